What follows belongs to an exercise in optimizing a design on an open flow for small area; a production flow would make more cautious choices. Only simulation tests tie the RTL to the original design; equivalence was not proved. Runs are listed by start time; runs that overlapped did not see each other's results, and the first one shown may already differ from the original design. Some runs may be left out. An edit can pass the tests and still lose a function that they never use. Power and IR drop assume default switching activity.

### flow/run.sh
#!/bin/bash
# synth_recipe.tcl (not shown) runs the flow's synth.tcl, then flattens the netlist and writes it again
# the make line also repeats each setting of config.mk as NAME=value (left out here)
make -C /OpenROAD-flow-scripts/flow DESIGN_CONFIG=/design/flow/config.mk WORK_HOME=/design/flow/orfs CLKGATE_MAP_FILE= SYNTH_SCRIPT=/design/flow/synth_recipe.tcl finish
### flow/design.v
module tap_fsm (
    input  wire [3:0] state,
    input  wire       c,
    output reg  [3:0] next
);
    localparam TLR    = 4'd0,  RTI    = 4'd1,  SEL_DR = 4'd2,  CAP_DR = 4'd3,
               SH_DR  = 4'd4,  EX1_DR = 4'd5,  PAU_DR = 4'd6,  EX2_DR = 4'd7,
               UPD_DR = 4'd8,  SEL_IR = 4'd9,  CAP_IR = 4'd10, SH_IR  = 4'd11,
               EX1_IR = 4'd12, PAU_IR = 4'd13, EX2_IR = 4'd14, UPD_IR = 4'd15;
    always @(*) begin
        case (state)
            TLR:    next = c ? TLR    : RTI;
            RTI:    next = c ? SEL_DR : RTI;
            SEL_DR: next = c ? SEL_IR : CAP_DR;
            CAP_DR: next = c ? EX1_DR : SH_DR;
            SH_DR:  next = c ? EX1_DR : SH_DR;
            EX1_DR: next = c ? UPD_DR : PAU_DR;
            PAU_DR: next = c ? EX2_DR : PAU_DR;
            EX2_DR: next = c ? UPD_DR : SH_DR;
            UPD_DR: next = c ? SEL_DR : RTI;
            SEL_IR: next = c ? TLR    : CAP_IR;
            CAP_IR: next = c ? EX1_IR : SH_IR;
            SH_IR:  next = c ? EX1_IR : SH_IR;
            EX1_IR: next = c ? UPD_IR : PAU_IR;
            PAU_IR: next = c ? EX2_IR : PAU_IR;
            EX2_IR: next = c ? UPD_IR : SH_IR;
            UPD_IR: next = c ? SEL_DR : RTI;
            default: next = RTI;
        endcase
    end
endmodule
module ir_decode #(
    parameter W = 128
) (
    input  wire [W-1:0] value,
    output reg  [3:0]   code
);
    always @(*) begin
        case (value)
            'h83:    code = 4'd0;    
            'h84:    code = 4'd1;    
            'h85:    code = 4'd2;    
            'h41:    code = 4'd3;    
            'h43:    code = 4'd4;    
            'hFF:    code = 4'd5;    
            'h13:    code = 4'd6;    
            'h14:    code = 4'd7;    
            'h15:    code = 4'd8;    
            'h44:    code = 4'd9;    
            'h46:    code = 4'd10;   
            'h22:    code = 4'd11;   
            'h24:    code = 4'd12;   
            'h61:    code = 4'd13;   
            default: code = 4'd14;   
        endcase
    end
endmodule
module shift_field #(
    parameter W          = 128,
    parameter LW         = 8,
    parameter TT_PREPEND = 0
) (
    input  wire         clk,
    input  wire         rst,
    input  wire         clear,
    input  wire         shift,
    input  wire         t,
    input  wire         h,
    output reg  [W-1:0] tt,
    output reg  [W-1:0] th,
    output reg  [LW-1:0] len
);
    wire [W-1:0] t_at_len = {{(W-1){1'b0}}, t} << len;
    wire [W-1:0] h_at_len = {{(W-1){1'b0}}, h} << len;
    always @(posedge clk) begin
        if (rst) begin
            tt  <= {W{1'b0}};
            th  <= {W{1'b0}};
            len <= {LW{1'b0}};
        end else if (clear) begin
            tt  <= {W{1'b0}};
            th  <= {W{1'b0}};
            len <= {LW{1'b0}};
        end else if (shift) begin
            if (TT_PREPEND) begin
                tt <= tt | t_at_len;
                th <= {th[W-2:0], h};
            end else begin
                tt <= {tt[W-2:0], t};
                th <= th | h_at_len;
            end
            len <= len + 1'b1;
        end
    end
endmodule
module tap_core (
    input  wire         clk,
    input  wire         rst,
    input  wire         frame,
    input  wire         c,
    input  wire         t,
    input  wire         h,
    output wire         ev_valid,
    output wire         ev_kind,
    output wire [127:0] ev_to_target,
    output wire [127:0] ev_to_host,
    output wire [3:0]   ev_instr,
    output wire [1:0]   fault
);
    localparam BUF_MAX = 128;
    localparam LW      = 8;        
    localparam RTI    = 4'd1,  CAP_DR = 4'd3,  SH_DR  = 4'd4,  UPD_DR = 4'd8,
               CAP_IR = 4'd10, SH_IR  = 4'd11, UPD_IR = 4'd15;
    localparam F_NONE = 2'd0, F_CAPACITY = 2'd2;
    reg  [3:0] tap;
    reg  [1:0] fault_q;
    wire [3:0] tap_next;
    wire [BUF_MAX-1:0] dr_tt, dr_th, ir_tt, ir_th;
    wire [LW-1:0]      dr_len, ir_len;
    wire step = frame && (fault_q == F_NONE);
    wire dr_full = (dr_len == BUF_MAX);
    wire ir_full = (ir_len == BUF_MAX);
    wire overflow = step && ((tap == SH_DR && dr_full) || (tap == SH_IR && ir_full));
    wire commit = step && !overflow;
    tap_fsm u_fsm (
        .state (tap),
        .c     (c),
        .next  (tap_next)
    );
    always @(posedge clk) begin
        if (rst) begin
            tap     <= RTI;
            fault_q <= F_NONE;
        end else if (overflow) begin
            fault_q <= F_CAPACITY;
        end else if (commit) begin
            tap     <= tap_next;
        end
    end
    shift_field #(.W(BUF_MAX), .LW(LW), .TT_PREPEND(0)) u_dr (
        .clk   (clk),
        .rst   (rst),
        .clear (commit && tap == CAP_DR),
        .shift (commit && tap == SH_DR),
        .t     (t),
        .h     (h),
        .tt    (dr_tt),
        .th    (dr_th),
        .len   (dr_len)
    );
    shift_field #(.W(BUF_MAX), .LW(LW), .TT_PREPEND(1)) u_ir (
        .clk   (clk),
        .rst   (rst),
        .clear (commit && tap == CAP_IR),
        .shift (commit && tap == SH_IR),
        .t     (t),
        .h     (h),
        .tt    (ir_tt),
        .th    (ir_th),
        .len   (ir_len)
    );
    wire [3:0] ir_code;
    ir_decode #(.W(BUF_MAX)) u_dec (
        .value (ir_tt),
        .code  (ir_code)
    );
    assign ev_valid     = step && (tap == UPD_DR || tap == UPD_IR);
    assign ev_kind      = (tap == UPD_IR);
    assign ev_to_target = ev_kind ? ir_tt : dr_tt;
    assign ev_to_host   = ev_kind ? ir_th : dr_th;
    assign ev_instr     = ev_kind ? ir_code : 4'd0;
    assign fault        = fault_q;
endmodule
### flow/constraint.sdc
create_clock -name core_clock -period 10.0 [get_ports {clk}]
set_input_delay 2.0000 -clock core_clock [delete_from_list [all_inputs] [get_ports {clk}]]
set_output_delay 2.0000 -clock core_clock [all_outputs]
set_load 0.01 [all_outputs]
### flow/config.mk
export PLATFORM = sky130hd
export DESIGN_NAME = tap_core
export DESIGN_NICKNAME = tap_core
export VERILOG_FILES = /design/flow/design.v
export SDC_FILE = /design/flow/constraint.sdc
export NUM_CORES = 4
export LEC_CHECK = 0
export CAP_MARGIN = 20
export CORE_MARGIN = 2
export CORE_UTILIZATION = 40
export SLEW_MARGIN = 20
==> results.json, run 1 <==
{
  "synth_edf_count": 0,
  "grt_pass1_vias": 19320,
  "drc_errors": 0,
  "cp.arrival_ps": 5300,
  "synthAdderAreaFrac": 0.002293,
  "slew_viol_final": 0,
  "timing.slew.headroom": 0.1841,
  "die_h_um": 237.6,
  "async_flop_share": 0,
  "yosys.area_share.simple": 0.3241,
  "pre_cts_slack_ps": 3418,
  "cp_cell_sequence": "inv_1, nor2_1, nand3_4, inv_6, buf_4, nand2_1, nand2_1, clkdlybuf4s50_1",
  "status": "no timing/DRC/antenna violations",
  "worst-path-buf-inv": 4,
  "synth-xor-area-share": 0.006420,
  "hpwlAfterDp_um": 46630,
  "first_pass_iters": 6,
  "maxCapViolCount": 0,
  "cts_buffers": 57,
  "setup_viol": 0,
  "syn_nets": 3125,
  "drive_gt1_frac": 0.04545,
  "cp_top_family": "buffers and inverters",
  "cp_slowest_stage_delay_ps": 960,
  "final_common_cell": "nand2_1",
  "fin_crit_ps": 7298,
  "htree_levels": 2,
  "rows": 85,
  "hp-class": "register to register",
  "portBuffers": 268,
  "power.density_nw_per_um2": 164.4,
  "path_max_fanout": 124,
  "fillers": 5333,
  "hold_viol_final": 0,
  "multi_input_area_um2": 10210,
  "die_x_um": 237.6,
  "ys_top_cells_by_area": "dfxtp_1 49%, nand2_1 22%, a21oi_1 12%, nor2_1 5.6%, buf_2 2.1%",
  "routed_via_density": 5.236,
  "yosys_warnings": 5,
  "cts_tree": "done",
  "grt_use_total": 0.2405,
  "synth.top_cell.area_share": 0.4889,
  "yosysUniqueCellTypes": 51,
  "antenna_found_initial": 1,
  "area_growth_pct": 22.33,
  "layout_common_cells": "1299 x nand2_1, 533 x dfxtp_1, 522 x a21oi_1",
  "synthCells": 3115,
  "drt_iter0_markers": 2005,
  "cts_sinks": 533,
  "final_nets": 3264,
  "synth.yosys.seq_area_share": 0.4889,
  "root_buffer": "clkbuf_16",
  "fmax_mhz": 137.0,
  "clkTransAtPathRegs_ps": 60,
  "grt_start_max_net_pins": 226,
  "avgSynthCellArea_um2": 7.007,
  "final_antenna_net_count": 0,
  "synth_comb_area_leader": "simple AND/OR/NAND/NOR gates",
  "routed_wl_um": 69790,
  "holdWs_ps": 455.6,
  "synth_compound_area_frac": 0.1302,
  "ctsResizeCount": 0,
  "ctsLongestPathBuffers": 3,
  "place.gp.congestion": 0.8484,
  "worstSetupPathType": "register to output pin",
  "end_kind": "output pin",
  "dieArea_um2": 56450,
  "cp.required_ps": 8000,
  "tightest_slew_ps": 1224,
  "start_util": 0.4048,
  "grt_overflow": 0,
  "core_um2": 53920,
  "cp_common_cell": "nand2_1",
  "ys_seq_elements": 533,
  "ir_drop_mv": 0.1466,
  "dominantRegCellSynth": "dfxtp_1",
  "fin_worst_skew_ps": 27.11,
  "rsz0062_at_grt": "no",
  "slowest_stage": "inv_6",
  "p_leak_nw": 10.17,
  "tns_ps": 0,
  "fin_crit_sh": 0.7298,
  "grt_pass1_wl_um": 109100,
  "synth_mux_area_frac": 0.001032,
  "postCtsSetupBuffers": 0,
  "num_vias": 20930,
  "seq_area_um2": 10670,
  "postCtsHoldBufs": 0,
  "synth_area_leader_cell": "dfxtp_1",
  "clk-insertion-delay-late_ps": 610,
  "syn_area_um2": 21830,
  "ioPinCount": 270,
  "setup_ws_ps": 2702,
  "startpoint_type": "register",
  "wl_per_cell_um": 17.46
}
-- worst reg2reg max path, cell delays in order (launching register included) --
cell and delay [ps]:
dfxtp_1 660, nand4bb_1 510, or4_1 670, nand4_1 410, buf_4 650, buf_4 740
nand2_1 200, a21oi_1 180
-- Yosys cell counts (all sizes together), types with 3 or more instances --
cell and instances:
nand3b 6, xor2 9, clkbuf 105, ha 4
nand4 11, and3 8, nor4 40, nand2b 12
nor3b 4, nand3 22, nor3 29, o22ai 3
o21ai 12, or4 5, a21oi 522, nor2b 3
nor2 323, o211ai 4, buf 109, or2 3
nand2 1300, xnor2 7, dfxtp 533, inv 13
-- per-stage QoR --
stage | utilization | power, mW | cells | cell area [µm²]
finish | 0.4952 | 4.389 | 3997 | 26700
global route | 0.4952 | 4.518 | 3997 | 26700
CTS | 0.4950 | 4.425 | 3996 | 26690
detailed placement | 0.4584 | 2.240 | 3891 | 24720
global placement | 0.4578 | 2.238 | 3890 | 24680
floorplan | - | 2.225 | 3115 | 21830
-- cell families (layout without fill, tap and decap cells) --
family	Yosys count	in the layout
AO/OA/AOI/OAI	555	555
XOR/XNOR	16	16
adder cells (fa/ha/maj)	4	4
buffers and inverters	227	412
flip-flops	533	533
multiplexers	2	2
other	1	2
AND/OR/NAND/NOR	1777	1777
-- path summary, 6_finish.rpt --
kind / endpoint / start / depth (start not counted) / slack (ps)
worst max register to register: u_dr.tt[10] / tap[3] / 7 / 5900
worst min-delay path: u_dr.tt[102] / u_dr.tt[101] / 2 / 460
worst min register to register: u_dr.tt[102] / u_dr.tt[101] / 2 / 460
worst max-delay path: ev_to_target[45] / tap[3] / 8 / 2700
-- power breakdown --
group | internal, mW | total (mW) | switching [mW]
clock | 1.32 | 2.20 | 0.876
sequential | 2.12 | 2.13 | 0.00364
combinational | 0.0100 | 0.0655 | 0.0555
-- layout make-up --
type / instances / area share
clock inverter: 21 / 0.009231
antenna: 1 / 0.00009372
inverter: 13 / 0.002015
sequential: 533 / 0.3996
clock buffer: 84 / 0.06471
multi-input combinational: 2355 / 0.3824
tap: 696 / 0.03261
timing repair buffer: 294 / 0.1093
-- state kept, by name (all words and copies together) (netlist names) --
register	count
fault_q	1
tap	4
u_dr.len	8
u_dr.th	128
u_dr.tt	128
u_ir.len	8
u_ir.th	128
u_ir.tt	128
-- routing by layer --
layer	global-route usage	part of all wire
met1	0.3215	0.43
met3	0.02926	0.061
met5	0	0
met2	0.4007	0.47
met4	0.08519	0.031
==> run 2, diff against run 1 <==
==> flow/design.v (replaced) <==
module tap_fsm (
    input  wire [3:0] state,
    input  wire       c,
    output reg  [3:0] next
);
    localparam RTI    = 4'd0,  SEL_DR = 4'd1,  CAP_DR = 4'd2,  SH_DR  = 4'd3,
               EX1_DR = 4'd4,  PAU_DR = 4'd5,  EX2_DR = 4'd6,  UPD_DR = 4'd7,
               TLR    = 4'd8,  SEL_IR = 4'd9,  CAP_IR = 4'd10, SH_IR  = 4'd11,
               EX1_IR = 4'd12, PAU_IR = 4'd13, EX2_IR = 4'd14, UPD_IR = 4'd15;
    always @(*) begin
        case (state)
            TLR:    next = c ? TLR    : RTI;
            RTI:    next = c ? SEL_DR : RTI;
            SEL_DR: next = c ? SEL_IR : CAP_DR;
            CAP_DR: next = c ? EX1_DR : SH_DR;
            SH_DR:  next = c ? EX1_DR : SH_DR;
            EX1_DR: next = c ? UPD_DR : PAU_DR;
            PAU_DR: next = c ? EX2_DR : PAU_DR;
            EX2_DR: next = c ? UPD_DR : SH_DR;
            UPD_DR: next = c ? SEL_DR : RTI;
            SEL_IR: next = c ? TLR    : CAP_IR;
            CAP_IR: next = c ? EX1_IR : SH_IR;
            SH_IR:  next = c ? EX1_IR : SH_IR;
            EX1_IR: next = c ? UPD_IR : PAU_IR;
            PAU_IR: next = c ? EX2_IR : PAU_IR;
            EX2_IR: next = c ? UPD_IR : SH_IR;
            default: next = c ? SEL_DR : RTI;    
        endcase
    end
endmodule
module ir_decode (
    input  wire [7:0] value,
    input  wire       hi_nz,
    output reg  [3:0] code
);
    always @(*) begin
        if (hi_nz) code = 4'd14;
        else case (value)
            8'h83:   code = 4'd0;    
            8'h84:   code = 4'd1;    
            8'h85:   code = 4'd2;    
            8'h41:   code = 4'd3;    
            8'h43:   code = 4'd4;    
            8'hFF:   code = 4'd5;    
            8'h13:   code = 4'd6;    
            8'h14:   code = 4'd7;    
            8'h15:   code = 4'd8;    
            8'h44:   code = 4'd9;    
            8'h46:   code = 4'd10;   
            8'h22:   code = 4'd11;   
            8'h24:   code = 4'd12;   
            8'h61:   code = 4'd13;   
            default: code = 4'd14;   
        endcase
    end
endmodule
module shift_field #(
    parameter W          = 128,
    parameter TT_PREPEND = 0
) (
    input  wire         clk,
    input  wire         clear,
    input  wire         shift,
    input  wire         t,
    input  wire         h,
    input  wire [6:0]   len,
    output reg  [W-1:0] tt,
    output reg  [W-1:0] th
);
    wire         a_in = TT_PREPEND ? h : t;     
    wire         p_in = TT_PREPEND ? t : h;     
    wire [W-1:0] app  = TT_PREPEND ? th : tt;
    wire [W-1:0] pre  = TT_PREPEND ? tt : th;
    wire [7:0]  lo = (shift & p_in) ? (8'd1 << len[2:0]) : 8'd0;
    wire [15:0] hi = 16'd1 << len[6:3];
    wire keep = !clear && !shift;
    wire move = shift;
    reg [W-1:0] app_n, pre_n;
    integer i;
    always @(*) begin
        for (i = 0; i < W; i = i + 1) begin
            app_n[i] = (keep & app[i]) | (move & (i == 0 ? a_in : app[i-1]));
            pre_n[i] = (!clear & pre[i]) | (lo[i % 8] & hi[i / 8]);
        end
    end
    always @(posedge clk) begin
        if (TT_PREPEND) begin
            tt <= pre_n;
            th <= app_n;
        end else begin
            tt <= app_n;
            th <= pre_n;
        end
    end
endmodule
module tap_core (
    input  wire         clk,
    input  wire         rst,
    input  wire         frame,
    input  wire         c,
    input  wire         t,
    input  wire         h,
    output wire         ev_valid,
    output wire         ev_kind,
    output wire [127:0] ev_to_target,
    output wire [127:0] ev_to_host,
    output wire [3:0]   ev_instr,
    output wire [1:0]   fault
);
    localparam BUF_MAX = 128;
    localparam RTI = 4'd0, CAP_DR = 4'd2, SH_DR = 4'd3, CAP_IR = 4'd10, SH_IR = 4'd11;
    reg  [3:0] tap;
    reg        halted;
    wire [3:0] tap_next;
    reg  [7:0] dr_len, ir_len;
    reg        ir_hi;
    wire [BUF_MAX-1:0] dr_tt, dr_th, ir_tt, ir_th;
    wire step = frame && !halted;
    wire at_sh_dr  = (tap == SH_DR);
    wire at_sh_ir  = (tap == SH_IR);
    wire overflow  = step && ((at_sh_dr && dr_len[7]) || (at_sh_ir && ir_len[7]));
    wire commit    = step && !overflow;
    wire cap_dr    = commit && (tap == CAP_DR);
    wire cap_ir    = commit && (tap == CAP_IR);
    wire shift_dr  = commit && at_sh_dr;
    wire shift_ir  = commit && at_sh_ir;
    tap_fsm u_fsm (
        .state (tap),
        .c     (c),
        .next  (tap_next)
    );
    always @(posedge clk) begin
        if (rst) begin
            tap    <= RTI;
            halted <= 1'b0;
        end else begin
            if (overflow) halted <= 1'b1;
            if (commit)   tap    <= tap_next;
        end
    end
    always @(posedge clk) begin
        if (cap_dr)        dr_len <= 8'd0;
        else if (shift_dr) dr_len <= dr_len + 1'b1;
        if (cap_ir)        ir_len <= 8'd0;
        else if (shift_ir) ir_len <= ir_len + 1'b1;
        if (cap_ir)        ir_hi  <= 1'b0;
        else if (shift_ir && t && ir_len[6:3] != 4'd0) ir_hi <= 1'b1;
    end
    shift_field #(.W(BUF_MAX), .TT_PREPEND(0)) u_dr (
        .clk   (clk),
        .clear (cap_dr),
        .shift (shift_dr),
        .t     (t),
        .h     (h),
        .len   (dr_len[6:0]),
        .tt    (dr_tt),
        .th    (dr_th)
    );
    shift_field #(.W(BUF_MAX), .TT_PREPEND(1)) u_ir (
        .clk   (clk),
        .clear (cap_ir),
        .shift (shift_ir),
        .t     (t),
        .h     (h),
        .len   (ir_len[6:0]),
        .tt    (ir_tt),
        .th    (ir_th)
    );
    ir_decode u_dec (
        .value (ir_tt[7:0]),
        .hi_nz (ir_hi),
        .code  (ev_instr)
    );
    assign ev_valid     = step && (tap[2:0] == 3'd7);
    assign ev_kind      = tap[3];
    assign ev_to_target = tap[3] ? ir_tt : dr_tt;
    assign ev_to_host   = tap[3] ? ir_th : dr_th;
    assign fault        = {halted, 1'b0};
endmodule
==> results.json, run 2 <==
{
  "hpwlAfterDp_um": 36980,
  "synth.top_cell.area_share": 0.4971,
  "final_antenna_net_count": 0,
  "ioPinCount": 270,
  "yosysUniqueCellTypes": 59,
  "place.gp.congestion": 0.8116,
  "slowest_stage": "clkdlybuf4s50_1",
  "rows": 84,
  "drc_errors": 0,
  "use_met3": 0.05091,
  "multi_input_area_um2": 9928,
  "syn_area_um2": 21500,
  "grt_start_max_net_pins": 263,
  "fin_crit_ps": 5929,
  "synth.most_common_cell": "nand2_1",
  "seq_area_um2": 10700,
  "grt_pass1_vias": 16220,
  "final_nets": 2479,
  "p_seq_frac": 0.507,
  "start_util": 0.4068,
  "wl_per_cell_um": 18.94,
  "internal_power_mw": 3.303,
  "power.density_nw_per_um2": 162.0,
  "rr_worst_depth": 5,
  "ir_drop_mv": 0.1212,
  "area_growth_pct": 21.57,
  "drt_iter0_markers": 1041,
  "cp_top_family": "buffers and inverters",
  "hp-start": "u_ir.tt[39]",
  "setup_ws_ps": 4071,
  "cp.required_ps": 8000,
  "die_x_um": 235.9,
  "root_buffer": "clkbuf_16",
  "drive_gt1_frac": 0.1510,
  "tns_ps": 0,
  "die_h_um": 235.9,
  "rsz0062_at_grt": "no",
  "placed_area_um2": 24420,
  "pwr-share-comb": 0.025,
  "ctsResizeCount": 0,
  "timing.slew.headroom": 0.1372,
  "r2r-end": "u_ir.th[38]",
  "p_leak_nw": 9.392,
  "ys_seq_elements": 534,
  "grt_pass1_wl_um": 93980,
  "cp_slowest_stage_delay_ps": 570,
  "pre_cts_slack_ps": 4053,
  "dieArea_um2": 55630,
  "cts_tree": "done",
  "layout_common_cells": "587 x nand2_1, 532 x dfxtp_1, 268 x clkdlybuf4s50_1",
  "portBuffers": 268,
  "fin_crit_sh": 0.5929,
  "grt_use_total": 0.2103,
  "yosys-top-cells-count": "587 x nand2_1, 534 x dfxtp_1, 260 x o21ai_0",
  "grt_use_met2": 0.3456,
  "ctsLongestPathBuffers": 3,
  "clk-insertion-delay-late_ps": 610,
  "r2r_slack_ps": 6140,
  "yosys_warnings": 5,
  "async_flop_share": 0,
  "final_area_um2": 26140,
  "grt_overflow": 0,
  "status": "no timing/DRC/antenna violations",
  "dominantRegCellSynth": "dfxtp_1",
  "worstSetupPathType": "input port to output pin",
  "ys_top_cells_by_area": "dfxtp_1 50%, mux2_2 13%, nand2_1 10%, a22o_1 9.1%, o21ai_0 6.1%",
  "final_common_cell": "nand2_1",
  "first_pass_iters": 5,
  "postCtsHoldBufs": 0,
  "grt.met1_usage": 0.2716,
  "cts_sinks": 534,
  "clkTransAtPathRegs_ps": 60,
  "path_max_fanout": 12,
  "fmax_mhz": 168.7,
  "hp-class": "register to register",
  "routed_wl_um": 60310,
  "fin_worst_skew_ps": 17.90,
  "switching_share": 0.2199,
  "avgSynthCellArea_um2": 9.305,
  "core_um2": 52870,
  "end_kind": "output pin",
  "synth.yosys.seq_area_share": 0.4971,
  "antenna_cells": 0,
  "syn_nets": 2329,
  "synth_edf_count": 0,
  "fillers": 4860,
  "startpoint_type": "input port",
  "antenna_found_initial": 0,
  "pwr-share-clk": 0.468,
  "r2r_start": "tap[3]",
  "worst-path-buf-inv": 2,
  "busiest_layer": "met2",
  "p_switching_uw": 931.1,
  "tightest_slew_ps": 1294,
  "maxCapViolCount": 0,
  "slew_viol_final": 0,
  "cp.arrival_ps": 3930,
  "routed_via_density": 5.268,
  "synth_area_leader_cell": "dfxtp_1",
  "htree_levels": 2,
  "hold_end": "u_ir.tt[39]",
  "synthCells": 2311,
  "num_vias": 16780,
  "cp_num_cells": 4,
  "cp_common_cell": "clkdlybuf4s50_1",
  "postCtsSetupBuffers": 0,
  "cts_buffers": 56,
  "hold_viol_final": 0,
  "hold_depth": 2,
  "setup_viol": 0,
  "cp_cell_sequence": "clkdlybuf4s50_1, nor2b_1, and4_1, clkdlybuf4s50_1"
}
==> run 2: kinds of logic after synthesis <==
group,Yosys count,share of synthesized area
buffers and inverters,210,0.04282
flip-flops,534,0.4971
AND/OR/NAND/NOR,737,0.1440
multiplexers,258,0.1350
XOR/XNOR,2,0.0008147
adder cells (fa/ha/maj),12,0.006982
AO/OA/AOI/OAI,557,0.1730
other,1,0.0001744
==> run 2: how the worst max path moves through the flow <==
stage / from / endpoint / slack (ps)
after floorplan: frame / ev_valid / 5410
after global placement: frame / ev_valid / 4070
after detailed placement: frame / ev_valid / 4050
after CTS: frame / ev_valid / 4040
after global routing: frame / ev_valid / 3910
final: frame / ev_valid / 4070
==> run 2: cell type report <==
class / instances / area share
clock buffers: 78 / 0.06025
flip-flops and latches: 534 / 0.4092
inverters: 11 / 0.001579
clock inverters: 16 / 0.005647
multi-input cells: 1567 / 0.3798
well taps: 688 / 0.03293
repair buffers: 291 / 0.1106
==> run 2: tightest hold or removal path, cell delays in order (launching register included) <==
cell	delay, ps
dfxtp_1	320
nand2_1	50
o21ai_0	60
==> run 2: per-layer routing <==
metal / part of all wire / wire, µm / vias to the layer above
met3: 0.062 / 3723 / 98
met5: 0 / 0 / -
li1: - / - / 8328
met2: 0.47 / 28360 / 407
met4: 0.026 / 1571 / 0
met1: 0.44 / 26650 / 7945
==> run 2: stage by stage <==
stage               instances  hold slack [ps]  total power [mW]    util
global route             3185            481.4             4.374  0.4945
detailed placement       3091            443.1             2.299  0.4618
global placement         3091            428.1             2.297  0.4618
CTS                      3185            456.8             4.282  0.4944
floorplan                2311            419.6             2.266       -
finish                   3185            453.2             4.235  0.4945
==> run 2: power by group through the flow <==
stage / registers (mW) / logic, mW / clock network [mW]
floorplan: 2.18 / 0.0828 / 0
global placement: 2.19 / 0.103 / 0
detailed placement: 2.20 / 0.104 / 0
CTS: 2.15 / 0.104 / 2.03
global route: 2.15 / 0.114 / 2.11
finish: 2.15 / 0.104 / 1.98
==> run 3, diff against run 2 <==
==> flow/design.v (replaced) <==
module tap_fsm (
    input  wire [3:0] state,
    input  wire       c,
    output reg  [3:0] next
);
    localparam RTI    = 4'd0,  SEL_DR = 4'd1,  CAP_DR = 4'd2,  SH_DR  = 4'd3,
               EX1_DR = 4'd4,  PAU_DR = 4'd5,  EX2_DR = 4'd6,  UPD_DR = 4'd7,
               TLR    = 4'd8,  SEL_IR = 4'd9,  CAP_IR = 4'd10, SH_IR  = 4'd11,
               EX1_IR = 4'd12, PAU_IR = 4'd13, EX2_IR = 4'd14, UPD_IR = 4'd15;
    always @(*) begin
        case (state)
            TLR:    next = c ? TLR    : RTI;
            RTI:    next = c ? SEL_DR : RTI;
            SEL_DR: next = c ? SEL_IR : CAP_DR;
            CAP_DR: next = c ? EX1_DR : SH_DR;
            SH_DR:  next = c ? EX1_DR : SH_DR;
            EX1_DR: next = c ? UPD_DR : PAU_DR;
            PAU_DR: next = c ? EX2_DR : PAU_DR;
            EX2_DR: next = c ? UPD_DR : SH_DR;
            UPD_DR: next = c ? SEL_DR : RTI;
            SEL_IR: next = c ? TLR    : CAP_IR;
            CAP_IR: next = c ? EX1_IR : SH_IR;
            SH_IR:  next = c ? EX1_IR : SH_IR;
            EX1_IR: next = c ? UPD_IR : PAU_IR;
            PAU_IR: next = c ? EX2_IR : PAU_IR;
            EX2_IR: next = c ? UPD_IR : SH_IR;
            default: next = c ? SEL_DR : RTI;    
        endcase
    end
endmodule
module ir_decode (
    input  wire [7:0] value,
    input  wire       hi_nz,
    output wire [3:0] code
);
    wire [3:0] u = value[7:4], l = value[3:0];
    wire u1 = (u == 4'h1), u2 = (u == 4'h2), u4 = (u == 4'h4), u6 = (u == 4'h6),
         u8 = (u == 4'h8), uF = (u == 4'hF);
    wire l1 = (l == 4'h1), l2 = (l == 4'h2), l3 = (l == 4'h3), l4 = (l == 4'h4),
         l5 = (l == 4'h5), l6 = (l == 4'h6), lF = (l == 4'hF);
    wire m0 = u8 & l3, m1 = u8 & l4, m2 = u8 & l5, m3 = u4 & l1, m4 = u4 & l3,
         m5 = uF & lF, m6 = u1 & l3, m7 = u1 & l4, m8 = u1 & l5, m9 = u4 & l4,
         m10 = u4 & l6, m11 = u2 & l2, m12 = u2 & l4, m13 = u6 & l1;
    wire any = !hi_nz & (m0|m1|m2|m3|m4|m5|m6|m7|m8|m9|m10|m11|m12|m13);
    assign code[3] = !any | m8|m9|m10|m11|m12|m13;
    assign code[2] = !any | m4|m5|m6|m7|m12|m13;
    assign code[1] = !any | m2|m3|m6|m7|m10|m11;
    assign code[0] = any & (m1|m3|m5|m7|m9|m11|m13);
endmodule
module shift_field (
    input  wire move,
    input  wire prev,
    input  wire keep,
    input  wire bit_q,
    input  wire lo_n,
    input  wire hi_n,
    output wire next
);
    assign next = (move & prev) | (keep & bit_q) | !(lo_n | hi_n);
endmodule
module tap_core (
    input  wire         clk,
    input  wire         rst,
    input  wire         frame,
    input  wire         c,
    input  wire         t,
    input  wire         h,
    output wire         ev_valid,
    output wire         ev_kind,
    output wire [127:0] ev_to_target,
    output wire [127:0] ev_to_host,
    output wire [3:0]   ev_instr,
    output wire [1:0]   fault
);
    localparam W = 128;
    localparam RTI = 4'd0;
    reg  [3:0] tap;
    reg        halted;
    wire [3:0] tap_next;
    reg  [7:0] len;
    reg        ir_hi;
    reg  [W-1:0] tt, th;
    wire step     = frame && !halted;
    wire at_cap   = (tap[2:0] == 3'd2);
    wire at_sh    = (tap[2:0] == 3'd3);
    wire overflow = step && at_sh && len[7];
    wire commit   = step && !overflow;
    wire cap      = commit && at_cap;
    wire sh       = commit && at_sh;
    wire sh_dr    = sh && !tap[3];
    wire sh_ir    = sh && tap[3];
    tap_fsm u_fsm (
        .state (tap),
        .c     (c),
        .next  (tap_next)
    );
    always @(posedge clk) begin
        if (rst) begin
            tap    <= RTI;
            halted <= 1'b0;
        end else begin
            if (overflow) halted <= 1'b1;
            if (commit)   tap    <= tap_next;
        end
    end
    always @(posedge clk) begin
        if (cap)     len <= 8'd0;
        else if (sh) len <= len + 1'b1;
        if (cap)     ir_hi <= 1'b0;
        else if (sh_ir && t && len[6:3] != 4'd0) ir_hi <= 1'b1;
    end
    wire       tt_move = sh_dr;
    wire       tt_keep = !cap && !sh_dr;
    wire [7:0] tt_lo_n = ~((sh_ir && t) ? (8'd1 << len[2:0]) : 8'd0);
    wire       th_move = sh_ir;
    wire       th_keep = !cap && !sh_ir;
    wire [7:0] th_lo_n = ~((sh_dr && h) ? (8'd1 << len[2:0]) : 8'd0);
    wire [15:0] hi_n   = ~(16'd1 << len[6:3]);
    wire [W:0]   tt_in = {tt, t};
    wire [W:0]   th_in = {th, h};
    wire [W-1:0] tt_n, th_n;
    genvar i;
    generate
        for (i = 0; i < W; i = i + 1) begin : g_bit
            shift_field u_tt (.move(tt_move), .prev(tt_in[i]), .keep(tt_keep), .bit_q(tt[i]),
                              .lo_n(tt_lo_n[i % 8]), .hi_n(hi_n[i / 8]), .next(tt_n[i]));
            shift_field u_th (.move(th_move), .prev(th_in[i]), .keep(th_keep), .bit_q(th[i]),
                              .lo_n(th_lo_n[i % 8]), .hi_n(hi_n[i / 8]), .next(th_n[i]));
        end
    endgenerate
    always @(posedge clk) begin
        tt <= tt_n;
        th <= th_n;
    end
    ir_decode u_dec (
        .value (tt[7:0]),
        .hi_nz (ir_hi),
        .code  (ev_instr)
    );
    assign ev_valid     = step && (tap[2:0] == 3'd7);
    assign ev_kind      = tap[3];
    assign ev_to_target = tt;
    assign ev_to_host   = th;
    assign fault        = {halted, 1'b0};
endmodule
==> flow/flow/run.sh (new file) <==
#!/bin/bash
# The standard layout (standard.sh, standard synthesis included), with
# the port buffers made of the smallest buffer cell instead of the one
# buffer_ports picks by default. All of make's output goes to
# standard_make.log; ORFS keeps each step's own log under orfs/logs/.
set -uo pipefail
bash standard.sh "BUFFER_PORTS_ARGS=-buffer_cell sky130_fd_sc_hd__buf_1" finish > standard_make.log 2>&1
rc=$?
tail -n 40 standard_make.log
exit $rc
==> flow/standard.sh (new file) <==
#!/bin/bash
# synth_recipe.tcl (not shown) runs the flow's synth.tcl, then flattens the netlist and writes it again
# the make line also repeats each setting of config.mk as NAME=value (left out here)
make -C /OpenROAD-flow-scripts/flow DESIGN_CONFIG=/design/flow/config.mk WORK_HOME=/design/flow/orfs CLKGATE_MAP_FILE= SYNTH_SCRIPT=/design/flow/synth_recipe.tcl "${@:-finish}"
--- a/flow/config.mk
+++ b/flow/config.mk
@@ -8,4 +8,9 @@
 export CAP_MARGIN = 20
 export CORE_MARGIN = 2
 export CORE_UTILIZATION = 40
+export CTS_BUF_LIST = sky130_fd_sc_hd__clkbuf_16
+export CTS_CLUSTER_DIAMETER = 80
+export CTS_CLUSTER_SIZE = 30
 export SLEW_MARGIN = 20
+export SYNTH_HIERARCHICAL = 1
+export SYNTH_MINIMUM_KEEP_SIZE = 0
removed: flow/run.sh
==> results.json, run 3 <==
{
  "clkTransAtPathRegs_ps": 110,
  "synth.yosys.seq_area_share": 0.5345,
  "pwr-share-comb": 0.019,
  "syn_area_um2": 10110,
  "grt_pass1_vias": 8195,
  "ioPinCount": 270,
  "ctsResizeCount": 0,
  "cts_buffers": 14,
  "grt_use_met2": 0.3725,
  "status": "no timing/DRC/antenna violations",
  "tns_ps": 0,
  "hp-start": "tt[127]",
  "synth_area_leader_cell": "dfxtp_1",
  "hp-class": "register to register",
  "synthCells": 976,
  "synth.most_common_cell": "nor2_1",
  "p_switching_uw": 416.1,
  "wl_per_cell_um": 20.85,
  "busiest_layer": "met2",
  "fin_crit_sh": 0.4822,
  "grt_pass1_wl_um": 49460,
  "final_common_cell": "nor2_1",
  "final_nets": 1267,
  "pwr-share-clk": 0.376,
  "p_seq_frac": 0.605,
  "startpoint": "frame",
  "drc_errors": 0,
  "drt_iter0_markers": 1004,
  "hpwlAfterDp_um": 21110,
  "tightest_slew_ps": 1043,
  "internal_power_mw": 1.379,
  "async_flop_share": 0,
  "num_vias": 9354,
  "rsz0062_at_grt": "no",
  "root_buffer": "clkbuf_16",
  "cts_sinks": 270,
  "grt.met1_usage": 0.3390,
  "synth_edf_count": 0,
  "htree_levels": 1,
  "cts_tree": "done",
  "synth.top_cell.area_share": 0.5345,
  "antenna_cells": 0,
  "reg_top3": "th x128, tt x128, len x8",
  "grt_use_total": 0.2358,
  "clk-insertion-delay-late_ps": 510,
  "setup_viol": 0,
  "dominantRegCellSynth": "dfxtp_1",
  "worstSetupPathType": "input port to output pin",
  "core_um2": 25040,
  "portBuffers": 268,
  "use_met3": 0.03733,
  "postCtsHoldBufs": 0,
  "path_max_fanout": 9,
  "die_h_um": 163.0,
  "avgSynthCellArea_um2": 10.36,
  "switching_share": 0.2318,
  "cp.arrival_ps": 2820,
  "place_inst": 1569,
  "start_util": 0.4039,
  "yosys-top-cells-count": "282 x nor2_1, 270 x dfxtp_1, 256 x a221o_1",
  "postCtsSetupBuffers": 0,
  "grt_overflow": 0,
  "instances_no_fill": 1593,
  "ctsLongestPathBuffers": 3,
  "ys_top_cells_by_area": "dfxtp_1 53%, a221o_1 25%, nor2_1 10%, nand2_1 1.1%, ha_1 0.74%",
  "layout_common_cells": "280 x nor2_1, 270 x dfxtp_1, 268 x buf_1",
  "maxCapViolCount": 0,
  "r2r_start": "tap[1]",
  "fmax_mhz": 207.4,
  "routed_wl_um": 33220,
  "place.gp.congestion": 0.8067,
  "rows": 58,
  "power.density_nw_per_um2": 149.6,
  "rr_worst_depth": 7,
  "startpoint_type": "input port",
  "first_pass_iters": 7,
  "fin_util": 0.4793,
  "yosys_warnings": 8,
  "hold_depth": 1,
  "antenna_found_initial": 0,
  "yosysUniqueCellTypes": 55,
  "syn_nets": 988,
  "timing.slew.headroom": 0.3029,
  "dieArea_um2": 26570,
  "end_kind": "output pin",
  "routed_via_density": 5.872,
  "fin_crit_ps": 4822,
  "drive_gt1_frac": 0.03325,
  "grt_start_max_net_pins": 95,
  "ir_drop_mv": 0.1134,
  "final_antenna_net_count": 0,
  "fin_worst_skew_ps": 22.31,
  "die_x_um": 163.0,
  "slew_viol_final": 0,
  "ys_seq_elements": 270,
  "hold_viol_final": 0,
  "area_growth_pct": 18.64,
  "p_leak_nw": 4.173,
  "cp.required_ps": 8000
}
==> run 3: cell count changes after synthesis, moves of 106 or more <==
cell and change:
nor2_1 +251, dfxtp_1 -264, clkbuf_1 -106, a22o_1 -224
a221o_1 +256, nand2_1 -558, mux2_2 -257, o21ai_0 -255
==> run 3: worst paths after layout <==
check / end / slack, ps
setup / recovery: ev_valid / 5180
hold / removal: tt[127] / 500
setup reg to reg: tt[116] / 6610
hold reg to reg: tt[127] / 500
==> run 3: cells by family after synthesis <==
kind of cell,count (synthesis),share of synthesized area
AOI/OAI and AO/OA,287,0.2750
xor gates and xnor gates,6,0.005196
and+or+nand+nor,378,0.1602
adders and majority gates,6,0.007423
buffers and inverters,24,0.01336
DFF,270,0.5345
other,1,0.0003708
muxes,4,0.003959
==> run 3: routing by layer <==
layer / part of all wire / vias up / wire, µm
met2: 0.46 / 336 / 15400
met1: 0.46 / 4563 / 15120
met3: 0.063 / 39 / 2099
met5: 0 / - / 0
li1: - / 4416 / -
met4: 0.018 / 0 / 605
==> run 3: through the flow <==
| stage | worst slack (ps) | power [mW] | cell area (µm²) | hold slack, ps |
|---|---|---|---|---|
| floorplan | 651.4 | 1.133 | 10120 | 479.0 |
| global placement | 5162 | 1.144 | 11510 | 468.2 |
| detailed placement | 5134 | 1.145 | 11550 | 475.1 |
| CTS | 5179 | 1.807 | 12000 | 499.7 |
| global route | 5115 | 1.849 | 12000 | 513.3 |
| finish | 5178 | 1.795 | 12000 | 495.4 |
==> run 3: cell type report <==
cell class,count,area (µm²)
Timing Repair Buffer,277,1092
Sequential cell,270,5405
Clock inverter,9,75.07
Tap cell,330,412.9
Clock buffer,15,375.4
Multi-Input combinational cell,682,4601
Inverter,10,37.54
Fill cell,2430,13040
==> run 3: power by group through the flow <==
| stage | logic (mW) | registers, mW | clock network [mW] |
|---|---|---|---|
| floorplan | 0.0249 | 1.11 | 0 |
| global placement | 0.0336 | 1.11 | 0 |
| detailed placement | 0.0339 | 1.11 | 0 |
| CTS | 0.0339 | 1.09 | 0.686 |
| global route | 0.0378 | 1.09 | 0.724 |
| finish | 0.0339 | 1.09 | 0.675 |
==> run 3: per-module statistics from Yosys (local to each module, per instance) <==
module / cells / cell area (µm²) / flops+latches / copies in the design
ir_decode: 62 / 392.9 / 0 / 1
tap_fsm: 19 / 105.1 / 0 / 1
shift_field: 2 / 13.76 / 0 / 256
tap_core: 383 / 6092 / 270 / 1
==> run 3: critical path: stages <==
cell and delay (ps):
buf_1 110, and4b_1 390, and2_1 170, buf_1 150
==> run 4, diff against run 3 <==
--- a/flow/design.v
+++ b/flow/design.v
@@ -33,11 +33,32 @@
     input  wire       hi_nz,
     output wire [3:0] code
 );
-    wire [3:0] u = value[7:4], l = value[3:0];
-    wire u1 = (u == 4'h1), u2 = (u == 4'h2), u4 = (u == 4'h4), u6 = (u == 4'h6),
-         u8 = (u == 4'h8), uF = (u == 4'hF);
-    wire l1 = (l == 4'h1), l2 = (l == 4'h2), l3 = (l == 4'h3), l4 = (l == 4'h4),
-         l5 = (l == 4'h5), l6 = (l == 4'h6), lF = (l == 4'hF);
+    wire [5:0] uh;    
+    wire [6:0] ul;    
+    ir_nib_hi u_hi (.n(value[7:4]), .d(uh));
+    ir_nib_lo u_lo (.n(value[3:0]), .d(ul));
+    ir_code   u_cd (.uh(uh), .ul(ul), .hi_nz(hi_nz), .code(code));
+endmodule
+module ir_nib_hi (
+    input  wire [3:0] n,
+    output wire [5:0] d
+);
+    assign d = {n == 4'hF, n == 4'h8, n == 4'h6, n == 4'h4, n == 4'h2, n == 4'h1};
+endmodule
+module ir_nib_lo (
+    input  wire [3:0] n,
+    output wire [6:0] d
+);
+    assign d = {n == 4'hF, n == 4'h6, n == 4'h5, n == 4'h4, n == 4'h3, n == 4'h2, n == 4'h1};
+endmodule
+module ir_code (
+    input  wire [5:0] uh,
+    input  wire [6:0] ul,
+    input  wire       hi_nz,
+    output wire [3:0] code
+);
+    wire u1 = uh[0], u2 = uh[1], u4 = uh[2], u6 = uh[3], u8 = uh[4], uF = uh[5];
+    wire l1 = ul[0], l2 = ul[1], l3 = ul[2], l4 = ul[3], l5 = ul[4], l6 = ul[5], lF = ul[6];
     wire m0 = u8 & l3, m1 = u8 & l4, m2 = u8 & l5, m3 = u4 & l1, m4 = u4 & l3,
          m5 = uF & lF, m6 = u1 & l3, m7 = u1 & l4, m8 = u1 & l5, m9 = u4 & l4,
          m10 = u4 & l6, m11 = u2 & l2, m12 = u2 & l4, m13 = u6 & l1;
@@ -57,6 +78,52 @@
     output wire next
 );
     assign next = (move & prev) | (keep & bit_q) | !(lo_n | hi_n);
+endmodule
+module pos_dec (
+    input  wire [6:0]  len,
+    input  wire        tt_set,
+    input  wire        th_set,
+    output wire [7:0]  tt_lo_n,
+    output wire [7:0]  th_lo_n,
+    output wire [15:0] hi_n
+);
+    wire [3:0] a, b, c;
+    wire [1:0] tt_s, th_s;
+    predec2 u_a (.x(len[4:3]), .y(a));
+    predec2 u_b (.x(len[6:5]), .y(b));
+    predec2 u_c (.x(len[1:0]), .y(c));
+    split2  u_tt (.en(tt_set), .x(len[2]), .y(tt_s));
+    split2  u_th (.en(th_set), .x(len[2]), .y(th_s));
+    nand_4x4 u_hi (.a(a), .b(b), .y_n(hi_n));
+    nand_4x2 u_tl (.a(c), .b(tt_s), .y_n(tt_lo_n));
+    nand_4x2 u_hl (.a(c), .b(th_s), .y_n(th_lo_n));
+endmodule
+module predec2 (
+    input  wire [1:0] x,
+    output wire [3:0] y
+);
+    assign y = 4'd1 << x;
+endmodule
+module split2 (
+    input  wire       en,
+    input  wire       x,
+    output wire [1:0] y
+);
+    assign y = {en & x, en & !x};
+endmodule
+module nand_4x4 (
+    input  wire [3:0]  a,
+    input  wire [3:0]  b,
+    output wire [15:0] y_n
+);
+    assign y_n = ~({{4{b[3]}}, {4{b[2]}}, {4{b[1]}}, {4{b[0]}}} & {4{a}});
+endmodule
+module nand_4x2 (
+    input  wire [3:0] a,
+    input  wire [1:0] b,
+    output wire [7:0] y_n
+);
+    assign y_n = ~({{4{b[1]}}, {4{b[0]}}} & {2{a}});
 endmodule
 module tap_core (
     input  wire         clk,
@@ -107,15 +174,22 @@
         if (cap)     len <= 8'd0;
         else if (sh) len <= len + 1'b1;
         if (cap)     ir_hi <= 1'b0;
-        else if (sh_ir && t && len[6:3] != 4'd0) ir_hi <= 1'b1;
-    end
-    wire       tt_move = sh_dr;
-    wire       tt_keep = !cap && !sh_dr;
-    wire [7:0] tt_lo_n = ~((sh_ir && t) ? (8'd1 << len[2:0]) : 8'd0);
-    wire       th_move = sh_ir;
-    wire       th_keep = !cap && !sh_ir;
-    wire [7:0] th_lo_n = ~((sh_dr && h) ? (8'd1 << len[2:0]) : 8'd0);
-    wire [15:0] hi_n   = ~(16'd1 << len[6:3]);
+        else if (sh_ir && t && hi_n[0]) ir_hi <= 1'b1;    
+    end
+    wire tt_move = sh_dr;
+    wire tt_keep = !cap && !sh_dr;
+    wire th_move = sh_ir;
+    wire th_keep = !cap && !sh_ir;
+    wire [7:0]  tt_lo_n, th_lo_n;
+    wire [15:0] hi_n;
+    pos_dec u_pos (
+        .len     (len[6:0]),
+        .tt_set  (sh_ir && t),
+        .th_set  (sh_dr && h),
+        .tt_lo_n (tt_lo_n),
+        .th_lo_n (th_lo_n),
+        .hi_n    (hi_n)
+    );
     wire [W:0]   tt_in = {tt, t};
     wire [W:0]   th_in = {th, h};
     wire [W-1:0] tt_n, th_n;
==> flow/flow/run.sh (replaced) <==
#!/bin/bash
# The standard layout (standard.sh, standard synthesis included),
# with two changes to how it is built:
#  - the port buffers are the smallest buffer cell, not the one buffer_ports
#    picks by default;
#  - the clock tree uses small leaf buffers (clkbuf_4) in clusters of at most
#    10 flip-flops, clkbuf_16 above them, and no dummy loads.
# All of make's output goes to standard_make.log; ORFS keeps each step's own
# log under orfs/logs/.
set -uo pipefail
bash standard.sh \
  "BUFFER_PORTS_ARGS=-buffer_cell sky130_fd_sc_hd__buf_1" \
  "CTS_ARGS=-sink_clustering_enable -repair_clock_nets -dont_use_dummy_load -root_buf sky130_fd_sc_hd__clkbuf_16 -buf_list sky130_fd_sc_hd__clkbuf_4 -sink_clustering_size 10 -sink_clustering_max_diameter 50" \
  finish > standard_make.log 2>&1
rc=$?
tail -n 40 standard_make.log
exit $rc
--- a/flow/config.mk
+++ b/flow/config.mk
@@ -8,9 +8,6 @@
 export CAP_MARGIN = 20
 export CORE_MARGIN = 2
 export CORE_UTILIZATION = 40
-export CTS_BUF_LIST = sky130_fd_sc_hd__clkbuf_16
-export CTS_CLUSTER_DIAMETER = 80
-export CTS_CLUSTER_SIZE = 30
 export SLEW_MARGIN = 20
 export SYNTH_HIERARCHICAL = 1
 export SYNTH_MINIMUM_KEEP_SIZE = 0
==> results.json, run 4 <==
{
  "status": "no timing/DRC/antenna violations",
  "async_flop_share": 0,
  "die_h_um": 162.2,
  "r2r-end": "tt[100]",
  "ioPinCount": 270,
  "routed_wl_um": 33070,
  "r2r_start": "tap[2]",
  "wl_per_cell_um": 20.89,
  "fillers": 2390,
  "grt_overflow": 0,
  "antenna_cells": 0,
  "fmax_mhz": 199.4,
  "cp_slowest_stage_delay_ps": 810,
  "p_leak_nw": 4.087,
  "first_pass_iters": 7,
  "portBuffers": 268,
  "rr_worst_depth": 6,
  "startpoint": "tt[2]",
  "p_switching_uw": 432.0,
  "cts_sinks": 270,
  "setup_viol": 0,
  "dominantRegCellSynth": "dfxtp_1",
  "drive_gt1_frac": 0.05004,
  "ys_top_cells_by_area": "dfxtp_1 54%, a221o_1 26%, nor2_1 10%, nand2_1 1.5%, o21ai_0 0.65%",
  "die_x_um": 162.2,
  "worstSetupPathType": "register to output pin",
  "slowest_stage": "nor4b_1",
  "grt_use_total": 0.2371,
  "synth.yosys.seq_area_share": 0.5401,
  "power.density_nw_per_um2": 148.9,
  "synth.top_cell.area_share": 0.5401,
  "end_kind": "output pin",
  "multi_input_area_um2": 4571,
  "reg_top3": "th x128, tt x128, len x8",
  "fin_crit_ps": 5016,
  "rows": 57,
  "fin_worst_skew_ps": 47.17,
  "synth_edf_count": 0,
  "setup_ws_ps": 4984,
  "grt_pass1_vias": 8325,
  "routed_via_density": 5.953,
  "start_util": 0.4091,
  "yosys-top-cells-count": "270 x dfxtp_1, 266 x nor2_1, 256 x a221o_1",
  "pwr-share-clk": 0.334,
  "pwr-share-comb": 0.042,
  "htree_levels": 2,
  "slew_viol_final": 0,
  "synth.most_common_cell": "dfxtp_1",
  "layout_common_cells": "270 x dfxtp_1, 268 x buf_1, 264 x nor2_1",
  "cts_buffers": 35,
  "synth_area_leader_cell": "dfxtp_1",
  "yosysUniqueCellTypes": 52,
  "hold_depth": 1,
  "hp-class": "register to register",
  "tns_ps": 0,
  "cp.arrival_ps": 3020,
  "grt_start_max_net_pins": 110,
  "ys_seq_elements": 270,
  "antenna_found_initial": 0,
  "timing.slew.headroom": 0.3366,
  "internal_power_mw": 1.329,
  "yosys_warnings": 8,
  "fin_crit_sh": 0.5016,
  "ir_drop_mv": 0.06747,
  "startpoint_type": "register",
  "tightest_slew_ps": 992.7,
  "dieArea_um2": 26300,
  "hpwlAfterDp_um": 20590,
  "avgSynthCellArea_um2": 10.46,
  "drt_iter0_markers": 1023,
  "placed_area_um2": 11440,
  "path_max_fanout": 10,
  "final_antenna_net_count": 0,
  "seq_area_um2": 5405,
  "final_common_cell": "dfxtp_1",
  "postCtsHoldBufs": 0,
  "postCtsSetupBuffers": 0,
  "hold_viol_final": 0,
  "grt_pass1_wl_um": 49500,
  "synthCells": 957,
  "area_growth_pct": 18.20,
  "clkTransAtPathRegs_ps": 100,
  "drc_errors": 0,
  "num_vias": 9423,
  "switching_share": 0.2453,
  "syn_area_um2": 10010,
  "cp_cell_sequence": "nor4b_1, a22oi_1, nand2_1, and4bb_1, or4b_1, buf_1",
  "maxCapViolCount": 0,
  "rsz0062_at_grt": "no",
  "root_buffer": "clkbuf_16",
  "cp.required_ps": 8000,
  "r2r_slack_ps": 6950,
  "cp-endpoint": "ev_instr[2]",
  "ctsLongestPathBuffers": 3,
  "cts_tree": "done",
  "syn_nets": 964,
  "core_um2": 24460,
  "clk-insertion-delay-late_ps": 500,
  "p_seq_frac": 0.624,
  "final_area_um2": 11830,
  "pre_cts_slack_ps": 5256,
  "ctsResizeCount": 0,
  "place.gp.congestion": 0.7527,
  "final_nets": 1268
}
run 4: cell types whose count changed in the layout (fill, tap and decap cells not counted), sizes merged, moves of 6 or more:
cell / change
nand2: +12
o21ai: +8
nor4b: +7
clkbuf: +20
nor2: -18
inv: -9
nand4: -6
run 4: how the worst min path moves through the flow:
stage               slack (ps)       to  startpoint
finish                     490  th[127]     th[127]
global route               510    th[2]       th[1]
CTS                        500    th[2]       th[1]
detailed placement         480  th[127]     th[127]
global placement           470  th[127]     th[127]
floorplan                  490    ir_hi       ir_hi
run 4: area by class of cell:
cell class	count	area share
Timing Repair Buffer	274	0.09118
Sequential cell	270	0.4570
Tap cell	324	0.03427
Multi-Input combinational cell	675	0.3864
Clock buffer	35	0.02962
Inverter	5	0.001587
run 4: kinds of logic (layout without fill, tap and decap cells):
group / Yosys count / after routing / share of synthesized area
AOI/OAI and AO/OA: 296 / 296 / 0.2822
adders and majority gates: 1 / 1 / 0.001250
buffers and inverters: 12 / 314 / 0.006252
DFF: 270 / 270 / 0.5401
muxes: 6 / 6 / 0.006002
other: 1 / 1 / 0.0003747
and+or+nand+nor: 371 / 371 / 0.1638
run 4: worst max-delay path: cells and delay by family, from the launching register on:
kind / cells / cell delay, ps
AOI/OAI and AO/OA: 1 / 250
DFF: 1 / 490
and+or+nand+nor: 4 / 1670
buffers and inverters: 1 / 140
run 4: layer usage:
layer	up-vias	wire length (µm)	track usage	part of all wire
met5	-	0	0	0
met4	0	722	0.07160	0.022
met3	50	1931	0.03779	0.058
met2	357	15590	0.3770	0.47
met1	4605	14830	0.3324	0.45
li1	4411	-	-	-
run 4: per-module statistics from Yosys, one instance, submodules excluded, a selection:
module,cells,flip-flops and latches,times used
nand_4x4,16,0,1
ir_nib_hi,6,0,1
tap_fsm,19,0,1
tap_core,346,270,1
split2,2,0,2
predec2,4,0,3
ir_code,19,0,1
nand_4x2,8,0,2
ir_nib_lo,7,0,1
shift_field,2,0,256
run 4: per-stage QoR:
step | power [mW] | utilization | cells | hold slack [ps]
2_1_floorplan | 1.168 | - | 957 | 486.0
3_3_place_gp | 1.195 | 0.4678 | 1547 | 466.7
3_5_place_dp | 1.196 | 0.4678 | 1547 | 476.0
4_1_cts | 1.778 | 0.4821 | 1582 | 497.9
5_1_grt | 1.832 | 0.4836 | 1583 | 508.4
6_report | 1.761 | 0.4836 | 1583 | 494.5
run 4: power by group through the flow:
stage / clock (mW) / combinational, mW / sequential, mW
2_1_floorplan: 0 / 0.0495 / 1.12
3_5_place_dp: 0 / 0.0729 / 1.12
4_1_cts: 0.606 / 0.0731 / 1.10
6_report: 0.589 / 0.0739 / 1.10
5_1_grt: 0.649 / 0.0820 / 1.10
3_3_place_gp: 0 / 0.0721 / 1.12
==> run 5, diff against run 4 <==
--- a/flow/design.v
+++ b/flow/design.v
@@ -3,10 +3,10 @@
     input  wire       c,
     output reg  [3:0] next
 );
-    localparam RTI    = 4'd0,  SEL_DR = 4'd1,  CAP_DR = 4'd2,  SH_DR  = 4'd3,
-               EX1_DR = 4'd4,  PAU_DR = 4'd5,  EX2_DR = 4'd6,  UPD_DR = 4'd7,
-               TLR    = 4'd8,  SEL_IR = 4'd9,  CAP_IR = 4'd10, SH_IR  = 4'd11,
-               EX1_IR = 4'd12, PAU_IR = 4'd13, EX2_IR = 4'd14, UPD_IR = 4'd15;
+    localparam RTI = 4'd0,  SEL_DR = 4'd4,  CAP_DR = 4'd1,  SH_DR = 4'd3,
+               EX1_DR = 4'd2,  PAU_DR = 4'd6,  EX2_DR = 4'd5,  UPD_DR = 4'd7,
+               TLR = 4'd8,  SEL_IR = 4'd12,  CAP_IR = 4'd9, SH_IR = 4'd11,
+               EX1_IR = 4'd10, PAU_IR = 4'd14, EX2_IR = 4'd13, UPD_IR = 4'd15;
     always @(*) begin
         case (state)
             TLR:    next = c ? TLR    : RTI;
@@ -24,7 +24,8 @@
             EX1_IR: next = c ? UPD_IR : PAU_IR;
             PAU_IR: next = c ? EX2_IR : PAU_IR;
             EX2_IR: next = c ? UPD_IR : SH_IR;
-            default: next = c ? SEL_DR : RTI;    
+            UPD_IR: next = c ? SEL_DR : RTI;
+            default: next = 4'bxxxx;    
         endcase
     end
 endmodule
@@ -148,7 +149,7 @@
     reg        ir_hi;
     reg  [W-1:0] tt, th;
     wire step     = frame && !halted;
-    wire at_cap   = (tap[2:0] == 3'd2);
+    wire at_cap   = (tap[2:0] == 3'd1);
     wire at_sh    = (tap[2:0] == 3'd3);
     wire overflow = step && at_sh && len[7];
     wire commit   = step && !overflow;
==> flow/flow/run.sh (replaced) <==
#!/bin/bash
# The standard layout (standard.sh, standard synthesis included),
# with two changes to how it is built:
#  - the port buffers are the smallest buffer cell, not the one buffer_ports
#    picks by default;
#  - the clock tree uses small leaf buffers (clkbuf_4) in clusters of at most
#    10 flip-flops, clkbuf_8 above them, and no dummy loads.
# All of make's output goes to standard_make.log; ORFS keeps each step's own
# log under orfs/logs/.
set -uo pipefail
bash standard.sh \
  "BUFFER_PORTS_ARGS=-buffer_cell sky130_fd_sc_hd__buf_1" \
  "CTS_ARGS=-sink_clustering_enable -repair_clock_nets -dont_use_dummy_load -root_buf sky130_fd_sc_hd__clkbuf_8 -buf_list sky130_fd_sc_hd__clkbuf_4 -sink_clustering_size 10 -sink_clustering_max_diameter 50" \
  finish > standard_make.log 2>&1
rc=$?
tail -n 40 standard_make.log
exit $rc
==> results.json, run 5 <==
{
  "synth.yosys.seq_area_share": 0.5447,
  "dieArea_um2": 26080,
  "p_switching_uw": 382.7,
  "cp_cell_sequence": "nor4b_1, a22oi_1, nand2_1, and4bb_1, or4b_1, buf_1",
  "die_x_um": 161.5,
  "ys_seq_elements": 270,
  "clkTransAtPathRegs_ps": 100,
  "drt_iter0_markers": 986,
  "layout_common_cells": "271 x nor2_1, 270 x dfxtp_1, 268 x buf_1",
  "dominantRegCellSynth": "dfxtp_1",
  "pwr-share-comb": 0.018,
  "status": "no timing/DRC/antenna violations",
  "tns_ps": 0,
  "grt_start_max_net_pins": 96,
  "setup_viol": 0,
  "ctsResizeCount": 0,
  "core_um2": 24320,
  "place.gp.congestion": 0.7835,
  "rsz0062_at_grt": "no",
  "antenna_cells": 0,
  "end_kind": "output pin",
  "cts_buffers": 35,
  "rows": 57,
  "maxCapViolCount": 0,
  "p_seq_frac": 0.656,
  "syn_nets": 947,
  "synth_area_leader_cell": "dfxtp_1",
  "ir_drop_mv": 0.06539,
  "internal_power_mw": 1.273,
  "synth_edf_count": 0,
  "root_buffer": "clkbuf_8",
  "yosys_warnings": 8,
  "final_common_cell": "nor2_1",
  "p_leak_nw": 4.069,
  "grt_overflow": 0,
  "area_growth_pct": 17.44,
  "cp.arrival_ps": 2960,
  "synth.most_common_cell": "nor2_1",
  "slowest_stage": "nor4b_1",
  "switching_share": 0.2312,
  "drive_gt1_frac": 0.05310,
  "final_nets": 1252,
  "cp.required_ps": 8000,
  "power.total_mw": 1.655,
  "routed_wl_um": 32820,
  "clk-insertion-delay-late_ps": 530,
  "hold_viol_final": 0,
  "setup_ws_ps": 5039,
  "fin_worst_skew_ps": 46.24,
  "wl_per_cell_um": 20.94,
  "final_antenna_net_count": 0,
  "yosys-top-cells-count": "273 x nor2_1, 270 x dfxtp_1, 256 x a221o_1",
  "postCtsSetupBuffers": 0,
  "yosysUniqueCellTypes": 47,
  "pre_cts_slack_ps": 5242,
  "power.density_nw_per_um2": 142.0,
  "reg_top3": "th x128, tt x128, len x8",
  "avgSynthCellArea_um2": 10.56,
  "antenna_found_initial": 0,
  "cp_top_family": "simple AND/OR/NAND/NOR gates",
  "fin_util": 0.4792,
  "grt_use_total": 0.2378,
  "num_vias": 9263,
  "cts_tree": "done",
  "startpoint_type": "register",
  "timing.slew.headroom": 0.3261,
  "fin_crit_sh": 0.4961,
  "slew_viol_final": 0,
  "worst-path-buf-inv": 1,
  "grt_pass1_vias": 8393,
  "fmax_mhz": 201.6,
  "die_h_um": 161.5,
  "ioPinCount": 270,
  "drc_errors": 0,
  "syn_area_um2": 9923,
  "portBuffers": 268,
  "fin_crit_ps": 4961,
  "routed_via_density": 5.911,
  "tightest_slew_ps": 1011,
  "path_max_fanout": 10,
  "ctsLongestPathBuffers": 3,
  "pwr-share-clk": 0.327,
  "grt_pass1_wl_um": 49640,
  "start_util": 0.4080,
  "cp_slowest_stage_delay_ps": 730,
  "hpwlAfterDp_um": 20250,
  "async_flop_share": 0,
  "ys_top_cells_by_area": "dfxtp_1 54%, a221o_1 26%, nor2_1 10%, nand2_1 1.6%, nor4b_1 0.71%",
  "holdWs_ps": 473.9,
  "synth.top_cell.area_share": 0.5447,
  "synthCells": 940,
  "cts_sinks": 270,
  "worstSetupPathType": "register to output pin",
  "first_pass_iters": 7,
  "htree_levels": 2,
  "hp-class": "register to register",
  "postCtsHoldBufs": 0
}
[run 5: cell count changes in the layout (fill, tap and decap cells not counted), sizes merged, moves of 4 or more]
cell	delta
xor2	+5
o21ai	-5
and2	+4
nor2	+7
nand2b	-7
mux2i	-4
nand3	-4
[run 5: worst paths after layout]
path                              from          end  slack [ps]  cells after the start
worst min register to register  th[11]       th[12]         470                      1
worst min-delay path            th[11]       th[12]         470                      1
worst max register to register  tap[2]      th[101]        6630                      6
worst max-delay path             tt[2]  ev_instr[2]        5040                      6
[run 5: power groups by stage]
stage	clock network (mW)	registers [mW]	logic, mW
6_report	0.541	1.09	0.0294
3_5_place_dp	0	1.11	0.0289
3_3_place_gp	0	1.11	0.0288
5_1_grt	0.600	1.09	0.0327
2_1_floorplan	0	1.11	0.0202
4_1_cts	0.556	1.09	0.0291
[run 5: cell families (layout without fill, tap and decap cells)]
family | after synthesis | after routing | synth area share
flip-flops | 270 | 270 | 0.5447
other | 1 | 1 | 0.0003779
buffers and inverters | 8 | 311 | 0.005043
XOR/XNOR | 6 | 6 | 0.005296
multiplexers | 2 | 2 | 0.002017
AND/OR/NAND/NOR | 367 | 367 | 0.1635
adder cells (fa/ha/maj) | 1 | 1 | 0.001261
AO/OA/AOI/OAI | 285 | 285 | 0.2778
[run 5: final cells by class]
cell class                 count  area, µm²
fill                        2453      12670
sequential                   270       5405
multi-input combinational    662       4494
timing repair buffer         273       1044
tap                          324      405.4
clock buffer                  35      294.0
inverter                       3      11.26
[run 5: metrics by stage]
step,instances,cell area [µm²]
global route,1567,11650
finish,1567,11650
detailed placement,1532,11360
floorplan,940,9923
global placement,1532,11360
CTS,1567,11650
[run 5: modules after synthesis (local to each module, per instance), a selection]
module | copies in the design | cells | area, µm² | flip-flops and latches
tap_core | 1 | 331 | 5798 | 270
ir_code | 1 | 19 | 131.4 | 0
ir_nib_lo | 1 | 7 | 73.82 | 0
nand_4x4 | 1 | 16 | 60.06 | 0
nand_4x2 | 2 | 8 | 30.03 | 0
split2 | 2 | 2 | 16.27 | 0
[run 5: worst register-to-register path, stage by stage (launching register included)]
cell     delay [ps]
dfxtp_1         570
and3b_1         320
nor3b_4         210
and2_4          310
nor2_4          740
buf_4           870
a221o_1         330
[run 5: metal layers]
metal,vias to the layer above,part of all wire,global-route usage
li1,4343,-,-
met1,4551,0.44,0.3246
met2,320,0.48,0.3881
met3,49,0.058,0.03903
met4,0,0.023,0.07062
met5,-,0,0
==> run 6, diff against run 5 <==
--- a/flow/design.v
+++ b/flow/design.v
@@ -141,52 +141,56 @@
     output wire [1:0]   fault
 );
     localparam W = 128;
-    localparam RTI = 4'd0;
     reg  [3:0] tap;
     reg        halted;
     wire [3:0] tap_next;
+    wire [15:0] hi_n;
     reg  [7:0] len;
     reg        ir_hi;
     reg  [W-1:0] tt, th;
-    wire step     = frame && !halted;
-    wire at_cap   = (tap[2:0] == 3'd1);
-    wire at_sh    = (tap[2:0] == 3'd3);
-    wire overflow = step && at_sh && len[7];
-    wire commit   = step && !overflow;
-    wire cap      = commit && at_cap;
-    wire sh       = commit && at_sh;
-    wire sh_dr    = sh && !tap[3];
-    wire sh_ir    = sh && tap[3];
+    wire [3:0] tap_n;
+    wire [7:0] len_n;
+    wire       halted_n, ir_hi_n;
+    wire       tt_move, tt_keep, th_move, th_keep, tt_set, th_set;
     tap_fsm u_fsm (
         .state (tap),
         .c     (c),
         .next  (tap_next)
     );
+    tap_ctrl u_ctrl (
+        .tap      (tap),
+        .tap_next (tap_next),
+        .halted   (halted),
+        .len      (len),
+        .ir_hi    (ir_hi),
+        .hi_pos   (hi_n[0]),    
+        .rst      (rst),
+        .frame    (frame),
+        .t        (t),
+        .h        (h),
+        .tap_n    (tap_n),
+        .halted_n (halted_n),
+        .len_n    (len_n),
+        .ir_hi_n  (ir_hi_n),
+        .tt_move  (tt_move),
+        .tt_keep  (tt_keep),
+        .th_move  (th_move),
+        .th_keep  (th_keep),
+        .tt_set   (tt_set),
+        .th_set   (th_set),
+        .ev_valid (ev_valid)
+    );
     always @(posedge clk) begin
-        if (rst) begin
-            tap    <= RTI;
-            halted <= 1'b0;
-        end else begin
-            if (overflow) halted <= 1'b1;
-            if (commit)   tap    <= tap_next;
-        end
+        tap    <= tap_n;
+        halted <= halted_n;
+        len    <= len_n;
+        ir_hi  <= ir_hi_n;
     end
-    always @(posedge clk) begin
-        if (cap)     len <= 8'd0;
-        else if (sh) len <= len + 1'b1;
-        if (cap)     ir_hi <= 1'b0;
-        else if (sh_ir && t && hi_n[0]) ir_hi <= 1'b1;    
-    end
-    wire tt_move = sh_dr;
-    wire tt_keep = !cap && !sh_dr;
-    wire th_move = sh_ir;
-    wire th_keep = !cap && !sh_ir;
     wire [7:0]  tt_lo_n, th_lo_n;
-    wire [15:0] hi_n;
     pos_dec u_pos (
         .len     (len[6:0]),
-        .tt_set  (sh_ir && t),
-        .th_set  (sh_dr && h),
+        .tt_set  (tt_set),
+        .th_set  (th_set),
         .tt_lo_n (tt_lo_n),
         .th_lo_n (th_lo_n),
         .hi_n    (hi_n)
@@ -212,9 +216,111 @@
         .hi_nz (ir_hi),
         .code  (ev_instr)
     );
-    assign ev_valid     = step && (tap[2:0] == 3'd7);
     assign ev_kind      = tap[3];
     assign ev_to_target = tt;
     assign ev_to_host   = th;
     assign fault        = {halted, 1'b0};
 endmodule
+module tap_ctrl (
+    input  wire [3:0] tap,
+    input  wire [3:0] tap_next,
+    input  wire       halted,
+    input  wire [7:0] len,
+    input  wire       ir_hi,
+    input  wire       hi_pos,
+    input  wire       rst,
+    input  wire       frame,
+    input  wire       t,
+    input  wire       h,
+    output wire [3:0] tap_n,
+    output wire       halted_n,
+    output wire [7:0] len_n,
+    output wire       ir_hi_n,
+    output wire       tt_move,
+    output wire       tt_keep,
+    output wire       th_move,
+    output wire       th_keep,
+    output wire       tt_set,
+    output wire       th_set,
+    output wire       ev_valid
+);
+    wire frame_n, step, step_n, tap0_n, col, cap, at_sh_n, len7_n, sh, sh_n, ovf, commit;
+    wire sh_dr, sh_ir, ihx;
+    g_inv   g_fn   (.a(frame), .y(frame_n));
+    g_nor2  g_step (.a(frame_n), .b(halted), .y(step));             
+    g_inv   g_t0n  (.a(tap[0]), .y(tap0_n));
+    g_nor2  g_col  (.a(tap[2]), .b(tap0_n), .y(col));               
+    g_andn3 g_cap  (.a_n(tap[1]), .b(step), .c(col), .y(cap));      
+    g_nand3 g_atsh (.a(step), .b(col), .c(tap[1]), .y(at_sh_n));    
+    g_inv   g_l7n  (.a(len[7]), .y(len7_n));
+    g_nor2  g_sh   (.a(at_sh_n), .b(len[7]), .y(sh));
+    g_nor2  g_ovf  (.a(at_sh_n), .b(len7_n), .y(ovf));
+    g_inv   g_stn  (.a(step), .y(step_n));
+    g_nor2  g_cmt  (.a(step_n), .b(ovf), .y(commit));               
+    g_inv   g_shn  (.a(sh), .y(sh_n));
+    g_nor2  g_shd  (.a(sh_n), .b(tap[3]), .y(sh_dr));
+    g_and2  g_shi  (.a(sh), .b(tap[3]), .y(sh_ir));
+    g_nor2  g_ttk  (.a(cap), .b(sh_dr), .y(tt_keep));
+    g_nor2  g_thk  (.a(cap), .b(sh_ir), .y(th_keep));
+    g_and2  g_tts  (.a(sh_ir), .b(t), .y(tt_set));
+    g_and2  g_ths  (.a(sh_dr), .b(h), .y(th_set));
+    g_and4  g_ev   (.a(step), .b(tap[2]), .c(tap[1]), .d(tap[0]), .y(ev_valid));
+    assign tt_move = sh_dr;
+    assign th_move = sh_ir;
+    wire hl_n;
+    g_nor2 g_hl0 (.a(halted), .b(ovf), .y(hl_n));
+    g_nor2 g_hl1 (.a(rst), .b(hl_n), .y(halted_n));
+    g_a21oi g_ih0 (.a1(tt_set), .a2(hi_pos), .b1(ir_hi), .y(ihx));
+    g_nor2  g_ih1 (.a(cap), .b(ihx), .y(ir_hi_n));
+    genvar i;
+    generate
+        for (i = 0; i < 4; i = i + 1) begin : g_tap
+            wire m_n;
+            g_mux2i g_m (.s(commit), .a0(tap[i]), .a1(tap_next[i]), .y(m_n));
+            g_nor2  g_r (.a(rst), .b(m_n), .y(tap_n[i]));
+        end
+    endgenerate
+    wire [7:0] cy;
+    assign cy[0] = sh;
+    generate
+        for (i = 0; i < 7; i = i + 1) begin : g_len
+            wire x;
+            g_xnor2 g_x (.a(len[i]), .b(cy[i]), .y(x));
+            g_nor2  g_c (.a(cap), .b(x), .y(len_n[i]));
+            g_and2  g_y (.a(len[i]), .b(cy[i]), .y(cy[i+1]));
+        end
+    endgenerate
+    wire l7_n;
+    g_nor2 g_l7a (.a(len[7]), .b(cy[7]), .y(l7_n));
+    g_nor2 g_l7b (.a(cap), .b(l7_n), .y(len_n[7]));
+endmodule
+module g_nor2 (input wire a, input wire b, output wire y);
+    assign y = !(a | b);
+endmodule
+module g_and2 (input wire a, input wire b, output wire y);
+    assign y = a & b;
+endmodule
+module g_inv (input wire a, output wire y);
+    assign y = !a;
+endmodule
+module g_nand3 (input wire a, input wire b, input wire c, output wire y);
+    assign y = !(a & b & c);
+endmodule
+module g_and3 (input wire a, input wire b, input wire c, output wire y);
+    assign y = a & b & c;
+endmodule
+module g_andn3 (input wire a_n, input wire b, input wire c, output wire y);
+    assign y = !a_n & b & c;
+endmodule
+module g_and4 (input wire a, input wire b, input wire c, input wire d, output wire y);
+    assign y = a & b & c & d;
+endmodule
+module g_xnor2 (input wire a, input wire b, output wire y);
+    assign y = !(a ^ b);
+endmodule
+module g_a21oi (input wire a1, input wire a2, input wire b1, output wire y);
+    assign y = !((a1 & a2) | b1);
+endmodule
+module g_mux2i (input wire s, input wire a0, input wire a1, output wire y);
+    assign y = !(s ? a1 : a0);
+endmodule
==> results.json, run 6 <==
{
  "fin_crit_ps": 5077,
  "fin_worst_skew_ps": 66.49,
  "core_um2": 24250,
  "area_growth_pct": 17.80,
  "yosys_warnings": 8,
  "die_h_um": 161.0,
  "slew_viol_final": 0,
  "hp-class": "register to register",
  "syn_nets": 942,
  "die_x_um": 161.0,
  "end_kind": "output pin",
  "tightest_slew_ps": 1142,
  "met2_length_um": 14200,
  "clk-insertion-delay-late_ps": 540,
  "cp_cell_sequence": "nor4b_1, a22oi_1, nand2_1, and4bb_1, or4b_1, buf_1",
  "drt_iter0_markers": 937,
  "grt_overflow": 0,
  "rsz0062_at_grt": "no",
  "ctsLongestPathBuffers": 3,
  "grt_start_max_net_pins": 109,
  "num_vias": 9174,
  "fmax_mhz": 197.0,
  "hpwlAfterDp_um": 19950,
  "cts_buffers": 35,
  "cts_tree": "done",
  "hold_viol_final": 0,
  "met3_length_um": 2569,
  "syn_area_um2": 9853,
  "final_nets": 1249,
  "htree_levels": 2,
  "synthCells": 936,
  "grt_use_total": 0.2366,
  "drive_gt1_frac": 0.05077,
  "antenna_cells": 0,
  "synth.most_common_cell": "nor2_1",
  "multi_input_area_um2": 4420,
  "final_common_cell": "nor2_1",
  "cp_slowest_stage_delay_ps": 840,
  "drc_errors": 0,
  "tns_ps": 0,
  "start_util": 0.4063,
  "path_max_fanout": 10,
  "setup_viol": 0,
  "ctsResizeCount": 0,
  "rr_worst_depth": 11,
  "status": "no timing/DRC/antenna violations",
  "slowest_stage": "nor4b_1",
  "synth_area_leader_cell": "dfxtp_1",
  "avgSynthCellArea_um2": 10.53,
  "dieArea_um2": 25900,
  "ioPinCount": 270,
  "ys_top_cells_by_area": "dfxtp_1 55%, a221o_1 26%, nor2_1 11%, nand2_1 1.4%, and2_1 0.63%",
  "synth.top_cell.area_share": 0.5486,
  "routed_wl_um": 32110,
  "worstSetupPathType": "register to output pin",
  "m1WireLength_um": 14850,
  "fillers": 2391,
  "hold_depth": 1,
  "postCtsHoldBufs": 0,
  "final_antenna_net_count": 0,
  "cp.arrival_ps": 3080,
  "portBuffers": 268,
  "highest_layer": "met4",
  "yosysUniqueCellTypes": 38,
  "routed_via_density": 5.862,
  "fin_crit_sh": 0.5077,
  "antenna_found_initial": 0,
  "grt_pass1_vias": 8308,
  "wl_per_cell_um": 20.52,
  "maxCapViolCount": 0,
  "synth.yosys.seq_area_share": 0.5486,
  "postCtsSetupBuffers": 0,
  "timing.slew.headroom": 0.2388,
  "layout_common_cells": "280 x nor2_1, 270 x dfxtp_1, 268 x buf_1",
  "yosys-top-cells-count": "283 x nor2_1, 270 x dfxtp_1, 256 x a221o_1",
  "place.gp.congestion": 0.8466,
  "root_buffer": "clkbuf_8",
  "rows": 57,
  "cp.required_ps": 8000,
  "synth_edf_count": 0,
  "dominantRegCellSynth": "dfxtp_1",
  "first_pass_iters": 5,
  "startpoint_type": "register",
  "seq_area_um2": 5405,
  "cts_sinks": 270,
  "ys_seq_elements": 270,
  "async_flop_share": 0,
  "clkTransAtPathRegs_ps": 80,
  "reg_top3": "th x128, tt x128, len x8",
  "grt_pass1_wl_um": 49420
}
[run 6: cell types whose count changed after synthesis, sizes merged, moves of 3 or more]
cell,before,now
and2,10,15
xor2,5,0
mux2i,2,5
nor2,273,283
nand2,42,37
inv,3,7
xnor2,1,7
[run 6: logic make-up after synthesis]
group | share of synthesized area
AND/OR/NAND/NOR | 0.1597
AO/OA/AOI/OAI | 0.2747
flip-flops | 0.5486
buffers and inverters | 0.005333
XOR/XNOR | 0.006222
multiplexers | 0.005080
other | 0.0003806
[run 6: per-layer routing]
metal	vias up	GRT usage
met5	-	0
met4	0	0.05601
met3	38	0.05733
met2	380	0.3619
met1	4448	0.3376
li1	4308	-
[run 6: stage by stage]
stage	instance area [µm²]	hold slack (ps)	std cells	worst slack (ps)	utilization
after global routing	11610	493.6	1565	4776	0.4787
after floorplan	9856	462.5	936	617.8	-
after CTS	11590	484.9	1564	5014	0.4779
after detailed placement	11290	473.2	1529	5351	0.4657
final	11610	489.4	1565	4923	0.4787
after global placement	11290	469.1	1529	5392	0.4657
[run 6: path summary, 6_finish.rpt]
check | start | end | slack (ps)
max | tt[2] | ev_instr[2] | 4920
min | tt[21] | tt[22] | 490
max reg2reg | tap[0] | th[25] | 6900
min reg2reg | tt[21] | tt[22] | 490
[run 6: area by class of cell]
type | instances | area share
sequential | 270 | 0.4657
multi-input combinational | 656 | 0.3808
timing repair buffer | 273 | 0.09098
tap | 324 | 0.03493
clock buffer | 35 | 0.02533
inverter | 7 | 0.002264
[run 6: per-module statistics from Yosys (local to each module, per instance), a selection]
| module | cell area, µm² | cells | flops+latches |
|---|---|---|---|
| g_nand3 | 5.005 | 1 | 0 |
| tap_core | 5424 | 273 | 270 |
| ir_nib_hi | 57.56 | 6 | 0 |
| g_inv | 3.754 | 1 | 0 |
| g_nor2 | 3.754 | 1 | 0 |
| g_and4 | 8.758 | 1 | 0 |
| nand_4x4 | 60.06 | 16 | 0 |
| nand_4x2 | 30.03 | 8 | 0 |
| split2 | 16.27 | 2 | 0 |
| tap_fsm | 107.6 | 17 | 0 |
| g_and2 | 6.256 | 1 | 0 |
| ir_nib_lo | 73.82 | 7 | 0 |
| g_andn3 | 8.758 | 1 | 0 |
| g_mux2i | 10.01 | 1 | 0 |
[run 6: worst max-delay path: cells and delay by family, from the launching register on]
kind / cells / cell delay (ps)
flops: 1 / 490
simple gates: 4 / 1710
compound gates: 1 / 250
buf+inv: 1 / 140
Power of run 6 is not shown: the default activity estimate is doubtful for this run.
==> run 7, diff against run 6 <==
--- a/flow/design.v
+++ b/flow/design.v
@@ -103,14 +103,23 @@
     input  wire [1:0] x,
     output wire [3:0] y
 );
-    assign y = 4'd1 << x;
+    wire x0_n, x1_n;
+    g_inv  u_i0 (.a(x[0]), .y(x0_n));
+    g_inv  u_i1 (.a(x[1]), .y(x1_n));
+    g_nor2 u_y0 (.a(x[0]), .b(x[1]), .y(y[0]));
+    g_nor2 u_y1 (.a(x0_n), .b(x[1]), .y(y[1]));
+    g_nor2 u_y2 (.a(x[0]), .b(x1_n), .y(y[2]));
+    g_and2 u_y3 (.a(x[0]), .b(x[1]), .y(y[3]));
 endmodule
 module split2 (
     input  wire       en,
     input  wire       x,
     output wire [1:0] y
 );
-    assign y = {en & x, en & !x};
+    wire en_n;
+    g_inv  u_i  (.a(en), .y(en_n));
+    g_and2 u_y1 (.a(en), .b(x), .y(y[1]));
+    g_nor2 u_y0 (.a(en_n), .b(x), .y(y[0]));
 endmodule
 module nand_4x4 (
     input  wire [3:0]  a,
==> results.json, run 7 <==
{
  "grt_pass1_wl_um": 47990,
  "rows": 57,
  "fillers": 2415,
  "ys_seq_elements": 270,
  "htree_levels": 2,
  "worst-path-buf-inv": 1,
  "synthAdderAreaFrac": 0,
  "root_buffer": "clkbuf_8",
  "end_kind": "output pin",
  "cp_slowest_stage_delay_ps": 780,
  "ctsResizeCount": 0,
  "yosys_warnings": 8,
  "slowest_stage": "nor4b_1",
  "timing.slew.headroom": 0.2389,
  "slew_viol_final": 0,
  "synth_mux_area_frac": 0.005084,
  "portBuffers": 268,
  "final_common_cell": "nor2_1",
  "cts_sinks": 270,
  "rsz0062_at_grt": "no",
  "num_vias": 9113,
  "startpoint_type": "register",
  "routed_wl_um": 31900,
  "maxCapViolCount": 0,
  "ctsLongestPathBuffers": 3,
  "hold_viol_final": 0,
  "synth.top_cell.area_share": 0.5491,
  "place.gp.congestion": 0.7908,
  "syn_nets": 950,
  "clk-insertion-delay-late_ps": 520,
  "ys_top_cells_by_area": "dfxtp_1 55%, a221o_1 26%, nor2_1 11%, nand2_1 1.4%, and2_1 0.95%",
  "grt_overflow": 0,
  "yosysUniqueCellTypes": 36,
  "drt_iter0_markers": 704,
  "grt_start_max_net_pins": 114,
  "synth_edf_count": 0,
  "postCtsSetupBuffers": 0,
  "cp_top_family": "simple AND/OR/NAND/NOR gates",
  "start_util": 0.4060,
  "synth-xor-area-share": 0.006228,
  "dominantRegCellSynth": "dfxtp_1",
  "synth_area_leader_cell": "dfxtp_1",
  "cp.arrival_ps": 2970,
  "synth.yosys.seq_area_share": 0.5491,
  "synth_compound_area_frac": 0.2749,
  "postCtsHoldBufs": 0,
  "avgSynthCellArea_um2": 10.43,
  "final_nets": 1256,
  "fmax_mhz": 201.1,
  "drc_errors": 0,
  "synth_comb_area_leader": "compound AO/OA/AOI/OAI gates",
  "final_antenna_net_count": 0,
  "wl_per_cell_um": 20.29,
  "synthCells": 944,
  "die_x_um": 160.9,
  "status": "no timing/DRC/antenna violations",
  "hpwlAfterDp_um": 19870,
  "async_flop_share": 0,
  "layout_common_cells": "288 x nor2_1, 270 x dfxtp_1, 268 x buf_1",
  "drive_gt1_frac": 0.04167,
  "tightest_slew_ps": 1142,
  "cts_tree": "done",
  "first_pass_iters": 5,
  "dieArea_um2": 25880,
  "worstSetupPathType": "register to output pin",
  "routed_via_density": 5.797,
  "synth.most_common_cell": "nor2_1",
  "antenna_cells": 0,
  "fin_util": 0.4782,
  "grt_use_total": 0.2335,
  "clkTransAtPathRegs_ps": 100,
  "tns_ps": 0,
  "cp.required_ps": 8000,
  "cts_buffers": 34,
  "fin_crit_sh": 0.4973,
  "antenna_found_initial": 0,
  "die_h_um": 160.9,
  "area_growth_pct": 17.78,
  "yosys.area_share.simple": 0.1559,
  "fin_crit_ps": 4973,
  "reg_top3": "th x128, tt x128, len x8",
  "fin_worst_skew_ps": 43.28,
  "yosys-top-cells-count": "291 x nor2_1, 270 x dfxtp_1, 256 x a221o_1",
  "grt_pass1_vias": 8027,
  "path_max_fanout": 10,
  "setup_viol": 0,
  "core_um2": 24250,
  "cp_cell_sequence": "nor4b_1, a22oi_1, nand2_1, and4bb_1, or4b_1, buf_1",
  "ioPinCount": 270,
  "hp-class": "register to register",
  "syn_area_um2": 9844
}
-- run 7: changes by cell type in the layout (fill, tap and decap cells not counted) --
| cell | delta |
|---|---|
| clkbuf_4 | -1 |
| buf_4 | -1 |
| and2_2 | -5 |
| buf_6 | +1 |
| and2b_2 | -5 |
| nor2b_1 | -3 |
| and2_1 | +5 |
| inv_1 | +8 |
| nor2_1 | +8 |
-- run 7: per-module statistics from Yosys (local to each module, per instance), a selection --
module     times used  cells
g_a21oi             1      1
g_andn3             1      1
ir_code             1     19
ir_nib_hi           1      6
nand_4x2            2      8
nand_4x4            1     16
-- run 7: cells by family after synthesis --
family	after synthesis
AOI/OAI and AO/OA	277
xor gates and xnor gates	7
DFF	270
other	1
muxes	5
buffers and inverters	18
and+or+nand+nor	366
-- run 7: path summary, 6_finish.rpt --
path | from | to | slack (ps) | cells after the start
worst max-delay path | tt[2] | ev_instr[2] | 5030 | 6
worst min register to register | tt[10] | tt[11] | 480 | 1
worst min-delay path | tt[10] | tt[11] | 480 | 1
worst max register to register | tap[0] | th[114] | 6830 | 12
-- run 7: stage by stage --
stage          area, µm²  cells  hold WS, ps  worst slack, ps
6_report           11590   1572        476.0             5027
5_1_grt            11590   1572        520.3             4809
4_1_cts            11570   1571        481.2             5045
3_5_place_dp       11280   1537        471.0             5259
3_3_place_gp       11280   1537        468.5             5365
2_1_floorplan       9847    944        462.5            617.8
-- run 7: layout make-up --
| type | count | area (µm²) | share of cell area |
|---|---|---|---|
| sequential | 270 | 5405 | 0.4662 |
| multi-input combinational | 656 | 4382 | 0.3779 |
| timing repair buffer | 273 | 1060 | 0.09140 |
| tap | 324 | 405.4 | 0.03496 |
| clock buffer | 34 | 286.5 | 0.02471 |
| inverter | 15 | 56.30 | 0.004856 |
-- run 7: per-layer routing --
layer | part of all wire | GRT usage | up-vias
li1 | - | - | 4310
met1 | 0.45 | 0.3218 | 4420
met2 | 0.46 | 0.3709 | 324
met3 | 0.063 | 0.04959 | 59
met4 | 0.023 | 0.06696 | 0
met5 | 0 | 0 | -
Power of run 7 is not shown: the default activity estimate is doubtful for this run.
==> run 8, diff against run 7 <==
--- a/flow/config.mk
+++ b/flow/config.mk
@@ -7,7 +7,7 @@
 export LEC_CHECK = 0
 export CAP_MARGIN = 20
 export CORE_MARGIN = 2
-export CORE_UTILIZATION = 40
+export CORE_UTILIZATION = 50
 export SLEW_MARGIN = 20
 export SYNTH_HIERARCHICAL = 1
 export SYNTH_MINIMUM_KEEP_SIZE = 0
==> results.json, run 8 <==
{
  "synth.yosys.seq_area_share": 0.5491,
  "startpoint": "tt[2]",
  "synth.top_cell.area_share": 0.5491,
  "hpwlAfterDp_um": 18820,
  "r2r_start": "tap[0]",
  "synth.most_common_cell": "nor2_1",
  "start_util": 0.5075,
  "layout_common_cells": "288 x nor2_1, 270 x dfxtp_1, 268 x buf_1",
  "clkTransAtPathRegs_ps": 110,
  "end_kind": "output pin",
  "first_pass_iters": 5,
  "place_inst": 1478,
  "final_nets": 1255,
  "postCtsSetupBuffers": 0,
  "path_max_fanout": 10,
  "cts_tree": "done",
  "rsz0062_at_grt": "no",
  "grt_start_max_net_pins": 100,
  "cts_buffers": 34,
  "yosys_warnings": 8,
  "htree_levels": 2,
  "avgSynthCellArea_um2": 10.43,
  "ys_top_cells_by_area": "dfxtp_1 55%, a221o_1 26%, nor2_1 11%, nand2_1 1.4%, and2_1 0.95%",
  "fmax_mhz": 199.7,
  "worstSetupPathType": "register to output pin",
  "hp-class": "register to register",
  "die_x_um": 144.3,
  "ctsResizeCount": 0,
  "clk-insertion-delay-late_ps": 540,
  "syn_nets": 950,
  "async_flop_share": 0,
  "drc_errors": 0,
  "place.gp.congestion": 0.8453,
  "ioPinCount": 270,
  "yosys-top-cells-count": "291 x nor2_1, 270 x dfxtp_1, 256 x a221o_1",
  "r2r_slack_ps": 6540,
  "instances_no_fill": 1512,
  "r2r-end": "th[8]",
  "grt_pass1_vias": 7867,
  "fin_worst_skew_ps": 46.98,
  "dominantRegCellSynth": "dfxtp_1",
  "timing.slew.headroom": 0.3128,
  "portBuffers": 268,
  "area_growth_pct": 16.79,
  "status": "no timing/DRC/antenna violations",
  "tns_ps": 0,
  "drive_gt1_frac": 0.04090,
  "rows": 51,
  "slew_viol_final": 0,
  "dieArea_um2": 20830,
  "synthCells": 944,
  "num_vias": 9174,
  "rr_worst_depth": 12,
  "ys_seq_elements": 270,
  "hold_viol_final": 0,
  "fin_crit_sh": 0.5006,
  "synth_area_leader_cell": "dfxtp_1",
  "die_h_um": 144.3,
  "drt_iter0_markers": 855,
  "routed_wl_um": 30570,
  "final_antenna_net_count": 0,
  "cp.required_ps": 8000,
  "grt_use_total": 0.2782,
  "root_buffer": "clkbuf_8",
  "setup_viol": 0,
  "grt_overflow": 0,
  "postCtsHoldBufs": 0,
  "antenna_found_initial": 0,
  "holdWs_ps": 487.8,
  "final_common_cell": "nor2_1",
  "syn_area_um2": 9844,
  "cp-endpoint": "ev_instr[2]",
  "antenna_cells": 0,
  "grt_pass1_wl_um": 45730,
  "ctsLongestPathBuffers": 3,
  "cp.arrival_ps": 3010,
  "startpoint_type": "register",
  "tightest_slew_ps": 1031,
  "core_um2": 19400,
  "maxCapViolCount": 0,
  "fin_crit_ps": 5006,
  "wl_per_cell_um": 20.22,
  "fin_util": 0.5927,
  "routed_via_density": 6.067,
  "cts_sinks": 270,
  "reg_top3": "th x128, tt x128, len x8",
  "yosysUniqueCellTypes": 36,
  "synth_edf_count": 0
}
==> run 8: cell types whose count changed in the layout (fill, tap and decap cells not counted) <==
| cell | change |
|---|---|
| buf_4 | +1 |
| buf_12 | -1 |
| buf_6 | -1 |
==> run 8: cell families after synthesis <==
logic type / Yosys count / synth area share
DFF: 270 / 0.5491
other: 1 / 0.0003809
AOI/OAI and AO/OA: 277 / 0.2749
and+or+nand+nor: 366 / 0.1559
buffers and inverters: 18 / 0.008388
xor gates and xnor gates: 7 / 0.006228
muxes: 5 / 0.005084
==> run 8: worst min-delay path by stage <==
stage	from	endpoint	slack (ps)	cells after the start
6_report	tt[34]	tt[35]	490	1
5_1_grt	tt[34]	tt[35]	510	1
4_1_cts	tt[32]	tt[33]	490	1
3_5_place_dp	th[127]	th[127]	470	1
3_3_place_gp	th[127]	th[127]	470	1
2_1_floorplan	halted	halted	460	2
==> run 8: final cells by class <==
| type | count | area (µm²) |
|---|---|---|
| clock buffer | 34 | 286.5 |
| fill | 1779 | 7901 |
| inverter | 15 | 56.30 |
| multi-input combinational | 656 | 4382 |
| sequential | 270 | 5405 |
| tap | 265 | 331.6 |
| timing repair buffer | 272 | 1036 |
==> run 8: per-module statistics from Yosys (local to each module, per instance), excerpt <==
module / cells inside / flops+latches
ir_code: 19 / 0
shift_field: 2 / 0
g_inv: 1 / 0
tap_fsm: 17 / 0
g_and2: 1 / 0
g_a21oi: 1 / 0
g_xnor2: 1 / 0
ir_nib_hi: 6 / 0
nand_4x4: 16 / 0
nand_4x2: 8 / 0
ir_nib_lo: 7 / 0
g_mux2i: 1 / 0
g_nor2: 1 / 0
g_and4: 1 / 0
==> run 8: layer usage <==
| layer | vias to the layer above | global-route usage | part of all wire | wire length [µm] |
|---|---|---|---|---|
| li1 | 4320 | - | - | - |
| met4 | 0 | 0.09658 | 0.028 | 841 |
| met2 | 388 | 0.4128 | 0.45 | 13720 |
| met1 | 4407 | 0.3998 | 0.45 | 13750 |
| met3 | 59 | 0.06093 | 0.074 | 2258 |
| met5 | - | 0 | 0 | 0 |
==> run 8: critical path, stage by stage, from the launching register on <==
cell and delay (ps):
dfxtp_1 490, nor4b_1 790, a22oi_1 240, nand2_1 120
and4bb_1 230, or4b_1 470, buf_1 140
==> run 8: per-stage QoR <==
step	worst slack [ps]	area (µm²)
after floorplan	617.8	9847
after global placement	5119	11210
after detailed placement	5012	11210
after CTS	5056	11500
after global routing	4788	11500
final	4994	11500
Power of run 8 is not shown: the default activity estimate is doubtful for this run.
==> run 9, diff against run 8 <==
--- a/flow/config.mk
+++ b/flow/config.mk
@@ -7,7 +7,7 @@
 export LEC_CHECK = 0
 export CAP_MARGIN = 20
 export CORE_MARGIN = 2
-export CORE_UTILIZATION = 50
+export CORE_UTILIZATION = 60
 export SLEW_MARGIN = 20
 export SYNTH_HIERARCHICAL = 1
 export SYNTH_MINIMUM_KEEP_SIZE = 0
==> results.json, run 9 <==
{
  "status": "no timing/DRC/antenna violations",
  "drive_gt1_frac": 0.03859,
  "yosysUniqueCellTypes": 36,
  "rsz0062_at_grt": "no",
  "drt_iter0_markers": 1019,
  "rows": 46,
  "routed_via_density": 6.383,
  "area_growth_pct": 15.81,
  "cp.arrival_ps": 3060,
  "avgSynthCellArea_um2": 10.43,
  "setup_viol": 0,
  "synth.most_common_cell": "nor2_1",
  "grt_use_met2": 0.4997,
  "cp_cell_sequence": "nor4b_1, a22oi_1, nand2_1, and4bb_1, or4b_1, buf_1",
  "place.gp.congestion": 0.8459,
  "final_common_cell": "nor2_1",
  "antenna_cells": 0,
  "htree_levels": 1,
  "die_h_um": 132.1,
  "fmax_mhz": 197.8,
  "async_flop_share": 0,
  "wl_per_cell_um": 20.23,
  "hold_viol_final": 0,
  "cp.required_ps": 8000,
  "grt_pass1_wl_um": 45440,
  "dieArea_um2": 17450,
  "num_vias": 9319,
  "grt_overflow": 0,
  "ctsLongestPathBuffers": 3,
  "postCtsHoldBufs": 0,
  "cts_tree": "done",
  "drc_errors": 0,
  "maxCapViolCount": 0,
  "worstSetupPathType": "register to output pin",
  "fin_crit_ps": 5057,
  "start_util": 0.6175,
  "end_kind": "output pin",
  "tns_ps": 0,
  "clkTransAtPathRegs_ps": 100,
  "hpwlAfterDp_um": 18450,
  "core_um2": 15940,
  "worst-path-buf-inv": 1,
  "cts_buffers": 31,
  "synth_area_leader_cell": "dfxtp_1",
  "synthCells": 944,
  "ys_seq_elements": 270,
  "fin_crit_sh": 0.5057,
  "clk-insertion-delay-late_ps": 550,
  "first_pass_iters": 5,
  "final_nets": 1252,
  "grt.met1_usage": 0.4464,
  "yosys_warnings": 8,
  "synth.top_cell.area_share": 0.5491,
  "slowest_stage": "nor4b_1",
  "cts_sinks": 270,
  "slew_viol_final": 0,
  "place_inst": 1429,
  "grt_pass1_vias": 8093,
  "reg_top3": "th x128, tt x128, len x8",
  "cp_top_family": "simple AND/OR/NAND/NOR gates",
  "grt_start_max_net_pins": 102,
  "yosys-top-cells-count": "291 x nor2_1, 270 x dfxtp_1, 256 x a221o_1",
  "busiest_layer": "met2",
  "layout_common_cells": "288 x nor2_1, 270 x dfxtp_1, 268 x buf_1",
  "ctsResizeCount": 0,
  "timing.slew.headroom": 0.2907,
  "portBuffers": 268,
  "path_max_fanout": 10,
  "final_antenna_net_count": 0,
  "synth.yosys.seq_area_share": 0.5491,
  "cp_slowest_stage_delay_ps": 790,
  "instances_no_fill": 1460,
  "ioPinCount": 270,
  "tightest_slew_ps": 1064,
  "root_buffer": "clkbuf_8",
  "setup_ws_ps": 4943,
  "syn_area_um2": 9844,
  "pre_cts_slack_ps": 4935,
  "synth_edf_count": 0,
  "fin_worst_skew_ps": 32.11,
  "use_met3": 0.05536,
  "grt_use_total": 0.3181,
  "dominantRegCellSynth": "dfxtp_1",
  "holdWs_ps": 496.5,
  "ys_top_cells_by_area": "dfxtp_1 55%, a221o_1 26%, nor2_1 11%, nand2_1 1.4%, and2_1 0.95%",
  "startpoint_type": "register",
  "die_x_um": 132.1,
  "hp-class": "register to register",
  "routed_wl_um": 29540,
  "postCtsSetupBuffers": 0,
  "antenna_found_initial": 0,
  "syn_nets": 950
}
run 9: final cells by class:
cell class / count / area (µm²)
inverter: 15 / 56.30
clock buffer: 31 / 251.5
tap: 216 / 270.3
timing repair buffer: 272 / 1036
fill: 1326 / 4542
multi-input combinational: 656 / 4382
sequential: 270 / 5405
run 9: cells by family after synthesis:
kind of cell	count (synthesis)	synth area share
compound gates	277	0.2749
buf+inv	18	0.008388
flops	270	0.5491
simple gates	366	0.1559
xor+xnor	7	0.006228
mux	5	0.005084
other cells	1	0.0003809
run 9: final timing paths:
kind           start           to  slack (ps)  cells after the start
max            tt[2]  ev_instr[2]        4940                      6
max reg2reg   tap[0]       th[85]        6490                     11
min reg2reg  tt[127]      tt[127]         500                      1
min          tt[127]      tt[127]         500                      1
run 9: per-layer routing:
layer  part of all wire  wire length [µm]
met1               0.42             12510
met2               0.47             13770
met3              0.087              2577
met4              0.023               687
met5                  0                 0
run 9: stage by stage:
step	utilization	cell area (µm²)
2_1_floorplan	-	9847
3_3_place_gp	0.6993	11150
3_5_place_dp	0.6993	11150
4_1_cts	0.7151	11400
5_1_grt	0.7151	11400
6_report	0.7151	11400
run 9: Yosys stat by module (local to each module, per instance), excerpt:
module / times used / area [µm²] / flip-flops and latches
shift_field: 256 / 13.76 / 0
nand_4x4: 1 / 60.06 / 0
tap_core: 1 / 5424 / 270
g_inv: 13 / 3.754 / 0
g_andn3: 1 / 8.758 / 0
ir_code: 1 / 131.4 / 0
nand_4x2: 2 / 30.03 / 0
g_xnor2: 7 / 8.758 / 0
g_mux2i: 4 / 10.01 / 0
g_and4: 1 / 8.758 / 0
ir_nib_lo: 1 / 73.82 / 0
g_a21oi: 1 / 8.758 / 0
g_nand3: 1 / 5.005 / 0
ir_nib_hi: 1 / 57.56 / 0
g_nor2: 35 / 3.754 / 0
g_and2: 15 / 6.256 / 0
Power of run 9 is not shown: the default activity estimate is doubtful for this run.

==> port drivers added, routing unchanged <==
No port has a modelled driver above. Below, the same layouts with a new extraction and two added sets of constraints.
Step 1, drivers: a clkbuf_16 drives clk and a buf_2 each remaining input, both assumed.
Step 2 also shifts input and output timing later by t, the mid clock arrival at the registers, as if the neighbouring blocks saw the same clock.
a / b / c = no drivers / after step 1 / after step 2; a / b = the first two.
run | t (ns) | setup slack, ns | cell pins on the clock port's net
run 1 | 0.657 | 2.702 / 2.644 / 3.301 | 1
run 2 | 0.655 | 4.071 / 4.025 / 4.025 | 1
run 3 | 0.544 | 5.178 / 5.157 / 5.068 | 1
run 4 | 0.526 | 4.984 / 4.936 / 5.231 | 1
run 5 | 0.547 | 5.039 / 4.993 / 5.227 | 1
run 6 | 0.545 | 4.923 / 4.880 / 5.341 | 1
run 7 | 0.547 | 5.027 / 4.983 / 5.243 | 1
run 8 | 0.560 | 4.994 / 4.952 / 4.960 | 1
run 9 | 0.573 | 4.943 / 4.901 / 4.909 | 1
After both steps every run listed still meets setup and hold. For run 3, which loses most, drivers alone change the setup slack by -0.021 ns; drivers and shift together by -0.110 ns.
